Background: an optimization exercise with open tools, aiming at small area. Do not read the settings as production practice.
Only simulation tests tie the RTL to the original design; equivalence was not proved.
Runs are listed by start time; runs that overlapped did not see each other's results, and the first one shown may already differ from the original design.
Some runs may be left out. An edit can pass the tests and still lose a function that they never use.
Power is estimated from default activity; no workload was simulated.

==> design/flow/design.v <==
module sam_cell_decoder (
    input  wire         clk,
    input  wire         rst,               
    input  wire         ct_we,
    input  wire [3:0]   ct_idx,
    input  wire [7:0]   ct_val,
    input  wire         cell_valid,
    input  wire [1:0]   cell_kind,         
    input  wire [1:0]   cell_mode,         
    input  wire         cell_flash,        
    input  wire [3:0]   cell_border,       
    input  wire [3:0]   cell_old_border,   
    input  wire [31:0]  cell_data,         
    output reg          px_valid,
    output reg  [127:0] px,                
    output reg          px_hires
);
    localparam KIND_SCREEN = 2'd1;
    localparam KIND_TOGGLE = 2'd2;
    reg [7:0] ct [0:15];
    integer e;
    always @(posedge clk) begin
        if (rst) begin
            for (e = 0; e < 16; e = e + 1)
                ct[e] <= 8'h00;
        end else if (ct_we) begin
            ct[ct_idx] <= ct_val;
        end
    end
    wire [7:0] b0 = cell_data[31:24];
    wire [7:0] b1 = cell_data[23:16];
    wire [7:0] b2 = cell_data[15:8];
    wire [7:0] b3 = cell_data[7:0];
    wire [7:0] lo_d = b0;
    wire [7:0] lo_a = b1;
    wire [3:0] ink_idx   = {lo_a[6], lo_a[2:0]};
    wire [3:0] paper_idx = {lo_a[6], lo_a[5:3]};
    wire       swap      = cell_flash & lo_a[7];
    wire [3:0] fg_idx    = swap ? paper_idx : ink_idx;
    wire [3:0] bg_idx    = swap ? ink_idx   : paper_idx;
    reg [3:0] pix_idx [0:15];
    reg [7:0] hb;
    integer i, j;
    always @* begin
        for (i = 0; i < 16; i = i + 1) begin
            j  = i / 4;
            hb = (j == 0) ? b0 : (j == 1) ? b1 : (j == 2) ? b2 : b3;
            if (cell_kind == KIND_SCREEN) begin
                case (cell_mode)
                    2'd0, 2'd1:             
                        pix_idx[i] = lo_d[7 - i / 2] ? fg_idx : bg_idx;
                    2'd2:                   
                        pix_idx[i] = {2'b00, hb[7 - 2 * (i % 4) -: 2]};
                    default:                
                        pix_idx[i] = ((i % 4) < 2) ? hb[7:4] : hb[3:0];
                endcase
            end else begin
                pix_idx[i] = cell_border;
            end
        end
    end
    wire [7:0] old_col   = ct[cell_old_border];
    wire [7:0] decay_col = {old_col[5:0], old_col[7:6]};
    reg [127:0] px_next;
    integer k;
    always @* begin
        for (k = 0; k < 16; k = k + 1)
            px_next[8 * k +: 8] = ct[pix_idx[k]];
        if (cell_kind == KIND_TOGGLE)
            px_next[7:0] = decay_col;
    end
    always @(posedge clk) begin
        if (rst) begin
            px_valid <= 1'b0;
            px_hires <= 1'b0;
        end else begin
            px_valid <= cell_valid;
            if (cell_valid) begin
                px       <= px_next;
                px_hires <= (cell_kind == KIND_SCREEN) && (cell_mode == 2'd2);
            end
        end
    end
endmodule
==> design/flow/run.sh <==
#!/bin/bash
# synth_recipe.tcl (not shown) runs the flow's synth.tcl, then flattens the netlist and writes it again
# the make line also repeats each setting of config.mk as NAME=value (left out here)
make -C /OpenROAD-flow-scripts/flow DESIGN_CONFIG=/design/flow/config.mk WORK_HOME=/design/flow/orfs CLKGATE_MAP_FILE= SYNTH_SCRIPT=/design/flow/synth_recipe.tcl finish
==> design/flow/config.mk <==
export PLATFORM = sky130hd
export DESIGN_NAME = sam_cell_decoder
export DESIGN_NICKNAME = sam_cell_decoder
export VERILOG_FILES = /design/flow/design.v
export SDC_FILE = /design/flow/constraint.sdc
export NUM_CORES = 4
export LEC_CHECK = 0
export CAP_MARGIN = 20
export CORE_MARGIN = 2
export CORE_UTILIZATION = 30
export PLACE_DENSITY = 0.36
export SLEW_MARGIN = 20
==> design/flow/constraint.sdc <==
create_clock -name core_clock -period 5.0 [get_ports {clk}]
set_input_delay 1.0000 -clock core_clock [delete_from_list [all_inputs] [get_ports {clk}]]
set_output_delay 1.0000 -clock core_clock [all_outputs]
set_load 0.01 [all_outputs]
==> run summary, run 1 <==
# TYPE chip_impl_metric gauge
chip_impl_info{name="status",value="finished clean"} 1
chip_impl_metric{name="synth_warn",unit=""} 2
chip_impl_info{name="synth_top_flop_cell",value="sky130_fd_sc_hd__edfxtp_1"} 1
chip_impl_metric{name="postSynthNetCount",unit=""} 2862
chip_impl_info{name="critical_path.startpoint",value="cell_flash"} 1
chip_impl_metric{name="floorplan.die.width",unit="um"} 295
chip_impl_info{name="critPathCaptureType",value="flip-flop"} 1
chip_impl_metric{name="area_delta_synth_final",unit="%"} 18.0
chip_impl_metric{name="worst_slack",unit="ns"} 0.346
chip_impl_info{name="setup.worst_path.end",value="px[40]"} 1
chip_impl_metric{name="synth_sequential_area_ratio",unit="%"} 30.3
chip_impl_metric{name="maxClockFrequency",unit="MHz"} 215
chip_impl_metric{name="antenna_violating_nets_post_route",unit=""} 0
chip_impl_metric{name="synth_edf_count",unit=""} 256
chip_impl_info{name="synthMostInstantiatedCell",value="sky130_fd_sc_hd__mux2i_1"} 1
chip_impl_metric{name="post_dr_wirelength_cell",unit="um"} 41.8
chip_impl_info{name="unrepaired_setup_endpoints_after_global_routing",value="no"} 1
chip_impl_metric{name="layout_min_cycle_time",unit="ns"} 4.65
chip_impl_metric{name="grt_max_degree",unit=""} 65
chip_impl_metric{name="cts_resized",unit=""} 0
chip_impl_metric{name="via_count_of_the_first_global_routing_pass",unit=""} 25149
chip_impl_metric{name="drt_pass1_iterations",unit=""} 6
chip_impl_metric{name="placement_rows",unit=""} 106
chip_impl_metric{name="worstRegToRegCells",unit=""} 6
chip_impl_metric{name="synthDistinctLibCells",unit=""} 84
chip_impl_metric{name="grt-ovfl-total",unit=""} 0
chip_impl_metric{name="via_count",unit=""} 26744
chip_impl_metric{name="final-max-slew-violation-count",unit=""} 0
chip_impl_info{name="reg2reg_from",value="ct[12][0]"} 1
chip_impl_metric{name="power_density",unit="nW/um^2"} 278
chip_impl_metric{name="h-tree-depth",unit=""} 1
chip_impl_metric{name="synth.avg_cell_area",unit="sq um"} 9.10
chip_impl_metric{name="drv_cap",unit=""} 0
chip_impl_metric{name="antenna_found_initial",unit=""} 33
chip_impl_info{name="r2r-end",value="px[0]"} 1
chip_impl_info{name="root_buffer",value="sky130_fd_sc_hd__clkbuf_16"} 1
chip_impl_metric{name="filler_cell_count",unit=""} 8556
chip_impl_metric{name="dp_worst_setup_slack",unit="ns"} -0.0633
chip_impl_metric{name="synth_top_area_share",unit="%"} 30.2
chip_impl_metric{name="grt_pass1_wl",unit="mm"} 223
chip_impl_metric{name="hold_viol",unit=""} 0
chip_impl_metric{name="ys_async_sr_fraction",unit="%"} 0
chip_impl_metric{name="finalCritPeriodShare",unit="%"} 93.1
chip_impl_metric{name="floorplan.io_pins",unit=""} 191
chip_impl_info{name="worstSetupPathType",value="in2reg"} 1
chip_impl_metric{name="required",unit="ns"} 5.37
chip_impl_metric{name="synth_seq_cells",unit=""} 258
chip_impl_metric{name="io_buffers",unit=""} 190
chip_impl_metric{name="synth_area",unit="sq um"} 25500
chip_impl_metric{name="timing.critical_path.fanout_max",unit=""} 24
chip_impl_info{name="cp-start-kind",value="primary input"} 1
chip_impl_metric{name="tritoncts_num_sinks",unit=""} 258
chip_impl_metric{name="setup-tns-final",unit="ns"} 0
chip_impl_metric{name="total_number_of_nets_in_the_final_design",unit=""} 2924
chip_impl_metric{name="fin_skew",unit="ns"} 0.0253
chip_impl_metric{name="dieArea",unit="sq um"} 87300
chip_impl_metric{name="route.final.wire_length",unit="mm"} 168
chip_impl_metric{name="cts_buffer_depth",unit=""} 3
chip_impl_metric{name="initial_utilization",unit="%"} 30.4
chip_impl_metric{name="power.total",unit="mW"} 8.36
chip_impl_info{name="synth_area_leaders",value="sky130_fd_sc_hd__edfxtp_1, sky130_fd_sc_hd__mux2i_1, sky130_fd_sc_hd__mux4_2"} 1
chip_impl_metric{name="drt_iter0_drc",unit=""} 4146
chip_impl_metric{name="layout.cell_area.non_filler",unit="sq um"} 30100
chip_impl_metric{name="clk_pin_slew_worst_paths",unit="ns"} 0.06
chip_impl_info{name="synth_area_leader_cell",value="sky130_fd_sc_hd__edfxtp_1"} 1
chip_impl_metric{name="numCtsBuffers",unit=""} 31
chip_impl_metric{name="detailed_place.area",unit="sq um"} 29100
chip_impl_info{name="synthTopCellsByCount",value="sky130_fd_sc_hd__mux2i_1, sky130_fd_sc_hd__nand2_1, sky130_fd_sc_hd__edfxtp_1"} 1
chip_impl_metric{name="transition_time_of_the_tightest_slew_check_pin",unit="ns"} 1.33
chip_impl_metric{name="gpl.final_weighted_congestion",unit=""} 0.963
chip_impl_metric{name="area_of_the_core_region",unit="sq um"} 84000
chip_impl_metric{name="finalSetupViolations",unit=""} 0
chip_impl_metric{name="die_y",unit="um"} 295
chip_impl_metric{name="reg2reg_slack",unit="ns"} 2.19
chip_impl_metric{name="overall_global_routing_usage",unit="%"} 37.6
chip_impl_metric{name="via_per_inst",unit=""} 6.65
chip_impl_info{name="tritoncts_clock_tree",value="built"} 1
chip_impl_metric{name="post_cts_repair_timing_setup_buffer_count",unit=""} 0
chip_impl_metric{name="hpwlAfterDp",unit="mm"} 108
chip_impl_metric{name="cts-hold-fix-buffers",unit=""} 0
chip_impl_metric{name="syn_inst",unit=""} 2801
chip_impl_metric{name="cp.arrival",unit="ns"} 5.03
chip_impl_metric{name="power_leakage",unit="nW"} 11.3
chip_impl_metric{name="drt_drc_violations_left",unit=""} 0
chip_impl_info{name="worstHoldPathType",value="reg2reg"} 1
chip_impl_metric{name="finalHoldWorstSlack",unit="ns"} 0.514
chip_impl_metric{name="power.ir.vdd_worst",unit="uV"} 297
chip_impl_metric{name="clkLatencyLatePin",unit="ns"} 0.66
chip_impl_metric{name="slew-limit-headroom",unit="%"} 11.2
chip_impl_metric{name="drive_above_1_share",unit="%"} 16.1
sequential cells by signal (all words and copies together), names as in the netlist:
signal and cells:
ct 128, px 128, px_valid 1, px_hires 1
through the flow:
step           instances  utilization [%]
4_1_cts             4017             35.8
3_3_place_gp        3962             34.7
6_report            4023             35.8
3_5_place_dp        3962             34.7
5_1_grt             4019             35.8
2_1_floorplan       2801                -
where the power goes:
| group | leakage (nW) | internal (mW) | total (mW) | switching (mW) |
|---|---|---|---|---|
| clock network | 0.450 | 1.23 | 2.24 | 1.01 |
| registers | 2.46 | 2.59 | 2.89 | 0.298 |
| logic | 8.35 | 1.20 | 3.23 | 2.03 |
layout by cell type, fill, tap and decap left out, drive strengths merged, types with 79 or more instances in the layout:
cell type      instances
and2                 155
nor2                  79
o21ai                154
buf                  209
clkdlybuf4s50        189
edfxtp               256
mux2i                366
a21oi                114
nand2                303
nand3                136
critical path, cell delays in order:
cell,delay [ns]
sky130_fd_sc_hd__clkdlybuf4s50_1,0.63
sky130_fd_sc_hd__buf_4,0.33
sky130_fd_sc_hd__nand3b_1,0.27
sky130_fd_sc_hd__a21boi_0,0.72
sky130_fd_sc_hd__o31ai_4,0.14
sky130_fd_sc_hd__buf_4,0.27
sky130_fd_sc_hd__nand3_1,0.29
sky130_fd_sc_hd__a21oi_1,0.10
sky130_fd_sc_hd__a2111oi_0,0.89
sky130_fd_sc_hd__buf_4,0.26
sky130_fd_sc_hd__o21ai_0,0.10
logic make-up after synthesis:
family	share of synthesized area (%)
muxes	24.0
and+or+nand+nor	16.8
DFF	30.3
AOI/OAI and AO/OA	22.5
buffers and inverters	6.40
worst min-delay path by stage:
stage                  start  endpoint  slack (ns)  depth (start not counted)
floorplan           px_hires  px_hires        0.53                          2
global placement    px_hires  px_hires        0.50                          2
detailed placement  px_hires  px_hires        0.49                          2
CTS                 px_hires  px_hires        0.53                          2
global route        px_hires  px_hires        0.57                          2
finish              px_hires  px_hires        0.51                          2
final cells by class:
class                   count  area, sq um  area share, %
diodes                      4         10.0         0.0333
repair buffers            398         3640           12.1
clock buffers              38          802           2.67
multi-input cells        2167        16300           54.2
well taps                1134         1420           4.72
clock inverters            17          141          0.470
flip-flops and latches    258         7730           25.7
inverters                   7         26.3         0.0873
per-layer routing:
metal,GRT usage (%),share of wire [%]
met1,46.6,39
met5,0.942,0.11
met3,13.7,12
met4,19.5,6.0
met2,56.9,43
==> inputs of run 2 (changes only) <==
==> design/flow/design.v (replaced) <==
module sam_cell_decoder (
    input  wire         clk,
    input  wire         rst,               
    input  wire         ct_we,
    input  wire [3:0]   ct_idx,
    input  wire [7:0]   ct_val,
    input  wire         cell_valid,
    input  wire [1:0]   cell_kind,         
    input  wire [1:0]   cell_mode,         
    input  wire         cell_flash,        
    input  wire [3:0]   cell_border,       
    input  wire [3:0]   cell_old_border,   
    input  wire [31:0]  cell_data,         
    output reg          px_valid,
    output wire [127:0] px,                
    output wire         px_hires
);
    reg       p_we, p_rst;
    reg [3:0] p_idx;
    reg [7:0] p_val;
    always @(posedge clk) begin
        p_rst <= rst;
        p_we  <= ct_we & ~rst;
        p_idx <= ct_idx;
        p_val <= ct_val;
    end
    reg [7:0] ct [0:15];
    integer e;
    always @(posedge clk) begin
        for (e = 0; e < 16; e = e + 1)
            if (p_rst || (p_we && p_idx == e))
                ct[e] <= p_rst ? 8'h00 : p_val;
    end
    wire screen = (cell_kind == 2'd1);
    wire toggle = (cell_kind == 2'd2);
    wire m34    = screen & cell_mode[1];
    wire m3     = m34 & ~cell_mode[0];
    wire [7:0] d = cell_data[31:24];
    wire [7:0] a = cell_data[23:16];
    wire       swap   = cell_flash & a[7];
    wire [3:0] ink    = {a[6], a[2:0]};
    wire [3:0] paper  = {a[6], a[5:3]};
    wire [3:0] fg     = swap ? paper : ink;
    wire [3:0] bg     = swap ? ink   : paper;
    reg [3:0] idx_n [0:7];
    integer i;
    always @* begin
        for (i = 0; i < 8; i = i + 1) begin
            if (m34)
                idx_n[i] = m3 ? {cell_data[29 - 4 * i -: 2], cell_data[31 - 4 * i -: 2]}
                              : cell_data[31 - 4 * i -: 4];
            else if (screen)
                idx_n[i] = d[7 - i] ? fg : bg;
            else if (toggle && i == 0)
                idx_n[i] = cell_old_border;
            else
                idx_n[i] = cell_border;
        end
    end
    reg [3:0] idx_r [0:7];
    reg       m3_r, tg_r;
    integer r;
    always @(posedge clk) begin
        px_valid <= cell_valid & ~rst;
        m3_r     <= m3;
        tg_r     <= toggle;
        for (r = 0; r < 8; r = r + 1)
            idx_r[r] <= idx_n[r];
    end
    assign px_hires = m3_r;
    wire [7:0] port [0:7];
    wire [3:0] oddsel [0:7];    
    genvar g, k;
    generate
        for (g = 0; g < 8; g = g + 1) begin : rd
            wire [3:0] hi = idx_r[g][3:2];
            wire [3:0] lo = idx_r[g][1:0];
            wire [3:0] ph, pl, u;
            for (k = 0; k < 4; k = k + 1) begin : pd
                assign ph[k] = (hi == k);
                assign pl[k] = (lo == k);
                assign oddsel[g][k] = m3_r & ph[k];
            end
            assign u = {ph[3:1] & {3{~m3_r}}, ph[0] | m3_r};
            wire [15:0] oh;
            for (k = 0; k < 16; k = k + 1) begin : oh_g
                assign oh[k] = u[k / 4] & pl[k % 4];
            end
            reg [7:0] acc;
            integer q;
            always @* begin
                acc = 8'h00;
                for (q = 0; q < 16; q = q + 1)
                    acc = acc | ({8{oh[q]}} & ct[q]);
            end
            assign port[g] = acc;
        end
    endgenerate
    generate
        for (g = 0; g < 8; g = g + 1) begin : pix
            wire [7:0] even, odd, base;
            if (g == 0) begin : p0
                assign even = tg_r ? {port[0][5:0], port[0][7:6]} : port[0];
                assign base = tg_r ? port[1] : port[0];
            end else begin : pn
                assign even = port[g];
                assign base = port[g];
            end
            assign odd = ({8{~m3_r}} & base)
                       | ({8{oddsel[g][0]}} & ct[0])
                       | ({8{oddsel[g][1]}} & ct[1])
                       | ({8{oddsel[g][2]}} & ct[2])
                       | ({8{oddsel[g][3]}} & ct[3]);
            assign px[16 * g +: 8]     = even;
            assign px[16 * g + 8 +: 8] = odd;
        end
    endgenerate
endmodule
--- a/design/flow/config.mk
+++ b/design/flow/config.mk
@@ -5,6 +5,7 @@
 export SDC_FILE = /design/flow/constraint.sdc
 export NUM_CORES = 4
 export LEC_CHECK = 0
+export ABC_AREA = 1
 export CAP_MARGIN = 20
 export CORE_MARGIN = 2
 export CORE_UTILIZATION = 30
==> run 2 against run 1 <==
Routed wire length fell by 16%; sequential share of layout area fell by 2.4 points; utilization rose by 0.74 points; critical path depth did not move; final area fell by 31%; global-route usage rose by 7.9 points; highest routed layer unchanged; flip-flop and latch count fell by 81; sequential power fell by 17%; first-iteration DRC count rose by 7.4%; critical endpoint is now px[73]; via count fell by 6.9%; worst setup slack got worse by 0.077 ns; area after synthesis fell by 32%.
==> run summary, run 2 <==
# TYPE chip_impl_metric gauge
chip_impl_info{name="status",value="finished clean"} 1
chip_impl_info{name="worstHoldPathType",value="reg2reg"} 1
chip_impl_metric{name="area_of_the_core_region",unit="sq um"} 56600
chip_impl_metric{name="power.share.switching",unit="%"} 47.9
chip_impl_metric{name="finalCritPeriodShare",unit="%"} 94.6
chip_impl_metric{name="post-route-util",unit="%"} 36.6
chip_impl_info{name="r2r-end",value="ct[11][5]"} 1
chip_impl_metric{name="power.ir.vdd_worst",unit="uV"} 474
chip_impl_info{name="synth_top_flop_cell",value="sky130_fd_sc_hd__edfxtp_1"} 1
chip_impl_metric{name="floorplan.io_pins",unit=""} 191
chip_impl_metric{name="synth.avg_cell_area",unit="sq um"} 5.65
chip_impl_metric{name="numCtsBuffers",unit=""} 17
chip_impl_info{name="tritoncts_clock_tree",value="built"} 1
chip_impl_info{name="critPathCaptureType",value="output port"} 1
chip_impl_metric{name="die_y",unit="um"} 244
chip_impl_metric{name="dieArea",unit="sq um"} 59500
chip_impl_metric{name="ys_async_sr_fraction",unit="%"} 0
chip_impl_metric{name="synth_edf_count",unit=""} 128
chip_impl_metric{name="post_dr_wirelength_cell",unit="um"} 35.4
chip_impl_metric{name="slew-limit-headroom",unit="%"} 7.51
chip_impl_metric{name="required",unit="ns"} 4.00
chip_impl_info{name="top_regs",value="ct: 128 flops, idx_r: 32 flops, p_val: 8 flops"} 1
chip_impl_metric{name="setup-tns-final",unit="ns"} 0
chip_impl_metric{name="largest_register_ff_count",unit=""} 128
chip_impl_metric{name="via_per_inst",unit=""} 6.29
chip_impl_metric{name="fin_skew",unit="ns"} 0.0252
chip_impl_metric{name="power_density",unit="nW/um^2"} 319
chip_impl_metric{name="transition_time_of_the_tightest_slew_check_pin",unit="ns"} 1.39
chip_impl_metric{name="maxClockFrequency",unit="MHz"} 211
chip_impl_metric{name="timing.critical_path.fanout_max",unit=""} 7
chip_impl_metric{name="grt_pass1_wl",unit="mm"} 185
chip_impl_metric{name="drive_above_1_share",unit="%"} 5.29
chip_impl_metric{name="layout.cell_area.non_filler",unit="sq um"} 20700
chip_impl_metric{name="power.share.combinational",unit="%"} 42.7
chip_impl_metric{name="tritoncts_num_sinks",unit=""} 177
chip_impl_metric{name="worst_slack",unit="ns"} 0.269
chip_impl_metric{name="clkLatencyLatePin",unit="ns"} 0.46
chip_impl_info{name="largest-register",value="ct"} 1
chip_impl_metric{name="postSynthNetCount",unit=""} 3115
chip_impl_metric{name="synth_seq_cells",unit=""} 177
chip_impl_metric{name="synth_top_area_share",unit="%"} 25.7
chip_impl_metric{name="clk_pin_slew_worst_paths",unit="ns"} 0.08
chip_impl_metric{name="p_switching",unit="mW"} 3.16
chip_impl_metric{name="initial_utilization",unit="%"} 30.5
chip_impl_metric{name="syn_inst",unit=""} 3054
chip_impl_metric{name="cts-hold-fix-buffers",unit=""} 0
chip_impl_info{name="critical_path.startpoint",value="idx_r[4][3]"} 1
chip_impl_metric{name="p_clk_share",unit="%"} 21.0
chip_impl_metric{name="overall_global_routing_usage",unit="%"} 45.4
chip_impl_metric{name="route.final.wire_length",unit="mm"} 140
chip_impl_info{name="synth_area_leader_cell",value="sky130_fd_sc_hd__nand2_1"} 1
chip_impl_metric{name="internal_power",unit="mW"} 3.44
chip_impl_metric{name="gpl.final_weighted_congestion",unit=""} 1.13
chip_impl_metric{name="drt_iter0_drc",unit=""} 4454
chip_impl_info{name="setup.worst_path.end",value="px[73]"} 1
chip_impl_metric{name="cts_buffer_depth",unit=""} 2
chip_impl_metric{name="hpwlAfterDp",unit="mm"} 98.4
chip_impl_metric{name="detailed_place.area",unit="sq um"} 20000
chip_impl_metric{name="reg2reg_slack",unit="ns"} 3.36
chip_impl_info{name="synthTopCellsByCount",value="sky130_fd_sc_hd__nand2_1, sky130_fd_sc_hd__nor2_1, sky130_fd_sc_hd__nand3_1"} 1
chip_impl_metric{name="grt_max_degree",unit=""} 49
chip_impl_metric{name="drv_cap",unit=""} 0
chip_impl_metric{name="power.share.sequential",unit="%"} 36.3
chip_impl_metric{name="io_buffers",unit=""} 190
chip_impl_metric{name="synthDistinctLibCells",unit=""} 30
chip_impl_metric{name="filler_cell_count",unit=""} 6284
chip_impl_metric{name="synth_sequential_area_ratio",unit="%"} 27.9
chip_impl_info{name="synth_area_leaders",value="sky130_fd_sc_hd__nand2_1, sky130_fd_sc_hd__edfxtp_1, sky130_fd_sc_hd__nand3_1"} 1
chip_impl_metric{name="power_leakage",unit="nW"} 9.09
chip_impl_metric{name="cp.arrival",unit="ns"} 3.73
chip_impl_metric{name="cts_resized",unit=""} 0
chip_impl_info{name="reg2reg_from",value="p_idx[1]"} 1
chip_impl_metric{name="via_count_of_the_first_global_routing_pass",unit=""} 21734
chip_impl_info{name="root_buffer",value="sky130_fd_sc_hd__clkbuf_16"} 1
chip_impl_metric{name="final-max-slew-violation-count",unit=""} 0
chip_impl_metric{name="antenna_violating_nets_post_route",unit=""} 0
chip_impl_metric{name="drt_pass1_iterations",unit=""} 12
chip_impl_metric{name="synth_warn",unit=""} 4
chip_impl_metric{name="area_delta_synth_final",unit="%"} 19.9
chip_impl_metric{name="h-tree-depth",unit=""} 4
chip_impl_metric{name="post_cts_repair_timing_setup_buffer_count",unit=""} 0
chip_impl_metric{name="worstRegToRegCells",unit=""} 2
chip_impl_info{name="unrepaired_setup_endpoints_after_global_routing",value="no"} 1
chip_impl_metric{name="drt_drc_violations_left",unit=""} 0
chip_impl_metric{name="layout_min_cycle_time",unit="ns"} 4.73
chip_impl_metric{name="antenna_found_initial",unit=""} 13
chip_impl_info{name="cp-start-kind",value="flip-flop"} 1
chip_impl_info{name="most_common_cell_after_layout_fill_and_taps_aside",value="sky130_fd_sc_hd__nand2_1"} 1
chip_impl_metric{name="hold_viol",unit=""} 0
chip_impl_info{name="worstSetupPathType",value="reg2out"} 1
chip_impl_metric{name="power.total",unit="mW"} 6.60
chip_impl_metric{name="dp_worst_setup_slack",unit="ns"} 0.997
chip_impl_metric{name="grt-ovfl-total",unit=""} 0
chip_impl_metric{name="floorplan.die.width",unit="um"} 244
chip_impl_metric{name="placement_rows",unit=""} 87
chip_impl_info{name="mostFrequentLayoutCells",value="sky130_fd_sc_hd__nand2_1, sky130_fd_sc_hd__nor2_1, sky130_fd_sc_hd__nand3_1"} 1
chip_impl_metric{name="total_number_of_nets_in_the_final_design",unit=""} 3242
chip_impl_metric{name="via_count",unit=""} 24903
chip_impl_metric{name="synth_area",unit="sq um"} 17300
chip_impl_info{name="synthMostInstantiatedCell",value="sky130_fd_sc_hd__nand2_1"} 1
chip_impl_metric{name="finalSetupViolations",unit=""} 0
run 2: cell types whose count changed after synthesis, moves of 184 or more:
cell | before | now
sky130_fd_sc_hd__clkbuf_1 | 243 | 59
sky130_fd_sc_hd__inv_1 | 6 | 205
sky130_fd_sc_hd__mux2i_1 | 366 | 0
sky130_fd_sc_hd__nand2_1 | 303 | 1183
sky130_fd_sc_hd__nand3_1 | 136 | 345
sky130_fd_sc_hd__nor2_1 | 78 | 416
run 2: kinds of logic after synthesis:
| logic type | share of synthesized area (%) |
|---|---|
| buffers and inverters | 9.43 |
| flip-flops | 27.9 |
| AND/OR/NAND/NOR | 48.9 |
| AO/OA/AOI/OAI | 13.7 |
run 2: cell type report:
| cell class | count | area [sq um] | share of cell area (%) |
|---|---|---|---|
| Antenna cell | 10 | 25.0 | 0.121 |
| Clock buffer | 17 | 425 | 2.06 |
| Clock inverter | 15 | 194 | 0.937 |
| Inverter | 224 | 842 | 4.07 |
| Multi-Input combinational cell | 2481 | 10900 | 52.4 |
| Sequential cell | 177 | 4830 | 23.3 |
| Tap cell | 756 | 946 | 4.57 |
| Timing Repair Buffer | 280 | 2590 | 12.5 |
run 2: how the worst min path moves through the flow:
stage               startpoint         to  slack, ns  cells after the start
CTS                   p_val[2]  ct[13][2]       0.72                      2
floorplan             p_val[0]   ct[0][0]       0.63                      2
detailed placement    p_val[2]  ct[15][2]       0.70                      2
global placement      p_val[5]  ct[12][5]       0.74                      3
finish                p_val[2]   ct[1][2]       0.70                      2
global route          p_val[2]   ct[4][2]       0.75                      2
run 2: power by group through the flow:
stage          clock network (mW)  registers, mW  logic, mW
3_3_place_gp                    0           2.33       2.71
3_5_place_dp                    0           2.33       2.71
6_report                     1.39           2.40       2.82
4_1_cts                      1.41           2.29       2.71
5_1_grt                      1.46           2.32       2.92
2_1_floorplan                   0           1.82       1.34
run 2: stage by stage:
step | std cells | hold slack (ns)
after floorplan | 3054 | 0.633
after global placement | 3918 | 0.739
after detailed placement | 3918 | 0.697
after CTS | 3950 | 0.715
after global routing | 3950 | 0.748
final | 3960 | 0.697
run 2: routing by layer:
metal	GRT usage [%]	share of wire, %	routed length (um)
met4	34.7	9.1	12800
met2	61.2	38	53900
met1	55.1	36	51000
met3	21.7	16	22500
met5	0.899	0.11	158
run 2: worst max-delay path, cell delays in order, from the launching register on:
cell and delay (ns):
sky130_fd_sc_hd__dfxtp_1 0.48, sky130_fd_sc_hd__inv_1 0.09, sky130_fd_sc_hd__nor2_1 0.60, sky130_fd_sc_hd__nand2_1 0.29, sky130_fd_sc_hd__nor2_1 0.57, sky130_fd_sc_hd__nand2_1 0.13, sky130_fd_sc_hd__o211ai_1 0.14, sky130_fd_sc_hd__nor2_1 0.07
sky130_fd_sc_hd__nand3_1 0.24, sky130_fd_sc_hd__nand2_1 0.09, sky130_fd_sc_hd__nand2_1 0.07, sky130_fd_sc_hd__clkdlybuf4s50_1 0.52
==> inputs of run 3 (changes only) <==
--- a/design/flow/design.v
+++ b/design/flow/design.v
@@ -47,8 +47,7 @@
     always @* begin
         for (i = 0; i < 8; i = i + 1) begin
             if (m34)
-                idx_n[i] = m3 ? {cell_data[29 - 4 * i -: 2], cell_data[31 - 4 * i -: 2]}
-                              : cell_data[31 - 4 * i -: 4];
+                idx_n[i] = cell_data[31 - 4 * i -: 4];
             else if (screen)
                 idx_n[i] = d[7 - i] ? fg : bg;
             else if (toggle && i == 0)
@@ -69,48 +68,52 @@
     end
     assign px_hires = m3_r;
     wire [7:0] port [0:7];
-    wire [3:0] oddsel [0:7];    
+    wire [7:0] portb [0:7];   
     genvar g, k;
     generate
         for (g = 0; g < 8; g = g + 1) begin : rd
-            wire [3:0] hi = idx_r[g][3:2];
-            wire [3:0] lo = idx_r[g][1:0];
-            wire [3:0] ph, pl, u;
+            wire [1:0] hi = idx_r[g][3:2];
+            wire [1:0] lo = idx_r[g][1:0];
+            wire [3:0] ph, pl;
             for (k = 0; k < 4; k = k + 1) begin : pd
                 assign ph[k] = (hi == k);
                 assign pl[k] = (lo == k);
-                assign oddsel[g][k] = m3_r & ph[k];
             end
-            assign u = {ph[3:1] & {3{~m3_r}}, ph[0] | m3_r};
-            wire [15:0] oh;
-            for (k = 0; k < 16; k = k + 1) begin : oh_g
-                assign oh[k] = u[k / 4] & pl[k % 4];
+            wire [15:4] oh;
+            wire [3:0]  sel_e, sel_o;
+            for (k = 4; k < 16; k = k + 1) begin : oh_g
+                assign oh[k] = ~m3_r & ph[k / 4] & pl[k % 4];
             end
-            reg [7:0] acc;
+            for (k = 0; k < 4; k = k + 1) begin : lo_g
+                assign sel_e[k] = m3_r ? ph[k] : (ph[0] & pl[k]);
+                assign sel_o[k] = pl[k] & (m3_r | ph[0]);
+            end
+            reg [7:0] acc_h, acc_l, acc_o;
             integer q;
             always @* begin
-                acc = 8'h00;
-                for (q = 0; q < 16; q = q + 1)
-                    acc = acc | ({8{oh[q]}} & ct[q]);
+                acc_h = 8'h00;
+                for (q = 4; q < 16; q = q + 1)
+                    acc_h = acc_h | ({8{oh[q]}} & ct[q]);
+                acc_l = 8'h00;
+                acc_o = 8'h00;
+                for (q = 0; q < 4; q = q + 1) begin
+                    acc_l = acc_l | ({8{sel_e[q]}} & ct[q]);
+                    acc_o = acc_o | ({8{sel_o[q]}} & ct[q]);
+                end
             end
-            assign port[g] = acc;
+            assign port[g]  = acc_h | acc_l;
+            assign portb[g] = acc_h | acc_o;
         end
     endgenerate
     generate
         for (g = 0; g < 8; g = g + 1) begin : pix
-            wire [7:0] even, odd, base;
+            wire [7:0] even, odd;
             if (g == 0) begin : p0
                 assign even = tg_r ? {port[0][5:0], port[0][7:6]} : port[0];
-                assign base = tg_r ? port[1] : port[0];
             end else begin : pn
                 assign even = port[g];
-                assign base = port[g];
             end
-            assign odd = ({8{~m3_r}} & base)
-                       | ({8{oddsel[g][0]}} & ct[0])
-                       | ({8{oddsel[g][1]}} & ct[1])
-                       | ({8{oddsel[g][2]}} & ct[2])
-                       | ({8{oddsel[g][3]}} & ct[3]);
+            assign odd = (g == 0 && tg_r) ? port[1] : portb[g];
             assign px[16 * g +: 8]     = even;
             assign px[16 * g + 8 +: 8] = odd;
         end
==> design/flow/flow/run.sh (new file) <==
#!/bin/bash
# Standard ORFS layout with these changes:
#  - port buffers use sky130_fd_sc_hd__buf_1
#  - CTS without dummy loads, with smaller clock buffers
# Every tool's output goes to a log file in this folder.
set -euo pipefail
W=$(pwd)
rm -rf "$W/scripts"
cp -r "$FLOW_HOME/scripts" "$W/scripts"
cp "$W/flow/abc_area.script" "$W/scripts/abc_area.script"
bash "$W/standard.sh" SCRIPTS_DIR="$W/scripts" \
  BUFFER_PORTS_ARGS="-buffer_cell sky130_fd_sc_hd__buf_1" \
  CTS_ARGS="-sink_clustering_enable -repair_clock_nets -dont_use_dummy_load -buf_list {sky130_fd_sc_hd__clkbuf_4 sky130_fd_sc_hd__clkbuf_8}" \
  finish > "$W/flow_make.log" 2>&1
==> design/flow/flow/abc_area.script (new file) <==
strash
dc2
&get -n
&dch -f
&nf -p -R 1000
&put
&get -n
&dch -f
&nf -p -R 1000
&put
&get -n
&dch -f
&nf -p -R 1000
&put
&get -n
&dch -f
&nf -p -R 1000
&put
topo
==> design/flow/standard.sh (new file) <==
#!/bin/bash
# synth_recipe.tcl (not shown) runs the flow's synth.tcl, then flattens the netlist and writes it again
# the make line also repeats each setting of config.mk as NAME=value (left out here)
make -C /OpenROAD-flow-scripts/flow DESIGN_CONFIG=/design/flow/config.mk WORK_HOME=/design/flow/orfs CLKGATE_MAP_FILE= SYNTH_SCRIPT=/design/flow/synth_recipe.tcl "${@:-finish}"
removed: design/flow/run.sh
==> run 3 against run 2 <==
Still clean on timing, DRC and antenna; hold slack worse by 0.16 ns; worst setup slack gained 0.035 ns; total power down 24%; sequential share of layout area up 8.6 points; clock skew is 0.016 ns higher; flip-flop and latch count unchanged; final cell count down 41%; fmax is 0.76% higher; largest power group is now sequential cells; highest routed layer unchanged.
==> run summary, run 3 <==
# TYPE chip_impl_metric gauge
chip_impl_info{name="worstHoldPathType",value="in2reg"} 1
chip_impl_metric{name="synth_area",unit="sq um"} 13000
chip_impl_metric{name="io_buffers",unit=""} 190
chip_impl_metric{name="drt_drc_violations_left",unit=""} 0
chip_impl_metric{name="power_leakage",unit="nW"} 4.95
chip_impl_info{name="r2r-end",value="ct[10][5]"} 1
chip_impl_metric{name="synth_warn",unit=""} 4
chip_impl_metric{name="antenna_violating_nets_post_route",unit=""} 0
chip_impl_metric{name="maxClockFrequency",unit="MHz"} 213
chip_impl_metric{name="post_synth_mux_area_share",unit="%"} 0.566
chip_impl_info{name="root_buffer",value="sky130_fd_sc_hd__clkbuf_8"} 1
chip_impl_metric{name="dp_worst_setup_slack",unit="ns"} 1.04
chip_impl_metric{name="finalHoldWorstSlack",unit="ns"} 0.533
chip_impl_metric{name="synth.avg_cell_area",unit="sq um"} 8.77
chip_impl_metric{name="floorplan.io_pins",unit=""} 191
chip_impl_metric{name="ys_async_sr_fraction",unit="%"} 0
chip_impl_metric{name="worstRegToRegCells",unit=""} 3
chip_impl_info{name="synthMostInstantiatedCell",value="sky130_fd_sc_hd__nand2_1"} 1
chip_impl_metric{name="placement_rows",unit=""} 76
chip_impl_metric{name="synth_edf_count",unit=""} 128
chip_impl_metric{name="cts_buffer_depth",unit=""} 2
chip_impl_metric{name="layout.cell_area.non_filler",unit="sq um"} 15100
chip_impl_info{name="unrepaired_setup_endpoints_after_global_routing",value="no"} 1
chip_impl_metric{name="drive_above_1_share",unit="%"} 4.13
chip_impl_metric{name="dieArea",unit="sq um"} 45100
chip_impl_metric{name="synth_sequential_area_ratio",unit="%"} 37.0
chip_impl_metric{name="synth_xor_area_share",unit="%"} 0
chip_impl_info{name="critical_path.startpoint",value="m3_r"} 1
chip_impl_metric{name="power.share.sequential",unit="%"} 46.5
chip_impl_metric{name="cts-hold-fix-buffers",unit=""} 0
chip_impl_metric{name="yosys.area_share.simple",unit="%"} 24.2
chip_impl_metric{name="hpwlAfterDp",unit="mm"} 64.4
chip_impl_metric{name="required",unit="ns"} 4.00
chip_impl_info{name="most_common_cell_after_layout_fill_and_taps_aside",value="sky130_fd_sc_hd__nand2_1"} 1
chip_impl_metric{name="p_switching",unit="mW"} 2.41
chip_impl_metric{name="antenna_found_initial",unit=""} 3
chip_impl_info{name="synthTopCellsByCount",value="sky130_fd_sc_hd__nand2_1, sky130_fd_sc_hd__a222oi_1, sky130_fd_sc_hd__nor2_1"} 1
chip_impl_metric{name="post-route-util",unit="%"} 35.2
chip_impl_metric{name="fin_skew",unit="ns"} 0.0414
chip_impl_metric{name="die_y",unit="um"} 212
chip_impl_metric{name="detailed_place.area",unit="sq um"} 14900
chip_impl_metric{name="p_clk_share",unit="%"} 15.6
chip_impl_metric{name="post_dr_wirelength_cell",unit="um"} 41.6
chip_impl_metric{name="synth-compound-area-share",unit="%"} 38.1
chip_impl_info{name="worstSetupPathType",value="reg2out"} 1
chip_impl_metric{name="area_delta_synth_final",unit="%"} 16.0
chip_impl_metric{name="internal_power",unit="mW"} 2.62
chip_impl_metric{name="finalCritPeriodShare",unit="%"} 93.9
chip_impl_metric{name="power.ir.vdd_worst",unit="uV"} 219
chip_impl_metric{name="slew-limit-headroom",unit="%"} 23.1
chip_impl_metric{name="power.total",unit="mW"} 5.04
chip_impl_metric{name="area_of_the_core_region",unit="sq um"} 43000
chip_impl_metric{name="drt_pass1_iterations",unit=""} 15
chip_impl_metric{name="layout_min_cycle_time",unit="ns"} 4.70
chip_impl_metric{name="seqCellArea",unit="sq um"} 4830
chip_impl_info{name="top_regs",value="ct: 128 flops, idx_r: 32 flops, p_val: 8 flops"} 1
chip_impl_metric{name="power.share.switching",unit="%"} 47.9
chip_impl_metric{name="via_count",unit=""} 17826
chip_impl_metric{name="clk_pin_slew_worst_paths",unit="ns"} 0.10
chip_impl_metric{name="numPlacedInstances",unit=""} 2311
chip_impl_metric{name="cts_resized",unit=""} 0
chip_impl_metric{name="initial_utilization",unit="%"} 30.3
chip_impl_metric{name="final-instance-count-excl-fill",unit=""} 2330
chip_impl_metric{name="drt_iter0_drc",unit=""} 4816
chip_impl_info{name="tritoncts_clock_tree",value="built"} 1
chip_impl_metric{name="clkLatencyLatePin",unit="ns"} 0.55
chip_impl_metric{name="overall_global_routing_usage",unit="%"} 42.3
chip_impl_metric{name="largest_register_ff_count",unit=""} 128
chip_impl_metric{name="post_cts_repair_timing_setup_buffer_count",unit=""} 0
chip_impl_info{name="reg2reg_from",value="p_idx[1]"} 1
chip_impl_metric{name="h-tree-depth",unit=""} 4
chip_impl_metric{name="timing.critical_path.fanout_max",unit=""} 35
chip_impl_metric{name="synthDistinctLibCells",unit=""} 36
chip_impl_metric{name="filler_cell_count",unit=""} 4557
chip_impl_metric{name="grt-ovfl-total",unit=""} 0
chip_impl_info{name="synth_top_flop_cell",value="sky130_fd_sc_hd__edfxtp_1"} 1
chip_impl_metric{name="area_of_the_multi_input_gates",unit="sq um"} 8210
chip_impl_metric{name="power_density",unit="nW/um^2"} 333
chip_impl_metric{name="tritoncts_num_sinks",unit=""} 177
chip_impl_info{name="main_combinational_cell_family_by_area_after_synthesis",value="compound AO/OA/AOI/OAI gates"} 1
chip_impl_metric{name="hold_viol",unit=""} 0
chip_impl_info{name="mostFrequentLayoutCells",value="sky130_fd_sc_hd__nand2_1, sky130_fd_sc_hd__a222oi_1, sky130_fd_sc_hd__buf_1"} 1
chip_impl_metric{name="setup-tns-final",unit="ns"} 0
chip_impl_info{name="critPathCaptureType",value="output port"} 1
chip_impl_metric{name="final-max-slew-violation-count",unit=""} 0
chip_impl_metric{name="via_per_inst",unit=""} 7.65
chip_impl_metric{name="floorplan.die.width",unit="um"} 212
chip_impl_info{name="cp-start-kind",value="flip-flop"} 1
chip_impl_metric{name="synth_seq_cells",unit=""} 177
chip_impl_metric{name="drv_cap",unit=""} 0
chip_impl_info{name="synth_area_leaders",value="sky130_fd_sc_hd__edfxtp_1, sky130_fd_sc_hd__a222oi_1, sky130_fd_sc_hd__nand2_1"} 1
chip_impl_metric{name="gpl.final_weighted_congestion",unit=""} 1.06
chip_impl_info{name="synth_area_leader_cell",value="sky130_fd_sc_hd__edfxtp_1"} 1
chip_impl_metric{name="grt_max_degree",unit=""} 38
chip_impl_metric{name="synth_top_area_share",unit="%"} 29.5
chip_impl_metric{name="via_count_of_the_first_global_routing_pass",unit=""} 16218
chip_impl_metric{name="postSynthNetCount",unit=""} 1547
chip_impl_metric{name="numCtsBuffers",unit=""} 17
chip_impl_metric{name="power.share.combinational",unit="%"} 37.9
chip_impl_metric{name="finalSetupViolations",unit=""} 0
chip_impl_metric{name="worst_slack",unit="ns"} 0.305
chip_impl_metric{name="grt_pass1_wl",unit="mm"} 131
chip_impl_metric{name="cp.arrival",unit="ns"} 3.70
chip_impl_info{name="largest-register",value="ct"} 1
chip_impl_info{name="status",value="finished clean"} 1
chip_impl_metric{name="adder_cell_area_share_of_the_yosys_netlist",unit="%"} 0
chip_impl_metric{name="route.final.wire_length",unit="mm"} 96.9
chip_impl_metric{name="total_number_of_nets_in_the_final_design",unit=""} 1806
chip_impl_metric{name="reg2reg_slack",unit="ns"} 2.98
chip_impl_info{name="setup.worst_path.end",value="px[119]"} 1
chip_impl_metric{name="syn_inst",unit=""} 1486
chip_impl_metric{name="transition_time_of_the_tightest_slew_check_pin",unit="ns"} 1.14
run 3: cell types whose count changed in the layout (fill, tap and decap cells not counted), sizes merged, moves of 75 or more:
| cell | change |
|---|---|
| nor2 | -291 |
| a22oi | +75 |
| o22ai | -128 |
| a222oi | +259 |
| o21ai | -173 |
| nand3 | -227 |
| buf | +150 |
| nand2 | -920 |
| clkdlybuf4s50 | -190 |
| inv | -218 |
run 3: area by class of cell:
cell class | instances | area share, %
Antenna cell | 2 | 0.0331
Clock buffer | 17 | 1.55
Inverter | 2 | 0.0497
Multi-Input combinational cell | 1307 | 54.3
Sequential cell | 177 | 31.9
Tap cell | 585 | 4.84
Timing Repair Buffer | 240 | 7.28
run 3: how the worst min path moves through the flow:
stage,slack [ns],startpoint,endpoint,cells past startpoint
floorplan,0.69,p_val[0],ct[0][0],1
global placement,0.79,p_val[3],ct[0][3],2
detailed placement,0.78,p_val[3],ct[0][3],2
CTS,0.49,ct_val[1],p_val[1],1
global route,0.51,ct_val[6],p_val[6],1
finish,0.53,ct_val[1],p_val[1],1
run 3: cells by family after synthesis:
| kind of cell | after synthesis |
|---|---|
| buffers and inverters | 2 |
| AND/OR/NAND/NOR | 697 |
| multiplexers | 7 |
| AO/OA/AOI/OAI | 603 |
| flip-flops | 177 |
run 3: power by group through the flow:
| stage | registers, mW | clock network (mW) | logic, mW |
|---|---|---|---|
| CTS | 2.26 | 0.809 | 1.84 |
| finish | 2.34 | 0.787 | 1.91 |
| global placement | 2.30 | 0 | 1.84 |
| detailed placement | 2.29 | 0 | 1.83 |
| global route | 2.30 | 0.852 | 2.02 |
| floorplan | 1.95 | 0 | 1.03 |
run 3: layer usage:
layer	up-vias	wire [um]	track usage, %
met5	-	17	0.779
met1	8653	35300	51.9
met4	2	8210	30.6
met2	1733	40000	59.7
li1	7027	-	-
met3	411	13400	16.8
run 3: worst max-delay path, cell delays in order (launching register included):
cell and delay, ns:
sky130_fd_sc_hd__dfxtp_2 0.85, sky130_fd_sc_hd__nand3b_1 0.27, sky130_fd_sc_hd__nor2_1 0.06, sky130_fd_sc_hd__buf_4 0.17
sky130_fd_sc_hd__a22o_1 0.24, sky130_fd_sc_hd__a221oi_1 0.21, sky130_fd_sc_hd__nand4_1 0.18, sky130_fd_sc_hd__a221oi_1 0.74
sky130_fd_sc_hd__nand3_1 0.22, sky130_fd_sc_hd__buf_1 0.20
==> inputs of run 4 (changes only) <==
--- a/design/flow/design.v
+++ b/design/flow/design.v
@@ -56,7 +56,7 @@
                 idx_n[i] = cell_border;
         end
     end
-    reg [3:0] idx_r [0:7];
+    reg [3:0] idx_rn [0:7];
     reg       m3_r, tg_r;
     integer r;
     always @(posedge clk) begin
@@ -64,7 +64,7 @@
         m3_r     <= m3;
         tg_r     <= toggle;
         for (r = 0; r < 8; r = r + 1)
-            idx_r[r] <= idx_n[r];
+            idx_rn[r] <= ~idx_n[r];    
     end
     assign px_hires = m3_r;
     wire [7:0] port [0:7];
@@ -72,8 +72,8 @@
     genvar g, k;
     generate
         for (g = 0; g < 8; g = g + 1) begin : rd
-            wire [1:0] hi = idx_r[g][3:2];
-            wire [1:0] lo = idx_r[g][1:0];
+            wire [1:0] hi = ~idx_rn[g][3:2];
+            wire [1:0] lo = ~idx_rn[g][1:0];
             wire [3:0] ph, pl;
             for (k = 0; k < 4; k = k + 1) begin : pd
                 assign ph[k] = (hi == k);
--- a/design/flow/config.mk
+++ b/design/flow/config.mk
@@ -7,6 +7,8 @@
 export LEC_CHECK = 0
 export ABC_AREA = 1
 export CAP_MARGIN = 20
+export CELL_PAD_IN_SITES_DETAIL_PLACEMENT = 1
+export CELL_PAD_IN_SITES_GLOBAL_PLACEMENT = 2
 export CORE_MARGIN = 2
 export CORE_UTILIZATION = 30
 export PLACE_DENSITY = 0.36
==> run 4 against run 3 <==
Routed wire length is 1.7% higher; total power is 0.74% higher; utilization is 0.13 points lower.
==> run summary, run 4 <==
# TYPE chip_impl_metric gauge
chip_impl_info{name="status",value="finished clean"} 1
chip_impl_metric{name="floorplan.io_pins",unit=""} 191
chip_impl_info{name="synthMostInstantiatedCell",value="sky130_fd_sc_hd__a222oi_1"} 1
chip_impl_metric{name="p_switching",unit="mW"} 2.46
chip_impl_metric{name="area_of_the_core_region",unit="sq um"} 42900
chip_impl_metric{name="synth.avg_cell_area",unit="sq um"} 8.89
chip_impl_metric{name="placement_rows",unit=""} 76
chip_impl_info{name="worstSetupPathType",value="reg2out"} 1
chip_impl_metric{name="cts_buffer_depth",unit=""} 2
chip_impl_metric{name="drv_cap",unit=""} 0
chip_impl_metric{name="route.final.wire_length",unit="mm"} 98.5
chip_impl_metric{name="area_delta_synth_final",unit="%"} 15.9
chip_impl_metric{name="initial_utilization",unit="%"} 30.2
chip_impl_metric{name="fin_skew",unit="ns"} 0.0394
chip_impl_metric{name="power_density",unit="nW/um^2"} 338
chip_impl_metric{name="transition_time_of_the_tightest_slew_check_pin",unit="ns"} 1.17
chip_impl_metric{name="synth_seq_cells",unit=""} 177
chip_impl_metric{name="cts_resized",unit=""} 0
chip_impl_info{name="root_buffer",value="sky130_fd_sc_hd__clkbuf_8"} 1
chip_impl_metric{name="power.share.sequential",unit="%"} 46.2
chip_impl_metric{name="grt-ovfl-total",unit=""} 0
chip_impl_metric{name="cp.arrival",unit="ns"} 3.59
chip_impl_metric{name="dp_worst_setup_slack",unit="ns"} 1.00
chip_impl_metric{name="die_y",unit="um"} 212
chip_impl_info{name="top_regs",value="ct: 128 flops, idx_rn: 32 flops, p_val: 8 flops"} 1
chip_impl_metric{name="antenna_found_initial",unit=""} 2
chip_impl_info{name="critPathCaptureType",value="output port"} 1
chip_impl_metric{name="synthDistinctLibCells",unit=""} 36
chip_impl_info{name="largest-register",value="ct"} 1
chip_impl_metric{name="io_buffers",unit=""} 190
chip_impl_metric{name="dieArea",unit="sq um"} 44900
chip_impl_metric{name="hold_path_depth",unit=""} 1
chip_impl_metric{name="via_per_inst",unit=""} 7.69
chip_impl_info{name="unrepaired_setup_endpoints_after_global_routing",value="no"} 1
chip_impl_info{name="hold_start",value="ct_val[5]"} 1
chip_impl_metric{name="reg2reg_slack",unit="ns"} 3.04
chip_impl_metric{name="drt_iter0_drc",unit=""} 4712
chip_impl_metric{name="power.share.switching",unit="%"} 48.4
chip_impl_metric{name="grt.met1_usage",unit="%"} 51.5
chip_impl_metric{name="filler_cell_count",unit=""} 5116
chip_impl_metric{name="grt_max_degree",unit=""} 38
chip_impl_metric{name="hold_viol",unit=""} 0
chip_impl_metric{name="cts-hold-fix-buffers",unit=""} 0
chip_impl_info{name="synthTopCellsByCount",value="sky130_fd_sc_hd__a222oi_1, sky130_fd_sc_hd__nand2_1, sky130_fd_sc_hd__nor2_1"} 1
chip_impl_info{name="synth_area_leaders",value="sky130_fd_sc_hd__edfxtp_1, sky130_fd_sc_hd__a222oi_1, sky130_fd_sc_hd__dfxtp_1"} 1
chip_impl_metric{name="via_count",unit=""} 17631
chip_impl_metric{name="layout_min_cycle_time",unit="ns"} 4.59
chip_impl_info{name="cp-start-kind",value="flip-flop"} 1
chip_impl_metric{name="power_leakage",unit="nW"} 4.78
chip_impl_metric{name="gpl.final_weighted_congestion",unit=""} 1.08
chip_impl_info{name="crit_path_cell_trace",value="or3_1 -> nor2_1 -> a222oi_1 -> nand3_1 -> nor2_1 -> nand3_1 -> buf_1"} 1
chip_impl_metric{name="clk_pin_slew_worst_paths",unit="ns"} 0.10
chip_impl_info{name="synth_area_leader_cell",value="sky130_fd_sc_hd__edfxtp_1"} 1
chip_impl_metric{name="groute.layer.met3.usage",unit="%"} 17.0
chip_impl_info{name="worstHoldPathType",value="in2reg"} 1
chip_impl_metric{name="overall_global_routing_usage",unit="%"} 43.1
chip_impl_info{name="path_delay_family",value="simple AND/OR/NAND/NOR gates"} 1
chip_impl_metric{name="grt.met2_usage",unit="%"} 63.4
chip_impl_info{name="reg2reg_from",value="p_idx[1]"} 1
chip_impl_metric{name="p_clk_share",unit="%"} 15.6
chip_impl_info{name="mostFrequentLayoutCells",value="sky130_fd_sc_hd__a222oi_1, sky130_fd_sc_hd__nand2_1, sky130_fd_sc_hd__buf_1"} 1
chip_impl_metric{name="syn_inst",unit=""} 1458
chip_impl_metric{name="synth_warn",unit=""} 4
chip_impl_metric{name="floorplan.die.width",unit="um"} 212
chip_impl_metric{name="required",unit="ns"} 4.00
chip_impl_metric{name="grt_pass1_wl",unit="mm"} 135
chip_impl_metric{name="postSynthNetCount",unit=""} 1519
chip_impl_metric{name="final-max-slew-violation-count",unit=""} 0
chip_impl_metric{name="tritoncts_num_sinks",unit=""} 177
chip_impl_metric{name="worst_slack",unit="ns"} 0.413
chip_impl_metric{name="synth_top_area_share",unit="%"} 29.6
chip_impl_metric{name="clkLatencyLatePin",unit="ns"} 0.55
chip_impl_metric{name="ys_async_sr_fraction",unit="%"} 0
chip_impl_metric{name="synth_area",unit="sq um"} 13000
chip_impl_metric{name="max_stage_delay",unit="ns"} 0.80
chip_impl_metric{name="total_number_of_nets_in_the_final_design",unit=""} 1769
chip_impl_metric{name="setup-tns-final",unit="ns"} 0
chip_impl_metric{name="worst-path-buf-inv",unit=""} 1
chip_impl_info{name="most_common_cell_after_layout_fill_and_taps_aside",value="sky130_fd_sc_hd__a222oi_1"} 1
chip_impl_info{name="hold_path_end",value="p_val[5]"} 1
chip_impl_metric{name="worstRegToRegCells",unit=""} 3
chip_impl_metric{name="finalCritPeriodShare",unit="%"} 91.7
chip_impl_metric{name="drt_pass1_iterations",unit=""} 17
chip_impl_info{name="synth_top_flop_cell",value="sky130_fd_sc_hd__edfxtp_1"} 1
chip_impl_metric{name="hpwlAfterDp",unit="mm"} 67.3
chip_impl_metric{name="numCtsBuffers",unit=""} 17
chip_impl_metric{name="largest_register_ff_count",unit=""} 128
chip_impl_metric{name="slew-limit-headroom",unit="%"} 21.2
chip_impl_metric{name="h-tree-depth",unit=""} 4
chip_impl_info{name="r2r-end",value="ct[10][4]"} 1
chip_impl_metric{name="synth_edf_count",unit=""} 128
chip_impl_info{name="critical_path.slowest_cell",value="sky130_fd_sc_hd__dfxtp_2"} 1
chip_impl_metric{name="synth_sequential_area_ratio",unit="%"} 37.2
chip_impl_metric{name="antenna_violating_nets_post_route",unit=""} 0
chip_impl_info{name="busiest_layer",value="met2"} 1
chip_impl_metric{name="finalSetupViolations",unit=""} 0
chip_impl_info{name="tritoncts_clock_tree",value="built"} 1
chip_impl_metric{name="timing.critical_path.fanout_max",unit=""} 34
chip_impl_metric{name="power.share.combinational",unit="%"} 38.3
chip_impl_metric{name="post_cts_repair_timing_setup_buffer_count",unit=""} 0
chip_impl_metric{name="internal_power",unit="mW"} 2.62
chip_impl_metric{name="drt_drc_violations_left",unit=""} 0
chip_impl_metric{name="post_dr_wirelength_cell",unit="um"} 43.0
chip_impl_metric{name="via_count_of_the_first_global_routing_pass",unit=""} 17316
chip_impl_metric{name="maxClockFrequency",unit="MHz"} 218
chip_impl_metric{name="power.ir.vdd_worst",unit="uV"} 316
chip_impl_metric{name="drive_above_1_share",unit="%"} 4.40
==> run 4: changes by cell type after synthesis, moves of 10 or more <==
cell                       previous run  this run
sky130_fd_sc_hd__nand2_1            263       242
sky130_fd_sc_hd__nand3b_1            20         3
sky130_fd_sc_hd__nand3_1            120        90
sky130_fd_sc_hd__o22ai_1              1        12
sky130_fd_sc_hd__a21oi_1             79        95
sky130_fd_sc_hd__a222oi_1           259       249
sky130_fd_sc_hd__nor2_1             153       129
sky130_fd_sc_hd__or2_0                1        11
sky130_fd_sc_hd__o211ai_1             0        20
sky130_fd_sc_hd__a22oi_1             81       104
==> run 4: power by group through the flow <==
stage	sequential [mW]	clock [mW]	combinational, mW
after CTS	2.25	0.810	1.89
after global placement	2.29	0	1.88
after floorplan	1.95	0	1.03
final	2.34	0.790	1.94
after detailed placement	2.28	0	1.88
after global routing	2.30	0.847	2.05
==> run 4: cells by family (layout without fill, tap and decap cells) <==
kind of cell,after synthesis,in the layout,synth area share [%]
AOI/OAI and AO/OA,645,645,40.3
buffers and inverters,8,256,0.232
DFF,177,177,37.2
muxes,9,9,0.724
other,0,1,0
and+or+nand+nor,619,619,21.6
==> run 4: worst max-delay path by stage <==
stage / startpoint / end / slack, ns / cells past startpoint
3_3_place_gp: m3_r / px[84] / 0.83 / 6
5_1_grt: m3_r / px[78] / 0.08 / 10
2_1_floorplan: m3_r / px[11] / 1.18 / 9
6_report: m3_r / px[80] / 0.41 / 7
3_5_place_dp: m3_r / px[12] / 1.00 / 9
4_1_cts: m3_r / px[12] / 0.40 / 9
==> run 4: per-layer routing <==
| layer | wire length, um | vias up |
|---|---|---|
| met4 | 8440 | 0 |
| met5 | 0 | - |
| li1 | - | 6948 |
| met1 | 35200 | 8700 |
| met2 | 41200 | 1552 |
| met3 | 13800 | 431 |
==> run 4: area by class of cell <==
| class | instances | area (sq um) | share of cell area, % |
|---|---|---|---|
| diodes | 1 | 2.50 | 0.0167 |
| clock buffers | 17 | 234 | 1.56 |
| inverters | 8 | 30.0 | 0.200 |
| multi-input cells | 1273 | 8180 | 54.5 |
| flip-flops and latches | 177 | 4830 | 32.1 |
| well taps | 585 | 732 | 4.87 |
| repair buffers | 231 | 1020 | 6.79 |
==> run 4: metrics by stage <==
step	area (sq um)	total power, mW	hold slack, ns	utilization [%]	std cells
detailed placement	14800	4.16	0.769	34.4	2274
CTS	15000	4.95	0.495	35.0	2291
global route	15000	5.19	0.515	35.0	2291
global placement	14700	4.17	0.780	34.3	2272
finish	15000	5.07	0.537	35.0	2292
floorplan	13000	2.98	0.691	-	1458
==> inputs of run 5 (changes only) <==
--- a/design/flow/config.mk
+++ b/design/flow/config.mk
@@ -7,8 +7,6 @@
 export LEC_CHECK = 0
 export ABC_AREA = 1
 export CAP_MARGIN = 20
-export CELL_PAD_IN_SITES_DETAIL_PLACEMENT = 1
-export CELL_PAD_IN_SITES_GLOBAL_PLACEMENT = 2
 export CORE_MARGIN = 2
 export CORE_UTILIZATION = 30
 export PLACE_DENSITY = 0.36
==> run 5 against run 4 <==
Still clean on timing, DRC and antenna; critical path depth up 3; first-iteration DRC count down 2.5%; area after synthesis unchanged; hold slack worse by 0.0026 ns; fmax up 0.41%; sequential power about the same; sequential share of layout area about the same; global-route usage down 1.5 points; flip-flop and latch count unchanged; via count up 1.1%; final area about the same; die area unchanged; critical path type unchanged; critical endpoint is now px[126]; largest cell class unchanged; largest power group unchanged; highest routed layer is now met5.
==> run summary, run 5 <==
# TYPE chip_impl_metric gauge
chip_impl_metric{name="dieArea",unit="sq um"} 44900
chip_impl_metric{name="setup-tns-final",unit="ns"} 0
chip_impl_metric{name="synth_area",unit="sq um"} 13000
chip_impl_metric{name="drt_pass1_iterations",unit=""} 14
chip_impl_metric{name="antenna_violating_nets_post_route",unit=""} 0
chip_impl_info{name="synth_area_leader_cell",value="sky130_fd_sc_hd__edfxtp_1"} 1
chip_impl_info{name="mostFrequentLayoutCells",value="sky130_fd_sc_hd__a222oi_1, sky130_fd_sc_hd__nand2_1, sky130_fd_sc_hd__buf_1"} 1
chip_impl_metric{name="finalCritPeriodShare",unit="%"} 91.4
chip_impl_metric{name="synth_warn",unit=""} 4
chip_impl_metric{name="power.total",unit="mW"} 5.02
chip_impl_info{name="synthMostInstantiatedCell",value="sky130_fd_sc_hd__a222oi_1"} 1
chip_impl_metric{name="post_cts_repair_timing_setup_buffer_count",unit=""} 0
chip_impl_metric{name="synth_seq_cells",unit=""} 177
chip_impl_metric{name="timing.critical_path.fanout_max",unit=""} 48
chip_impl_info{name="status",value="finished clean"} 1
chip_impl_metric{name="worstRegToRegCells",unit=""} 3
chip_impl_metric{name="power_leakage",unit="nW"} 4.79
chip_impl_metric{name="synth.avg_cell_area",unit="sq um"} 8.89
chip_impl_info{name="tritoncts_clock_tree",value="built"} 1
chip_impl_metric{name="synth_sequential_area_ratio",unit="%"} 37.2
chip_impl_metric{name="cts_buffer_depth",unit=""} 2
chip_impl_metric{name="postSynthNetCount",unit=""} 1519
chip_impl_metric{name="synth_top_area_share",unit="%"} 29.6
chip_impl_metric{name="post_dr_wirelength_cell",unit="um"} 41.9
chip_impl_info{name="synth_area_leaders",value="sky130_fd_sc_hd__edfxtp_1, sky130_fd_sc_hd__a222oi_1, sky130_fd_sc_hd__dfxtp_1"} 1
chip_impl_metric{name="via_count_of_the_first_global_routing_pass",unit=""} 16464
chip_impl_metric{name="required",unit="ns"} 4.00
chip_impl_metric{name="slew-limit-headroom",unit="%"} 20.2
chip_impl_metric{name="route.final.wire_length",unit="mm"} 96.1
chip_impl_metric{name="ys_async_sr_fraction",unit="%"} 0
chip_impl_metric{name="total_number_of_nets_in_the_final_design",unit=""} 1773
chip_impl_metric{name="grt_pass1_wl",unit="mm"} 130
chip_impl_metric{name="reg2reg_slack",unit="ns"} 3.00
chip_impl_info{name="reg2reg_from",value="p_idx[0]"} 1
chip_impl_info{name="critPathCaptureType",value="output port"} 1
chip_impl_metric{name="post-route-util",unit="%"} 35.1
chip_impl_metric{name="area_of_the_core_region",unit="sq um"} 42900
chip_impl_metric{name="gpl.final_weighted_congestion",unit=""} 1.04
chip_impl_metric{name="antenna_found_initial",unit=""} 3
chip_impl_metric{name="maxClockFrequency",unit="MHz"} 219
chip_impl_info{name="top_regs",value="ct: 128 flops, idx_rn: 32 flops, p_val: 8 flops"} 1
chip_impl_metric{name="synthDistinctLibCells",unit=""} 36
chip_impl_metric{name="cts-hold-fix-buffers",unit=""} 0
chip_impl_metric{name="drt_iter0_drc",unit=""} 4595
chip_impl_metric{name="numPlacedInstances",unit=""} 2277
chip_impl_metric{name="clk_pin_slew_worst_paths",unit="ns"} 0.09
chip_impl_metric{name="layout_min_cycle_time",unit="ns"} 4.57
chip_impl_metric{name="die_y",unit="um"} 212
chip_impl_metric{name="grt_max_degree",unit=""} 49
chip_impl_metric{name="via_per_inst",unit=""} 7.76
chip_impl_metric{name="h-tree-depth",unit=""} 4
chip_impl_metric{name="floorplan.io_pins",unit=""} 191
chip_impl_metric{name="numCtsBuffers",unit=""} 17
chip_impl_metric{name="grt-ovfl-total",unit=""} 0
chip_impl_metric{name="drv_cap",unit=""} 0
chip_impl_metric{name="final-instance-count-excl-fill",unit=""} 2296
chip_impl_metric{name="floorplan.die.width",unit="um"} 212
chip_impl_info{name="r2r-end",value="ct[9][5]"} 1
chip_impl_metric{name="cts_resized",unit=""} 0
chip_impl_metric{name="filler_cell_count",unit=""} 4479
chip_impl_metric{name="area_of_the_multi_input_gates",unit="sq um"} 8150
chip_impl_metric{name="seqCellArea",unit="sq um"} 4830
chip_impl_info{name="largest-register",value="ct"} 1
chip_impl_metric{name="area_delta_synth_final",unit="%"} 16.0
chip_impl_metric{name="transition_time_of_the_tightest_slew_check_pin",unit="ns"} 1.19
chip_impl_info{name="synth_top_flop_cell",value="sky130_fd_sc_hd__edfxtp_1"} 1
chip_impl_metric{name="synth_edf_count",unit=""} 128
chip_impl_metric{name="via_count",unit=""} 17823
chip_impl_info{name="synthTopCellsByCount",value="sky130_fd_sc_hd__a222oi_1, sky130_fd_sc_hd__nand2_1, sky130_fd_sc_hd__nor2_1"} 1
chip_impl_metric{name="hold_viol",unit=""} 0
chip_impl_metric{name="power.ir.vdd_worst",unit="uV"} 215
chip_impl_metric{name="clkLatencyLatePin",unit="ns"} 0.55
chip_impl_metric{name="hpwlAfterDp",unit="mm"} 64.9
chip_impl_info{name="hold_path_end",value="p_val[7]"} 1
chip_impl_info{name="cp-start-kind",value="flip-flop"} 1
chip_impl_info{name="unrepaired_setup_endpoints_after_global_routing",value="no"} 1
chip_impl_info{name="worstSetupPathType",value="reg2out"} 1
chip_impl_metric{name="finalSetupViolations",unit=""} 0
chip_impl_metric{name="cp.arrival",unit="ns"} 3.57
chip_impl_metric{name="final-max-slew-violation-count",unit=""} 0
chip_impl_info{name="hold_start",value="ct_val[7]"} 1
chip_impl_metric{name="placement_rows",unit=""} 76
chip_impl_metric{name="io_buffers",unit=""} 190
chip_impl_metric{name="power_density",unit="nW/um^2"} 334
chip_impl_metric{name="fin_skew",unit="ns"} 0.0350
chip_impl_metric{name="overall_global_routing_usage",unit="%"} 41.5
chip_impl_metric{name="drt_drc_violations_left",unit=""} 0
chip_impl_metric{name="initial_utilization",unit="%"} 30.2
chip_impl_metric{name="hold_path_depth",unit=""} 1
chip_impl_info{name="worstHoldPathType",value="in2reg"} 1
chip_impl_metric{name="tritoncts_num_sinks",unit=""} 177
chip_impl_info{name="root_buffer",value="sky130_fd_sc_hd__clkbuf_8"} 1
chip_impl_metric{name="largest_register_ff_count",unit=""} 128
chip_impl_metric{name="drive_above_1_share",unit="%"} 4.21
chip_impl_info{name="most_common_cell_after_layout_fill_and_taps_aside",value="sky130_fd_sc_hd__a222oi_1"} 1
chip_impl_metric{name="syn_inst",unit=""} 1458
run 5: worst max-delay path by stage:
stage / slack, ns / depth (start not counted) / to / startpoint
6_report: 0.43 / 10 / px[126] / m3_r
4_1_cts: 0.52 / 11 / px[1] / m3_r
2_1_floorplan: 1.18 / 9 / px[11] / m3_r
3_3_place_gp: 1.10 / 10 / px[91] / idx_rn[5][3]
3_5_place_dp: 1.14 / 10 / px[126] / m3_r
5_1_grt: 0.24 / 10 / px[12] / m3_r
run 5: per-stage QoR:
| stage | worst slack (ns) | hold slack, ns | instance area (sq um) |
|---|---|---|---|
| after floorplan | 1.18 | 0.691 | 13000 |
| after global placement | 1.10 | 0.786 | 14800 |
| after detailed placement | 1.14 | 0.784 | 14800 |
| after CTS | 0.521 | 0.507 | 15000 |
| after global routing | 0.237 | 0.521 | 15000 |
| final | 0.431 | 0.535 | 15000 |
run 5: per-layer routing:
layer	global-route usage (%)	wire length [um]	vias to the layer above
li1	-	-	6972
met1	49.4	33600	8666
met2	62.3	41100	1738
met3	16.5	13800	445
met4	26.4	7570	2
met5	0	44	-
run 5: kinds of logic (layout without fill, tap and decap cells):
family                 after synthesis  count (layout)  synth area share, %
buffers and inverters                8             260                0.232
other                                0               1                    0
AND/OR/NAND/NOR                    619             619                 21.6
AO/OA/AOI/OAI                      645             645                 40.3
flip-flops                         177             177                 37.2
multiplexers                         9               9                0.724
run 5: critical path, stage by stage, from the launching register on:
cell and delay (ns):
sky130_fd_sc_hd__dfxtp_2 0.43, sky130_fd_sc_hd__buf_12 0.23, sky130_fd_sc_hd__or3_1 0.45, sky130_fd_sc_hd__nor3_1 0.86, sky130_fd_sc_hd__a222oi_1 0.25, sky130_fd_sc_hd__nand3_1 0.16
sky130_fd_sc_hd__a221oi_1 0.06, sky130_fd_sc_hd__nand2_1 0.16, sky130_fd_sc_hd__a21oi_1 0.06, sky130_fd_sc_hd__nand2_1 0.17, sky130_fd_sc_hd__buf_1 0.17
run 5: cell type report:
| class | count | share of cell area, % |
|---|---|---|
| Inverter | 8 | 0.200 |
| Antenna cell | 1 | 0.0166 |
| Tap cell | 585 | 4.87 |
| Sequential cell | 177 | 32.1 |
| Clock buffer | 17 | 1.56 |
| Multi-Input combinational cell | 1273 | 54.2 |
| Timing Repair Buffer | 235 | 7.07 |
run 5: where the power goes:
group,internal [mW],switching [mW]
Combinational,0.606,1.30
Sequential,1.71,0.630
Clock,0.299,0.480
Total,2.62,2.41
==> inputs of run 6 (changes only) <==
--- a/design/flow/design.v
+++ b/design/flow/design.v
@@ -57,11 +57,12 @@
         end
     end
     reg [3:0] idx_rn [0:7];
-    reg       m3_r, tg_r;
+    reg       m3_r, m3n_r, tg_r;
     integer r;
     always @(posedge clk) begin
         px_valid <= cell_valid & ~rst;
         m3_r     <= m3;
+        m3n_r    <= ~m3;    
         tg_r     <= toggle;
         for (r = 0; r < 8; r = r + 1)
             idx_rn[r] <= ~idx_n[r];    
@@ -72,6 +73,7 @@
     genvar g, k;
     generate
         for (g = 0; g < 8; g = g + 1) begin : rd
+            wire m3g = (g < 4) ? m3_r : ~m3n_r;
             wire [1:0] hi = ~idx_rn[g][3:2];
             wire [1:0] lo = ~idx_rn[g][1:0];
             wire [3:0] ph, pl;
@@ -82,11 +84,11 @@
             wire [15:4] oh;
             wire [3:0]  sel_e, sel_o;
             for (k = 4; k < 16; k = k + 1) begin : oh_g
-                assign oh[k] = ~m3_r & ph[k / 4] & pl[k % 4];
+                assign oh[k] = ~m3g & ph[k / 4] & pl[k % 4];
             end
             for (k = 0; k < 4; k = k + 1) begin : lo_g
-                assign sel_e[k] = m3_r ? ph[k] : (ph[0] & pl[k]);
-                assign sel_o[k] = pl[k] & (m3_r | ph[0]);
+                assign sel_e[k] = m3g ? ph[k] : (ph[0] & pl[k]);
+                assign sel_o[k] = pl[k] & (m3g | ph[0]);
             end
             reg [7:0] acc_h, acc_l, acc_o;
             integer q;
==> design/flow/flow/run.sh (replaced) <==
#!/bin/bash
# Standard ORFS layout with these changes:
#  - port buffers use sky130_fd_sc_hd__buf_1
#  - timing-driven global placement does not keep its trial buffering
#  - CTS without dummy loads, with smaller clock buffers
# Every tool's output goes to a log file in this folder.
set -euo pipefail
W=$(pwd)
rm -rf "$W/scripts"
cp -r "$FLOW_HOME/scripts" "$W/scripts"
cp "$W/flow/abc_area.script" "$W/scripts/abc_area.script"
bash "$W/standard.sh" SCRIPTS_DIR="$W/scripts" \
  BUFFER_PORTS_ARGS="-buffer_cell sky130_fd_sc_hd__buf_1" \
  GPL_KEEP_OVERFLOW=0 \
  CTS_ARGS="-sink_clustering_enable -repair_clock_nets -dont_use_dummy_load -buf_list {sky130_fd_sc_hd__clkbuf_4 sky130_fd_sc_hd__clkbuf_8}" \
  finish > "$W/flow_make.log" 2>&1
--- a/design/flow/config.mk
+++ b/design/flow/config.mk
@@ -7,7 +7,10 @@
 export LEC_CHECK = 0
 export ABC_AREA = 1
 export CAP_MARGIN = 20
+export CELL_PAD_IN_SITES_DETAIL_PLACEMENT = 1
+export CELL_PAD_IN_SITES_GLOBAL_PLACEMENT = 2
 export CORE_MARGIN = 2
 export CORE_UTILIZATION = 30
 export PLACE_DENSITY = 0.36
+export SETUP_SLACK_MARGIN = 0.1
 export SLEW_MARGIN = 20
==> run 6 against run 5 <==
Non-clock buffer count shrank 39; clock-buffer cell count is the same; die area shrank 0.10%; worst setup slack lost 0.24 ns; critical path depth shrank 2; via count shrank 0.79%; clock power grew 7.2%; critical path type unchanged; critical endpoint is now px[37].
==> run summary, run 6 <==
# TYPE chip_impl_metric gauge
chip_impl_info{name="status",value="finished clean"} 1
chip_impl_metric{name="cts_buffer_depth",unit=""} 2
chip_impl_metric{name="via_count",unit=""} 17682
chip_impl_metric{name="floorplan.die.width",unit="um"} 212
chip_impl_metric{name="via_count_of_the_first_global_routing_pass",unit=""} 16954
chip_impl_metric{name="timing.critical_path.fanout_max",unit=""} 8
chip_impl_metric{name="grt.met2_usage",unit="%"} 63.7
chip_impl_metric{name="postSynthNetCount",unit=""} 1504
chip_impl_info{name="largest-register",value="ct"} 1
chip_impl_info{name="synthMostInstantiatedCell",value="sky130_fd_sc_hd__a222oi_1"} 1
chip_impl_info{name="mostFrequentLayoutCells",value="sky130_fd_sc_hd__a222oi_1, sky130_fd_sc_hd__nand2_1, sky130_fd_sc_hd__buf_1"} 1
chip_impl_metric{name="transition_time_of_the_tightest_slew_check_pin",unit="ns"} 1.26
chip_impl_info{name="unrepaired_setup_endpoints_after_global_routing",value="no"} 1
chip_impl_metric{name="synth_sequential_area_ratio",unit="%"} 37.4
chip_impl_info{name="tritoncts_clock_tree",value="built"} 1
chip_impl_metric{name="largest_register_ff_count",unit=""} 128
chip_impl_metric{name="synth_edf_count",unit=""} 128
chip_impl_metric{name="dieArea",unit="sq um"} 44800
chip_impl_info{name="cp-start-kind",value="flip-flop"} 1
chip_impl_info{name="busiest_layer",value="met2"} 1
chip_impl_metric{name="power_density",unit="nW/um^2"} 346
chip_impl_info{name="synth_area_leaders",value="sky130_fd_sc_hd__edfxtp_1, sky130_fd_sc_hd__a222oi_1, sky130_fd_sc_hd__dfxtp_1"} 1
chip_impl_metric{name="drive_above_1_share",unit="%"} 2.96
chip_impl_metric{name="reg2reg_slack",unit="ns"} 3.01
chip_impl_info{name="critPathCaptureType",value="output port"} 1
chip_impl_metric{name="seqCellArea",unit="sq um"} 4850
chip_impl_info{name="root_buffer",value="sky130_fd_sc_hd__clkbuf_8"} 1
chip_impl_metric{name="area_of_the_multi_input_gates",unit="sq um"} 8190
chip_impl_metric{name="clk_pin_slew_worst_paths",unit="ns"} 0.10
chip_impl_metric{name="drt_iter0_drc",unit=""} 4330
chip_impl_metric{name="grt.met1_usage",unit="%"} 53.2
chip_impl_metric{name="via_per_inst",unit=""} 7.88
chip_impl_metric{name="power_leakage",unit="nW"} 4.57
chip_impl_metric{name="ys_async_sr_fraction",unit="%"} 0
chip_impl_metric{name="overall_global_routing_usage",unit="%"} 44.2
chip_impl_metric{name="route.final.wire_length",unit="mm"} 101
chip_impl_metric{name="placement_rows",unit=""} 76
chip_impl_metric{name="layout_min_cycle_time",unit="ns"} 4.81
chip_impl_metric{name="synth_warn",unit=""} 4
chip_impl_metric{name="filler_cell_count",unit=""} 5114
chip_impl_metric{name="hpwlAfterDp",unit="mm"} 67.0
chip_impl_metric{name="finalHoldWorstSlack",unit="ns"} 0.535
chip_impl_metric{name="grt_max_degree",unit=""} 38
chip_impl_metric{name="area_delta_synth_final",unit="%"} 14.2
chip_impl_metric{name="h-tree-depth",unit=""} 4
chip_impl_metric{name="power.total",unit="mW"} 5.12
chip_impl_metric{name="gpl.final_weighted_congestion",unit=""} 1.02
chip_impl_metric{name="power.ir.vdd_worst",unit="uV"} 267
chip_impl_metric{name="antenna_found_initial",unit=""} 4
chip_impl_info{name="crit_path_cell_trace",value="nand2_1 -> nor3_1 -> a222oi_1 -> nand4_1 -> a221oi_1 -> and2_0 -> nand3_1 -> buf_1"} 1
chip_impl_metric{name="worst-path-buf-inv",unit=""} 1
chip_impl_metric{name="floorplan.io_pins",unit=""} 191
chip_impl_metric{name="die_y",unit="um"} 212
chip_impl_info{name="top_regs",value="ct: 128 flops, idx_rn: 32 flops, p_val: 8 flops"} 1
chip_impl_info{name="critical_path.slowest_cell",value="sky130_fd_sc_hd__nor3_1"} 1
chip_impl_metric{name="final-max-slew-violation-count",unit=""} 0
chip_impl_info{name="most_common_cell_after_layout_fill_and_taps_aside",value="sky130_fd_sc_hd__a222oi_1"} 1
chip_impl_metric{name="initial_utilization",unit="%"} 30.2
chip_impl_metric{name="synthDistinctLibCells",unit=""} 35
chip_impl_metric{name="cp.arrival",unit="ns"} 3.81
chip_impl_metric{name="fin_skew",unit="ns"} 0.0407
chip_impl_metric{name="drv_cap",unit=""} 0
chip_impl_metric{name="setup-tns-final",unit="ns"} 0
chip_impl_metric{name="grt_pass1_wl",unit="mm"} 136
chip_impl_metric{name="required",unit="ns"} 4.00
chip_impl_metric{name="total_number_of_nets_in_the_final_design",unit=""} 1719
chip_impl_metric{name="syn_inst",unit=""} 1443
chip_impl_metric{name="max_stage_delay",unit="ns"} 0.99
chip_impl_metric{name="synth_area",unit="sq um"} 13000
chip_impl_metric{name="hold_viol",unit=""} 0
chip_impl_metric{name="area_of_the_core_region",unit="sq um"} 42900
chip_impl_info{name="synth_area_leader_cell",value="sky130_fd_sc_hd__edfxtp_1"} 1
chip_impl_metric{name="numCtsBuffers",unit=""} 17
chip_impl_metric{name="finalCritPeriodShare",unit="%"} 96.1
chip_impl_metric{name="synth_top_area_share",unit="%"} 29.7
chip_impl_metric{name="groute.layer.met3.usage",unit="%"} 16.9
chip_impl_metric{name="maxClockFrequency",unit="MHz"} 208
chip_impl_info{name="worstHoldPathType",value="in2reg"} 1
chip_impl_metric{name="synth.avg_cell_area",unit="sq um"} 8.98
chip_impl_metric{name="drt_pass1_iterations",unit=""} 13
chip_impl_metric{name="drt_drc_violations_left",unit=""} 0
chip_impl_metric{name="io_buffers",unit=""} 190
chip_impl_metric{name="tritoncts_num_sinks",unit=""} 178
chip_impl_info{name="path_delay_family",value="simple AND/OR/NAND/NOR gates"} 1
chip_impl_metric{name="grt-ovfl-total",unit=""} 0
chip_impl_metric{name="post_dr_wirelength_cell",unit="um"} 44.9
chip_impl_metric{name="synth_seq_cells",unit=""} 178
chip_impl_metric{name="clkLatencyLatePin",unit="ns"} 0.56
chip_impl_info{name="synth_top_flop_cell",value="sky130_fd_sc_hd__edfxtp_1"} 1
chip_impl_metric{name="post-route-util",unit="%"} 34.5
chip_impl_info{name="worstSetupPathType",value="reg2out"} 1
chip_impl_metric{name="slew-limit-headroom",unit="%"} 15.3
chip_impl_metric{name="finalSetupViolations",unit=""} 0
chip_impl_metric{name="antenna_violating_nets_post_route",unit=""} 0
chip_impl_info{name="synthTopCellsByCount",value="sky130_fd_sc_hd__a222oi_1, sky130_fd_sc_hd__nand2_1, sky130_fd_sc_hd__nor2_1"} 1
-- run 6: cell types whose count changed in the layout (fill, tap and decap cells not counted), sizes merged, moves of 8 or more --
cell / before / now
buf: 235 / 195
a222oi: 249 / 274
and2: 7 / 24
a22oi: 104 / 71
a21oi: 95 / 83
nand3: 90 / 114
nor3b: 3 / 11
nor3: 37 / 24
o22ai: 12 / 4
-- run 6: final timing paths --
kind | cells after the start | to | from
setup / recovery | 8 | px[37] | idx_rn[2][0]
hold / removal | 1 | p_val[1] | ct_val[1]
setup reg to reg | 3 | ct[5][0] | p_idx[0]
hold reg to reg | 1 | ct[1][7] | p_val[7]
-- run 6: report_power, final --
part	switching [mW]	internal (mW)	total (mW)
clock network	0.534	0.300	0.834
logic	1.27	0.585	1.86
registers	0.704	1.72	2.42
total	2.51	2.61	5.12
-- run 6: final cells by class --
type | count | area share [%]
timing repair buffer | 196 | 5.14
clock buffer | 17 | 1.58
antenna | 3 | 0.0508
tap | 585 | 4.95
inverter | 5 | 0.127
sequential | 178 | 32.8
multi-input combinational | 1260 | 55.4
-- run 6: cell families after synthesis --
group | after synthesis | share of synthesized area [%]
multiplexers | 9 | 0.725
AO/OA/AOI/OAI | 607 | 38.8
buffers and inverters | 5 | 0.145
flip-flops | 178 | 37.4
AND/OR/NAND/NOR | 644 | 22.9
-- run 6: per-stage QoR --
stage	instances	area (sq um)	setup slack, ns
final	2244	14800	0.193
after global routing	2241	14800	0.148
after CTS	2238	14700	0.117
after detailed placement	2221	14500	0.740
after global placement	2218	14400	-0.0578
after floorplan	1443	13000	1.55
-- run 6: metal layers --
layer | part of all wire [%] | wire length [um]
met1 | 35 | 35800
met2 | 41 | 41800
met3 | 14 | 14100
met4 | 9.1 | 9140
met5 | 0 | 0
-- run 6: timing repair --
action,CTS,global route
resized for setup,0,2
setup endpoints to repair,0,15
hold buffers,0,0
setup buffers,0,0
==> inputs of run 7 (changes only) <==
==> design/flow/flow/abc_area.script (replaced) <==
strash
dc2
&get -n
&dch -f
&nf -p -R 1000
&put
mfs2
&get -n
&dch -f
&nf -p -R 1000
&put
mfs2
&get -n
&dch -f
&nf -p -R 1000
&put
mfs2
&get -n
&dch -f
&nf -p -R 1000
&put
topo
==> run 7 against run 6 <==
Highest routed layer is now met5; clock power decreased by 1%; still clean; routed wire length decreased by 1.9%; final area decreased by 0.67%; sequential share of layout area increased by 0.22 points; non-clock buffer count unchanged; critical path type unchanged; largest cell class unchanged.
==> run summary, run 7 <==
# TYPE chip_impl_metric gauge
chip_impl_info{name="synth_area_leader_cell",value="sky130_fd_sc_hd__edfxtp_1"} 1
chip_impl_info{name="tritoncts_clock_tree",value="built"} 1
chip_impl_metric{name="cts_buffer_depth",unit=""} 2
chip_impl_metric{name="via_per_inst",unit=""} 8.08
chip_impl_metric{name="antenna_found_initial",unit=""} 3
chip_impl_info{name="unrepaired_setup_endpoints_after_global_routing",value="no"} 1
chip_impl_metric{name="final-instance-count-excl-fill",unit=""} 2200
chip_impl_metric{name="via_count_of_the_first_global_routing_pass",unit=""} 17390
chip_impl_metric{name="grt_pass1_wl",unit="mm"} 136
chip_impl_info{name="top_regs",value="ct: 128 flops, idx_rn: 32 flops, p_val: 8 flops"} 1
chip_impl_info{name="synthMostInstantiatedCell",value="sky130_fd_sc_hd__a222oi_1"} 1
chip_impl_metric{name="hold_viol",unit=""} 0
chip_impl_info{name="worstHoldPathType",value="in2reg"} 1
chip_impl_metric{name="gpl.final_weighted_congestion",unit=""} 0.996
chip_impl_metric{name="setup-tns-final",unit="ns"} 0
chip_impl_metric{name="internal_power",unit="mW"} 2.62
chip_impl_metric{name="clkLatencyLatePin",unit="ns"} 0.56
chip_impl_metric{name="initial_utilization",unit="%"} 30.5
chip_impl_metric{name="cts-hold-fix-buffers",unit=""} 0
chip_impl_metric{name="power.share.sequential",unit="%"} 46.9
chip_impl_metric{name="final-max-slew-violation-count",unit=""} 0
chip_impl_metric{name="transition_time_of_the_tightest_slew_check_pin",unit="ns"} 1.21
chip_impl_metric{name="floorplan.die.width",unit="um"} 211
chip_impl_info{name="critPathCaptureType",value="output port"} 1
chip_impl_metric{name="synth_sequential_area_ratio",unit="%"} 37.6
chip_impl_info{name="synth_top_flop_cell",value="sky130_fd_sc_hd__edfxtp_1"} 1
chip_impl_info{name="cp-start-kind",value="flip-flop"} 1
chip_impl_metric{name="numCtsBuffers",unit=""} 17
chip_impl_metric{name="layout_min_cycle_time",unit="ns"} 4.79
chip_impl_info{name="synth_area_leaders",value="sky130_fd_sc_hd__edfxtp_1, sky130_fd_sc_hd__a222oi_1, sky130_fd_sc_hd__dfxtp_1"} 1
chip_impl_metric{name="synthDistinctLibCells",unit=""} 38
chip_impl_metric{name="area_of_the_core_region",unit="sq um"} 42200
chip_impl_metric{name="drt_drc_violations_left",unit=""} 0
chip_impl_metric{name="postSynthNetCount",unit=""} 1503
chip_impl_metric{name="filler_cell_count",unit=""} 5022
chip_impl_metric{name="post_cts_repair_timing_setup_buffer_count",unit=""} 0
chip_impl_metric{name="power.share.switching",unit="%"} 49.1
chip_impl_metric{name="power.share.combinational",unit="%"} 37.1
chip_impl_metric{name="synth_warn",unit=""} 4
chip_impl_metric{name="post-route-util",unit="%"} 34.8
chip_impl_metric{name="floorplan.io_pins",unit=""} 191
chip_impl_metric{name="power_density",unit="nW/um^2"} 350
chip_impl_metric{name="total_number_of_nets_in_the_final_design",unit=""} 1718
chip_impl_metric{name="grt_max_degree",unit=""} 38
chip_impl_metric{name="io_buffers",unit=""} 190
chip_impl_metric{name="area_delta_synth_final",unit="%"} 13.9
chip_impl_metric{name="synth.avg_cell_area",unit="sq um"} 8.94
chip_impl_info{name="synthTopCellsByCount",value="sky130_fd_sc_hd__a222oi_1, sky130_fd_sc_hd__nand2_1, sky130_fd_sc_hd__nor2_1"} 1
chip_impl_metric{name="numPlacedInstances",unit=""} 2176
chip_impl_metric{name="synth_area",unit="sq um"} 12900
chip_impl_metric{name="drive_above_1_share",unit="%"} 2.78
chip_impl_metric{name="finalSetupViolations",unit=""} 0
chip_impl_metric{name="hpwlAfterDp",unit="mm"} 66.2
chip_impl_info{name="status",value="finished clean"} 1
chip_impl_metric{name="maxClockFrequency",unit="MHz"} 209
chip_impl_metric{name="drt_pass1_iterations",unit=""} 15
chip_impl_info{name="largest-register",value="ct"} 1
chip_impl_metric{name="largest_register_ff_count",unit=""} 128
chip_impl_metric{name="post_dr_wirelength_cell",unit="um"} 45.0
chip_impl_info{name="worstSetupPathType",value="reg2out"} 1
chip_impl_metric{name="dieArea",unit="sq um"} 44700
chip_impl_metric{name="clk_pin_slew_worst_paths",unit="ns"} 0.10
chip_impl_metric{name="p_clk_share",unit="%"} 16.0
chip_impl_metric{name="fin_skew",unit="ns"} 0.0424
chip_impl_metric{name="required",unit="ns"} 4.00
chip_impl_metric{name="synth_top_area_share",unit="%"} 29.8
chip_impl_metric{name="drv_cap",unit=""} 0
chip_impl_metric{name="finalCritPeriodShare",unit="%"} 95.8
chip_impl_metric{name="route.final.wire_length",unit="mm"} 98.9
chip_impl_metric{name="slew-limit-headroom",unit="%"} 18.9
chip_impl_metric{name="grt-ovfl-total",unit=""} 0
chip_impl_metric{name="placement_rows",unit=""} 75
chip_impl_metric{name="antenna_violating_nets_post_route",unit=""} 0
chip_impl_metric{name="die_y",unit="um"} 211
chip_impl_metric{name="cp.arrival",unit="ns"} 3.79
chip_impl_info{name="root_buffer",value="sky130_fd_sc_hd__clkbuf_8"} 1
chip_impl_info{name="mostFrequentLayoutCells",value="sky130_fd_sc_hd__a222oi_1, sky130_fd_sc_hd__nand2_1, sky130_fd_sc_hd__buf_1"} 1
chip_impl_metric{name="synth_seq_cells",unit=""} 178
chip_impl_metric{name="synth_edf_count",unit=""} 128
chip_impl_metric{name="ys_async_sr_fraction",unit="%"} 0
chip_impl_metric{name="power.ir.vdd_worst",unit="uV"} 307
chip_impl_metric{name="via_count",unit=""} 17784
chip_impl_metric{name="tritoncts_num_sinks",unit=""} 178
chip_impl_metric{name="power_leakage",unit="nW"} 4.70
chip_impl_metric{name="drt_iter0_drc",unit=""} 4593
chip_impl_info{name="most_common_cell_after_layout_fill_and_taps_aside",value="sky130_fd_sc_hd__a222oi_1"} 1
chip_impl_metric{name="p_switching",unit="mW"} 2.52
chip_impl_metric{name="overall_global_routing_usage",unit="%"} 43.6
chip_impl_metric{name="timing.critical_path.fanout_max",unit=""} 24
chip_impl_metric{name="h-tree-depth",unit=""} 4
chip_impl_metric{name="syn_inst",unit=""} 1442
run 7: cell types whose count changed after synthesis, moves of 6 or more:
cell / change
sky130_fd_sc_hd__nand2_1: +30
sky130_fd_sc_hd__a222oi_1: +29
sky130_fd_sc_hd__nand4_1: -28
sky130_fd_sc_hd__o21ai_0: -23
sky130_fd_sc_hd__a21oi_1: +22
sky130_fd_sc_hd__a22oi_1: -21
sky130_fd_sc_hd__a221o_1: -9
sky130_fd_sc_hd__o211ai_1: +9
sky130_fd_sc_hd__a22o_1: -8
sky130_fd_sc_hd__and2_0: -8
sky130_fd_sc_hd__and3_1: +7
sky130_fd_sc_hd__nor2_1: +7
sky130_fd_sc_hd__o221ai_1: +6
run 7: final timing paths:
| check | start | to | slack [ns] | cells after the start |
|---|---|---|---|---|
| max | m3n_r | px[104] | 0.21 | 9 |
| min | ct_val[2] | p_val[2] | 0.54 | 1 |
| max reg2reg | p_rst | ct[15][7] | 3.01 | 1 |
| min reg2reg | p_val[3] | ct[2][3] | 0.62 | 1 |
run 7: metrics by stage:
stage          area, sq um  power, mW  setup slack, ns  hold slack, ns
3_5_place_dp         14400       4.19            0.647           0.625
3_3_place_gp         14300       4.19            0.705           0.844
2_1_floorplan        12900       3.02             1.55           0.691
5_1_grt              14700       5.26            0.135           0.523
4_1_cts              14600       5.00            0.319           0.514
6_report             14700       5.14            0.209           0.540
run 7: kinds of logic (layout without fill, tap and decap cells):
logic type             after synthesis  count (layout)  share of synthesized area, %
flip-flops                         178             178                          37.6
buffers and inverters                5             218                         0.146
AND/OR/NAND/NOR                    646             646                          22.4
multiplexers                        10              10                         0.805
other                                0               6                             0
AO/OA/AOI/OAI                      603             603                          39.0
run 7: final cells by class:
class	instances	area, sq um	share of cell area, %
inverter	5	18.8	0.128
timing repair buffer	196	778	5.30
clock buffer	17	234	1.59
multi-input combinational	1259	8120	55.3
antenna	6	15.0	0.102
sequential	178	4850	33.0
tap	539	674	4.59
run 7: power groups by stage:
stage | Sequential (mW) | Combinational (mW) | Clock [mW]
floorplan | 1.95 | 1.07 | 0
global placement | 2.34 | 1.84 | 0
detailed placement | 2.34 | 1.85 | 0
CTS | 2.31 | 1.86 | 0.833
global route | 2.36 | 2.02 | 0.879
finish | 2.41 | 1.91 | 0.825
run 7: layer usage:
| metal | up-vias | global-route usage (%) | routed length, um |
|---|---|---|---|
| met4 | 3 | 30.0 | 8600 |
| met2 | 1685 | 63.3 | 41000 |
| met3 | 493 | 17.3 | 13900 |
| met5 | - | 1.56 | 34 |
| li1 | 6830 | - | - |
| met1 | 8773 | 52.8 | 35400 |
run 7: worst max-delay path, stage by stage (launching register included):
cell	delay, ns
sky130_fd_sc_hd__dfxtp_1	1.11
sky130_fd_sc_hd__nand3b_1	0.29
sky130_fd_sc_hd__nor2_1	0.62
sky130_fd_sc_hd__a222oi_1	0.24
sky130_fd_sc_hd__nand3_1	0.15
sky130_fd_sc_hd__a221oi_1	0.06
sky130_fd_sc_hd__nand2_1	0.38
sky130_fd_sc_hd__a21oi_1	0.09
sky130_fd_sc_hd__nand2_1	0.16
sky130_fd_sc_hd__buf_1	0.17
run 7: repair_timing:
action,in CTS,in global routing
endpoints found under the setup margin,6,3
gates resized for setup,1,2
gates cloned,0,0
==> inputs of run 8 (changes only) <==
--- a/design/flow/config.mk
+++ b/design/flow/config.mk
@@ -6,11 +6,11 @@
 export NUM_CORES = 4
 export LEC_CHECK = 0
 export ABC_AREA = 1
-export CAP_MARGIN = 20
+export CAP_MARGIN = 5
 export CELL_PAD_IN_SITES_DETAIL_PLACEMENT = 1
 export CELL_PAD_IN_SITES_GLOBAL_PLACEMENT = 2
 export CORE_MARGIN = 2
 export CORE_UTILIZATION = 30
 export PLACE_DENSITY = 0.36
 export SETUP_SLACK_MARGIN = 0.1
-export SLEW_MARGIN = 20
+export SLEW_MARGIN = 5
==> run 8 against run 7 <==
Still clean on timing, DRC and antenna; die area stayed put; global-route usage shrank 0.20 points; routed wire length is 0.27% lower; sequential share of layout area grew 0.31 points; combinational power is essentially flat; hold slack better by 0.0011 ns; clock-buffer cell count did not move; final cell count fell by 0.45%; flip-flop and latch count stayed put; clock skew grew 0.0056 ns; largest power group unchanged; highest routed layer unchanged.
==> run summary, run 8 <==
# TYPE chip_impl_metric gauge
chip_impl_metric{name="power.share.sequential",unit="%"} 47.0
chip_impl_metric{name="via_count",unit=""} 17545
chip_impl_metric{name="numCtsBuffers",unit=""} 17
chip_impl_metric{name="power.share.switching",unit="%"} 49.1
chip_impl_metric{name="total_number_of_nets_in_the_final_design",unit=""} 1712
chip_impl_metric{name="overall_global_routing_usage",unit="%"} 43.4
chip_impl_metric{name="drv_cap",unit=""} 0
chip_impl_metric{name="floorplan.io_pins",unit=""} 191
chip_impl_info{name="mostFrequentLayoutCells",value="sky130_fd_sc_hd__a222oi_1, sky130_fd_sc_hd__nand2_1, sky130_fd_sc_hd__buf_1"} 1
chip_impl_metric{name="transition_time_of_the_tightest_slew_check_pin",unit="ns"} 1.35
chip_impl_metric{name="grt_max_degree",unit=""} 38
chip_impl_metric{name="via_per_inst",unit=""} 8.01
chip_impl_metric{name="finalSetupViolations",unit=""} 0
chip_impl_info{name="worstHoldPathType",value="in2reg"} 1
chip_impl_metric{name="layout.cell_area.non_filler",unit="sq um"} 14600
chip_impl_metric{name="p_clk_share",unit="%"} 15.9
chip_impl_metric{name="dieArea",unit="sq um"} 44700
chip_impl_info{name="cp-start-kind",value="flip-flop"} 1
chip_impl_metric{name="placement_rows",unit=""} 75
chip_impl_metric{name="synthDistinctLibCells",unit=""} 38
chip_impl_metric{name="hold_viol",unit=""} 0
chip_impl_info{name="most_common_cell_after_layout_fill_and_taps_aside",value="sky130_fd_sc_hd__a222oi_1"} 1
chip_impl_info{name="unrepaired_setup_endpoints_after_global_routing",value="no"} 1
chip_impl_metric{name="hpwlAfterDp",unit="mm"} 66.0
chip_impl_info{name="synth_top_flop_cell",value="sky130_fd_sc_hd__edfxtp_1"} 1
chip_impl_metric{name="via_count_of_the_first_global_routing_pass",unit=""} 17063
chip_impl_metric{name="synth_edf_count",unit=""} 128
chip_impl_metric{name="area_delta_synth_final",unit="%"} 12.9
chip_impl_metric{name="floorplan.die.width",unit="um"} 211
chip_impl_metric{name="layout_min_cycle_time",unit="ns"} 4.76
chip_impl_info{name="synth_area_leader_cell",value="sky130_fd_sc_hd__edfxtp_1"} 1
chip_impl_metric{name="internal_power",unit="mW"} 2.61
chip_impl_metric{name="power_density",unit="nW/um^2"} 352
chip_impl_info{name="largest-register",value="ct"} 1
chip_impl_metric{name="cts-hold-fix-buffers",unit=""} 0
chip_impl_metric{name="synth_warn",unit=""} 4
chip_impl_info{name="synthMostInstantiatedCell",value="sky130_fd_sc_hd__a222oi_1"} 1
chip_impl_metric{name="required",unit="ns"} 4.00
chip_impl_info{name="critPathCaptureType",value="output port"} 1
chip_impl_metric{name="antenna_found_initial",unit=""} 5
chip_impl_metric{name="largest_register_ff_count",unit=""} 128
chip_impl_metric{name="synth_area",unit="sq um"} 12900
chip_impl_metric{name="tritoncts_num_sinks",unit=""} 178
chip_impl_metric{name="route.final.wire_length",unit="mm"} 98.7
chip_impl_metric{name="postSynthNetCount",unit=""} 1503
chip_impl_info{name="root_buffer",value="sky130_fd_sc_hd__clkbuf_8"} 1
chip_impl_metric{name="h-tree-depth",unit=""} 4
chip_impl_metric{name="p_switching",unit="mW"} 2.51
chip_impl_info{name="tritoncts_clock_tree",value="built"} 1
chip_impl_metric{name="grt-ovfl-total",unit=""} 0
chip_impl_info{name="worstSetupPathType",value="reg2out"} 1
chip_impl_metric{name="synth_seq_cells",unit=""} 178
chip_impl_metric{name="cts_buffer_depth",unit=""} 2
chip_impl_metric{name="ys_async_sr_fraction",unit="%"} 0
chip_impl_metric{name="initial_utilization",unit="%"} 30.5
chip_impl_metric{name="slew-limit-headroom",unit="%"} 9.80
chip_impl_info{name="status",value="finished clean"} 1
chip_impl_metric{name="synth_top_area_share",unit="%"} 29.8
chip_impl_metric{name="clkLatencyLatePin",unit="ns"} 0.56
chip_impl_metric{name="fin_skew",unit="ns"} 0.0480
chip_impl_metric{name="power.share.combinational",unit="%"} 37.1
chip_impl_metric{name="gpl.final_weighted_congestion",unit=""} 0.996
chip_impl_metric{name="filler_cell_count",unit=""} 5041
chip_impl_info{name="synthTopCellsByCount",value="sky130_fd_sc_hd__a222oi_1, sky130_fd_sc_hd__nand2_1, sky130_fd_sc_hd__nor2_1"} 1
chip_impl_metric{name="die_y",unit="um"} 211
chip_impl_metric{name="drt_iter0_drc",unit=""} 4790
chip_impl_metric{name="grt_pass1_wl",unit="mm"} 135
chip_impl_metric{name="power_leakage",unit="nW"} 4.64
chip_impl_metric{name="syn_inst",unit=""} 1442
chip_impl_metric{name="cp.arrival",unit="ns"} 3.76
chip_impl_metric{name="maxClockFrequency",unit="MHz"} 210
chip_impl_metric{name="area_of_the_core_region",unit="sq um"} 42200
chip_impl_info{name="synth_area_leaders",value="sky130_fd_sc_hd__edfxtp_1, sky130_fd_sc_hd__a222oi_1, sky130_fd_sc_hd__dfxtp_1"} 1
chip_impl_metric{name="final-max-slew-violation-count",unit=""} 0
chip_impl_metric{name="setup-tns-final",unit="ns"} 0
chip_impl_metric{name="drive_above_1_share",unit="%"} 1.64
chip_impl_metric{name="post_dr_wirelength_cell",unit="um"} 45.1
chip_impl_metric{name="drt_pass1_iterations",unit=""} 14
chip_impl_metric{name="antenna_violating_nets_post_route",unit=""} 0
chip_impl_metric{name="clk_pin_slew_worst_paths",unit="ns"} 0.10
chip_impl_metric{name="synth_sequential_area_ratio",unit="%"} 37.6
chip_impl_metric{name="synth.avg_cell_area",unit="sq um"} 8.94
chip_impl_metric{name="detailed_place.area",unit="sq um"} 14300
chip_impl_metric{name="io_buffers",unit=""} 190
chip_impl_metric{name="power.ir.vdd_worst",unit="uV"} 340
chip_impl_metric{name="finalCritPeriodShare",unit="%"} 95.2
chip_impl_metric{name="drt_drc_violations_left",unit=""} 0
chip_impl_metric{name="timing.critical_path.fanout_max",unit=""} 24
chip_impl_info{name="top_regs",value="ct: 128 flops, idx_rn: 32 flops, p_val: 8 flops"} 1
run 8: what timing repair did:
item                                    4_1_cts  5_1_grt
endpoints found under the setup margin        3        1
resized for setup                             2        1
cloned                                        0        0
setup buffers                                 0        0
run 8: logic make-up (layout without fill, tap and decap cells):
logic type,count (synthesis),count (layout),share of synthesized area [%]
and+or+nand+nor,646,646,22.4
buffers and inverters,5,212,0.146
AOI/OAI and AO/OA,603,603,39.0
muxes,10,10,0.805
other,0,2,0
DFF,178,178,37.6
run 8: final timing paths:
kind	cells after the start	end	slack (ns)	from
worst max-delay path	9	px[106]	0.24	m3n_r
worst min-delay path	1	p_val[2]	0.54	ct_val[2]
worst max register to register	1	ct[13][0]	2.84	p_rst
worst min register to register	1	ct[10][1]	0.77	p_val[1]
run 8: power by group through the flow:
stage                     registers (mW)  clock network, mW  logic [mW]
after floorplan                     1.95                  0        1.07
after global placement              2.34                  0        1.84
after detailed placement            2.34                  0        1.84
after CTS                           2.31              0.825        1.85
after global routing                2.36              0.874        2.02
final                               2.41              0.815        1.90
run 8: worst max-delay path, cell delays in order (launching register included):
cell                       delay [ns]
sky130_fd_sc_hd__dfxtp_1         1.09
sky130_fd_sc_hd__nand3_1         0.26
sky130_fd_sc_hd__nor2_1          0.64
sky130_fd_sc_hd__a222oi_1        0.23
sky130_fd_sc_hd__nand3_1         0.18
sky130_fd_sc_hd__a221oi_1        0.08
sky130_fd_sc_hd__nand2_1         0.31
sky130_fd_sc_hd__a21oi_1         0.09
sky130_fd_sc_hd__nand2_1         0.18
sky130_fd_sc_hd__buf_1           0.17
run 8: layout make-up:
cell class | instances | area [sq um] | area share (%)
timing repair buffer | 190 | 713 | 4.90
inverter | 5 | 18.8 | 0.129
tap | 539 | 674 | 4.63
multi-input combinational | 1259 | 8060 | 55.4
clock buffer | 17 | 234 | 1.61
antenna | 2 | 5.00 | 0.0344
sequential | 178 | 4850 | 33.3
run 8: per-stage QoR:
step,hold WS [ns],utilization [%],total power [mW],worst slack [ns],std cells
2_1_floorplan,0.691,-,3.02,1.55,1442
3_3_place_gp,0.844,33.8,4.19,0.705,2171
3_5_place_dp,0.783,33.9,4.18,0.683,2171
4_1_cts,0.512,34.4,4.98,0.394,2188
5_1_grt,0.509,34.5,5.25,0.125,2188
6_report,0.541,34.5,5.12,0.238,2190
run 8: metal layers:
metal / vias to the layer above / global-route usage [%] / wire (um) / part of all wire (%)
met1: 8560 / 52.2 / 35000 / 35
met3: 476 / 18.8 / 14500 / 15
met4: 4 / 28.8 / 8070 / 8.2
li1: 6817 / - / - / -
met2: 1688 / 62.7 / 41000 / 42
met5: - / 1.11 / 79 / 0.080

afterwards: timing with drivers on the ports:
How much do the figures lean on ideal ports? The routed layouts below were timed once more, with nothing changed but the port constraints. Step 1, drivers: a clkbuf_16 drives clk and a buf_2 each remaining input, both assumed. Step 2 moves the port delays by t, midway between the first and last clock arrival at a register: inputs arrive t later, outputs are due t later. That takes back most of the time a late clock gives input paths. Three values: no drivers, after step 1, after step 2; two values: the first two.
run	t, ns	setup slack, ns	hold slack, ns	worst setup path after step 2	clock arrival spread, ns
run 1	0.712	0.346 / 0.385 / -0.327	0.514 / 0.514 / 0.514	input to register	0.027 / 0.028
run 2	0.498	0.269 / 0.216 / 0.714	0.697 / 0.697 / 0.697	register to output	0.042 / 0.043
run 3	0.593	0.305 / 0.247 / 0.840	0.533 / 0.499 / 0.765	register to output	0.047 / 0.048
run 4	0.583	0.413 / 0.359 / 0.942	0.537 / 0.506 / 0.726	register to output	0.040 / 0.039
run 5	0.596	0.431 / 0.378 / 0.974	0.535 / 0.503 / 0.755	register to output	0.050 / 0.050
run 6	0.595	0.193 / 0.136 / 0.732	0.535 / 0.504 / 0.648	register to output	0.047 / 0.047
run 7	0.590	0.209 / 0.151 / 0.741	0.540 / 0.509 / 0.617	register to output	0.058 / 0.058
run 8	0.587	0.238 / 0.184 / 0.742	0.541 / 0.513 / 0.766	input to register	0.063 / 0.063
With both steps, setup timing fails in run 1, where it was met with ideal ports. The setup slack of run 1, which loses most, moves by +0.039 ns with the drivers and by -0.673 ns with both steps.
